Context: an optimization exercise on an open-source flow, tuned for small area, a short achievable clock period and few clock cycles per item. The choices shown serve that exercise and are no tape-out recipe.
The RTL was checked by simulation tests, not by an equivalence proof against the original design.
Runs are listed by start time; runs that overlapped did not see each other's results, and the first one shown may already differ from the original design.
Some runs may be left out. An edit can pass the tests and still lose a function that they never use.

File: flow/config.mk
export PLATFORM = sky130hd
export DESIGN_NAME = ryu32
export DESIGN_NICKNAME = ryu32
export VERILOG_FILES = /design/flow/design.v
export SDC_FILE = /design/flow/constraint.sdc
export NUM_CORES = 4
export LEC_CHECK = 0
export CAP_MARGIN = 20
export CORE_MARGIN = 2
export CORE_UTILIZATION = 35
export SLEW_MARGIN = 20
File: flow/constraint.sdc
create_clock -name core_clock -period 20.0 [get_ports {clk}]
set_input_delay 4.0000 -clock core_clock [delete_from_list [all_inputs] [get_ports {clk}]]
set_output_delay 4.0000 -clock core_clock [all_outputs]
set_load 0.01 [all_outputs]
File: flow/design.v
module ryu32_tables (
    input  wire       sel_pow,   
    input  wire [5:0] idx,
    output reg  [60:0] value
);
    always @(*) begin
        value = 61'd0;
        if (!sel_pow) begin
            case (idx)
                6'd0: value = 61'h0800000000000000;
                6'd1: value = 61'h0666666666666667;
                6'd2: value = 61'h051eb851eb851eb9;
                6'd3: value = 61'h04189374bc6a7efa;
                6'd4: value = 61'h068db8bac710cb2a;
                6'd5: value = 61'h053e2d6238da3c22;
                6'd6: value = 61'h0431bde82d7b634e;
                6'd7: value = 61'h06b5fca6af2bd216;
                6'd8: value = 61'h055e63b88c230e78;
                6'd9: value = 61'h044b82fa09b5a52d;
                6'd10: value = 61'h06df37f675ef6eae;
                6'd11: value = 61'h057f5ff85e592558;
                6'd12: value = 61'h0465e6604b7a8447;
                6'd13: value = 61'h0709709a125da071;
                6'd14: value = 61'h05a126e1a84ae6c1;
                6'd15: value = 61'h0480ebe7b9d58567;
                6'd16: value = 61'h0734aca5f6226f0b;
                6'd17: value = 61'h05c3bd5191b525a3;
                6'd18: value = 61'h049c97747490eae9;
                6'd19: value = 61'h0760f253edb4ab0e;
                6'd20: value = 61'h05e72843249088d8;
                6'd21: value = 61'h04b8ed0283a6d3e0;
                6'd22: value = 61'h078e480405d7b966;
                6'd23: value = 61'h060b6cd004ac9452;
                6'd24: value = 61'h04d5f0a66a23a9db;
                6'd25: value = 61'h07bcb43d769f762b;
                6'd26: value = 61'h063090312bb2c4ef;
                6'd27: value = 61'h04f3a68dbc8f03f3;
                6'd28: value = 61'h07ec3daf94180651;
                6'd29: value = 61'h065697bfa9acd1da;
                6'd30: value = 61'h051212ffbaf0a7e2;
                default: value = 61'd0;
            endcase
        end else begin
            case (idx)
                6'd0: value = 61'h1000000000000000;
                6'd1: value = 61'h1400000000000000;
                6'd2: value = 61'h1900000000000000;
                6'd3: value = 61'h1f40000000000000;
                6'd4: value = 61'h1388000000000000;
                6'd5: value = 61'h186a000000000000;
                6'd6: value = 61'h1e84800000000000;
                6'd7: value = 61'h1312d00000000000;
                6'd8: value = 61'h17d7840000000000;
                6'd9: value = 61'h1dcd650000000000;
                6'd10: value = 61'h12a05f2000000000;
                6'd11: value = 61'h174876e800000000;
                6'd12: value = 61'h1d1a94a200000000;
                6'd13: value = 61'h12309ce540000000;
                6'd14: value = 61'h16bcc41e90000000;
                6'd15: value = 61'h1c6bf52634000000;
                6'd16: value = 61'h11c37937e0800000;
                6'd17: value = 61'h16345785d8a00000;
                6'd18: value = 61'h1bc16d674ec80000;
                6'd19: value = 61'h1158e460913d0000;
                6'd20: value = 61'h15af1d78b58c4000;
                6'd21: value = 61'h1b1ae4d6e2ef5000;
                6'd22: value = 61'h10f0cf064dd59200;
                6'd23: value = 61'h152d02c7e14af680;
                6'd24: value = 61'h1a784379d99db420;
                6'd25: value = 61'h108b2a2c28029094;
                6'd26: value = 61'h14adf4b7320334b9;
                6'd27: value = 61'h19d971e4fe8401e7;
                6'd28: value = 61'h1027e72f1f128130;
                6'd29: value = 61'h1431e0fae6d7217c;
                6'd30: value = 61'h193e5939a08ce9db;
                6'd31: value = 61'h1f8def8808b02452;
                6'd32: value = 61'h13b8b5b5056e16b3;
                6'd33: value = 61'h18a6e32246c99c60;
                6'd34: value = 61'h1ed09bead87c0378;
                6'd35: value = 61'h13426172c74d822b;
                6'd36: value = 61'h1812f9cf7920e2b6;
                6'd37: value = 61'h1e17b84357691b64;
                6'd38: value = 61'h12ced32a16a1b11e;
                6'd39: value = 61'h178287f49c4a1d66;
                6'd40: value = 61'h1d6329f1c35ca4bf;
                6'd41: value = 61'h125dfa371a19e6f7;
                6'd42: value = 61'h16f578c4e0a060b5;
                6'd43: value = 61'h1cb2d6f618c878e3;
                6'd44: value = 61'h11efc659cf7d4b8d;
                6'd45: value = 61'h166bb7f0435c9e71;
                6'd46: value = 61'h1c06a5ec5433c60d;
                default: value = 61'd0;
            endcase
        end
    end
endmodule
module ryu32 (
    input  wire        clk,
    input  wire        rst,
    input  wire        in_valid,
    output wire        in_ready,
    input  wire [31:0] in_x,
    output reg         out_valid,
    output reg  [31:0] out_m,
    output reg  [7:0]  out_e,
    output reg  [1:0]  out_cls,
    output reg         out_sign,
    output reg  [3:0]  out_len,
    output reg  [7:0]  out_sci
);
    localparam CLS_FINITE = 2'd0, CLS_ZERO = 2'd1, CLS_INF = 2'd2, CLS_NAN = 2'd3;
    localparam S_IDLE   = 4'd0,
               S_PARAM  = 4'd11,
               S_MUL_R  = 4'd1,
               S_MUL_P  = 4'd2,
               S_MUL_M  = 4'd3,
               S_EXTRA  = 4'd4,
               S_TZ     = 4'd5,
               S_TZ5    = 4'd6,
               S_DIGITS = 4'd7,
               S_STRIP  = 4'd8,
               S_ROUND  = 4'd9,
               S_FIN    = 4'd10;
    reg [3:0] state;
    assign in_ready = (state == S_IDLE);
    wire [7:0]  in_exp  = in_x[30:23];
    wire [22:0] in_mant = in_x[22:0];
    reg  [1:0]  in_cls;
    always @(*) begin
        if (in_exp == 8'hff)
            in_cls = (in_mant == 23'd0) ? CLS_INF : CLS_NAN;
        else if (in_exp == 8'd0 && in_mant == 23'd0)
            in_cls = CLS_ZERO;
        else
            in_cls = CLS_FINITE;
    end
    reg               sign;
    reg        [1:0]  cls;
    reg signed [9:0]  e2;         
    reg        [23:0] m2;
    reg               accept_bounds;
    reg               mm_shift;
    wire [25:0] mv = {m2, 2'b00};
    wire [25:0] mp = {m2, 2'b10};
    wire [25:0] mm = {m2, 2'b00} - 26'd1 - {25'd0, mm_shift};
    wire        case_a_c = ~e2[9];           
    wire [7:0]  ne2    = -e2[7:0];           
    function [31:0] pow5bits;
        input [31:0] e;
        pow5bits = ((e * 32'd1217359) >> 19) + 32'd1;
    endfunction
    reg [31:0] q;             
    reg [31:0] pi;            
    reg [31:0] p5_main, p5_extra;
    reg [6:0]  q7_c;
    reg signed [7:0] e10_c;
    reg [5:0]  idx_main_c, idx_extra_c;
    reg [6:0]  sh_main_c, sh_extra_c;
    always @(*) begin
        q        = 32'd0;
        pi       = 32'd0;
        p5_main  = 32'd0;
        p5_extra = 32'd0;
        if (case_a_c) begin
            q         = ({22'd0, e2} * 32'd78913) >> 18;
            p5_main   = pow5bits(q);
            p5_extra  = pow5bits(q - 32'd1);
            idx_main_c  = q[5:0];
            idx_extra_c = q[5:0] - 6'd1;
            sh_main_c   = q[6:0] + 7'd58 + p5_main[6:0] - e2[6:0];
            sh_extra_c  = q[6:0] - 7'd1 + 7'd58 + p5_extra[6:0] - e2[6:0];
            e10_c       = q[7:0];
        end else begin
            q         = ({24'd0, ne2} * 32'd732923) >> 20;
            pi        = {24'd0, ne2} - q;
            p5_main   = pow5bits(pi);
            p5_extra  = pow5bits(pi + 32'd1);
            idx_main_c  = pi[5:0];
            idx_extra_c = pi[5:0] + 6'd1;
            sh_main_c   = q[6:0] + 7'd61 - p5_main[6:0];
            sh_extra_c  = q[6:0] - 7'd1 + 7'd61 - p5_extra[6:0];
            e10_c       = q[7:0] + e2[7:0];
        end
        q7_c = q[6:0];
    end
    reg              case_a;
    reg [6:0]        q7;
    reg signed [7:0] e10;
    reg [5:0]        idx_main, idx_extra;
    reg [6:0]        sh_main, sh_extra;
    always @(posedge clk) begin
        if (state == S_PARAM) begin
            case_a    <= case_a_c;
            q7        <= q7_c;
            e10       <= e10_c;
            idx_main  <= idx_main_c;
            idx_extra <= idx_extra_c;
            sh_main   <= sh_main_c;
            sh_extra  <= sh_extra_c;
        end
    end
    reg  [25:0] mul_a;
    reg  [5:0]  mul_idx;
    reg  [6:0]  mul_sh;
    wire [60:0] mul_f;
    ryu32_tables u_tables (.sel_pow(~case_a), .idx(mul_idx), .value(mul_f));
    wire [86:0] mul_prod = {61'd0, mul_a} * {26'd0, mul_f};
    wire [86:0] mul_shifted = mul_prod >> mul_sh;
    wire [31:0] mul_res = mul_shifted[31:0];
    always @(*) begin
        mul_a   = mv;
        mul_idx = idx_main;
        mul_sh  = sh_main;
        case (state)
            S_MUL_P: mul_a = mp;
            S_MUL_M: mul_a = mm;
            S_EXTRA: begin
                mul_idx = idx_extra;
                mul_sh  = sh_extra;
            end
            default: ;
        endcase
    end
    reg [31:0] vr, vp, vm;
    reg        vm_tz, vr_tz;
    reg [3:0]  last_digit;
    reg [4:0]  removed;
    reg [25:0] tz_val;        
    reg [3:0]  tz_cnt;
    reg [1:0]  tz_target;     
    reg [31:0] res_m;
    reg signed [7:0] res_e;
    wire [31:0] vr_div10 = vr / 32'd10;
    wire [31:0] vp_div10 = vp / 32'd10;
    wire [31:0] vm_div10 = vm / 32'd10;
    wire [31:0] vr_mod10 = vr % 32'd10;
    wire [31:0] vm_mod10 = vm % 32'd10;
    wire        more_digits = vp_div10 > vm_div10;
    wire        extra_needed = (q7 != 7'd0) && ((vp - 32'd1) / 10 <= vm_div10);
    reg  [31:0] extra_val;
    wire [31:0] extra_mod10 = extra_val % 32'd10;
    wire [25:0] tz_div5 = tz_val / 5;
    wire        tz_mult5 = (tz_val % 5) == 0;
    wire [3:0]  lrd_tb = (vr_tz && last_digit == 4'd5 && !vr[0]) ? 4'd4 : last_digit;
    wire        round_up = ((vr == vm) && (!accept_bounds || !vm_tz)) || (lrd_tb >= 4'd5);
    reg [3:0] len_fin;
    always @(*) begin
        if      (res_m >= 32'd100000000) len_fin = 4'd9;
        else if (res_m >= 32'd10000000)  len_fin = 4'd8;
        else if (res_m >= 32'd1000000)   len_fin = 4'd7;
        else if (res_m >= 32'd100000)    len_fin = 4'd6;
        else if (res_m >= 32'd10000)     len_fin = 4'd5;
        else if (res_m >= 32'd1000)      len_fin = 4'd4;
        else if (res_m >= 32'd100)       len_fin = 4'd3;
        else if (res_m >= 32'd10)        len_fin = 4'd2;
        else                             len_fin = 4'd1;
    end
    always @(posedge clk) begin
        if (rst) begin
            state     <= S_IDLE;
            out_valid <= 1'b0;
        end else begin
            out_valid <= 1'b0;
            case (state)
                S_IDLE: begin
                    if (in_valid) begin
                        sign          <= in_x[31];
                        cls           <= in_cls;
                        accept_bounds <= ~in_mant[0];
                        mm_shift      <= (in_mant != 23'd0) || (in_exp <= 8'd1);
                        if (in_exp == 8'd0) begin
                            e2 <= -10'sd151;
                            m2 <= {1'b0, in_mant};
                        end else begin
                            e2 <= $signed({2'b00, in_exp}) - 10'sd152;
                            m2 <= {1'b1, in_mant};
                        end
                        res_m <= 32'd0;
                        res_e <= 8'sd0;
                        state <= (in_cls == CLS_FINITE) ? S_PARAM : S_FIN;
                    end
                end
                S_PARAM: begin
                    state <= S_MUL_R;
                end
                S_MUL_R: begin
                    vr    <= mul_res;
                    state <= S_MUL_P;
                end
                S_MUL_P: begin
                    vp    <= mul_res;
                    state <= S_MUL_M;
                end
                S_MUL_M: begin
                    vm    <= mul_res;
                    state <= S_EXTRA;
                end
                S_EXTRA: begin
                    extra_val  <= extra_needed ? mul_res : 32'd0;
                    vm_tz      <= 1'b0;
                    vr_tz      <= 1'b0;
                    removed    <= 5'd0;
                    state      <= S_TZ;
                end
                S_TZ: begin
                    last_digit <= extra_mod10[3:0];
                    if (case_a) begin
                        if (q7 <= 7'd9) begin
                            tz_cnt <= 4'd0;
                            if (mv % 5 == 0) begin
                                tz_target <= 2'd0;
                                tz_val    <= mv;
                            end else if (accept_bounds) begin
                                tz_target <= 2'd1;
                                tz_val    <= mm;
                            end else begin
                                tz_target <= 2'd2;
                                tz_val    <= mp;
                            end
                            state <= S_TZ5;
                        end else begin
                            state <= S_DIGITS;
                        end
                    end else begin
                        if (q7 <= 7'd1) begin
                            vr_tz <= 1'b1;
                            if (accept_bounds)
                                vm_tz <= mm_shift;
                            else
                                vp <= vp - 32'd1;
                        end else if (q7 < 7'd31) begin
                            vr_tz <= (mv & ((26'd1 << (q7 - 7'd1)) - 26'd1)) == 26'd0;
                        end
                        state <= S_DIGITS;
                    end
                end
                S_TZ5: begin
                    if ({3'd0, tz_cnt} >= q7 || !tz_mult5) begin
                        if ({3'd0, tz_cnt} >= q7) begin
                            case (tz_target)
                                2'd0:    vr_tz <= 1'b1;
                                2'd1:    vm_tz <= 1'b1;
                                default: vp    <= vp - 32'd1;
                            endcase
                        end
                        state <= S_DIGITS;
                    end else begin
                        tz_val <= tz_div5;
                        tz_cnt <= tz_cnt + 4'd1;
                    end
                end
                S_DIGITS: begin
                    if (more_digits) begin
                        vm_tz      <= vm_tz && (vm_mod10 == 32'd0);
                        vr_tz      <= vr_tz && (last_digit == 4'd0);
                        last_digit <= vr_mod10[3:0];
                        vr         <= vr_div10;
                        vp         <= vp_div10;
                        vm         <= vm_div10;
                        removed    <= removed + 5'd1;
                    end else begin
                        state <= vm_tz ? S_STRIP : S_ROUND;
                    end
                end
                S_STRIP: begin
                    if (vm_mod10 == 32'd0) begin
                        vr_tz      <= vr_tz && (last_digit == 4'd0);
                        last_digit <= vr_mod10[3:0];
                        vr         <= vr_div10;
                        vp         <= vp_div10;
                        vm         <= vm_div10;
                        removed    <= removed + 5'd1;
                    end else begin
                        state <= S_ROUND;
                    end
                end
                S_ROUND: begin
                    res_m <= vr + {31'd0, round_up};
                    res_e <= e10 + $signed({3'd0, removed});
                    state <= S_FIN;
                end
                S_FIN: begin
                    out_valid <= 1'b1;
                    out_m     <= res_m;
                    out_e     <= res_e;
                    out_cls   <= cls;
                    out_sign  <= sign;
                    case (cls)
                        CLS_FINITE: begin
                            out_len <= len_fin;
                            out_sci <= res_e + $signed({4'd0, len_fin}) - 8'sd1;
                        end
                        CLS_ZERO: begin
                            out_len <= 4'd1;
                            out_sci <= 8'sd0;
                        end
                        default: begin
                            out_len <= 4'd0;
                            out_sci <= 8'sd0;
                        end
                    endcase
                    state <= S_IDLE;
                end
                default: state <= S_IDLE;
            endcase
        end
    end
endmodule
File: flow/run.sh
#!/bin/bash
# synth_recipe.tcl (not shown) runs the flow's synth.tcl, then flattens the netlist and writes it again
# the make line also repeats each setting of config.mk as NAME=value (left out here)
make -C /OpenROAD-flow-scripts/flow DESIGN_CONFIG=/design/flow/config.mk WORK_HOME=/design/flow/orfs CLKGATE_MAP_FILE= SYNTH_SCRIPT=/design/flow/synth_recipe.tcl finish
==> flow_metrics.py, run 1 <==
metrics = {
    "min_path": {
        "hp-start": "sign$_DFFE_PP_",
        "whs_endpoint": "out_sign$_DFFE_PP_",
        "min_path_type": "flop to flop",
        "hold_depth": 0,
    },
    "global_route": {
        "grt_overflow": 0,
        "grt_antenna_before_repair": 32,
        "grt_pass1_wl_um": 658100,
        "grt_pass1_vias": 105500,
        "grt_max_degree": 110,
        "grtUsageTotal_pct": 24.78,
    },
    "cells_and_area": {
        "layout_common_cells": "nand2_1 (2102), fa_1 (1671), inv_1 (1365)",
        "area.growth.synth_to_final_pct": 6.416,
        "final_common_cell": "nand2_1",
        "n_fill_cell": 34250,
        "final_nets": 16440,
        "final_layout_size_suffix_gt1_share_pct": 5.952,
    },
    "synth": {
        "synth-seq-cells": 350,
        "syn_inst": 14310,
        "yosysSeqAreaShare_pct": 8.925,
        "synth_edf_count": 345,
        "yosysTopAreaCell": "fa_1",
        "synthFlopType": "edfxtp_1",
        "synth.area.top_cells": "fa_1 (29%), ha_1 (9.5%), edfxtp_1 (8.8%)",
        "ys_types": 153,
        "synth_area_per_cell_um2": 8.189,
        "synth_top_area_share_pct": 28.54,
        "async_reset_ff_share_pct": 0,
        "yosys_warnings": 2,
        "syn-cell-area_um2": 117200,
    },
    "worst_setup_path": {
        "rrSetupSlack_ps": 1500,
        "path_max_fanout": 24,
        "r2r_start": "state[2]$_SDFFE_PP0P_",
        "cpMostUsedCell": "o21ai_0",
        "reg2reg_depth": 62,
        "critPathRequiredTime_ps": 20430,
        "cp_slowest_cell": "a21oi_1",
        "critical-path-max-stage-delay_ps": 840,
        "endpoint_kind": "flop",
        "critPathArrivalTime_ps": 18930,
        "r2r-end": "vm[23]$_DFFE_PP_",
        "cp-start-kind": "flop",
        "worst-setup-path-type": "flop to flop",
    },
    "cts": {
        "clockBufferDepth": 3,
        "clkSinkCount": 350,
        "clkLatencyLatePin_ps": 640,
        "ctsHoldBuffers": 0,
        "cts.htree.levels": 2,
        "ctsResizeCount": 0,
        "cts_root_buf": "clkbuf_16",
        "post_cts_buffers": 0,
        "tritoncts": "built",
        "clk_pin_slew_ps": 70,
        "cts_inserted_buffers": 42,
    },
    "timing": {
        "period_share_pct": 92.48,
        "setup_ws_ps": 1503,
        "layout_min_cycle_time_ps": 18500,
        "holdWs_ps": 422.4,
        "fmax_mhz": 54.06,
        "rsz0062_at_grt": "no",
        "fin_skew_ps": 39.27,
        "hold_violations": 0,
        "drv_slew": 0,
        "finalSetupViolCount": 0,
        "fin_setup_tns_ps": 0,
        "slew_headroom_pct": 24.16,
        "worst_pin_slew_ps": 1129,
    },
    "drt": {
        "wire_per_inst_um": 23.43,
        "dr.first_iter.drc_count": 12270,
        "antenna_left": 0,
        "routed_via_density": 5.932,
        "wirelength_um": 428300,
        "drc": 0,
        "vias": 108400,
        "first_pass_iters": 7,
    },
    "floorplan": {
        "fp-row-count": 212,
        "core_um2": 333400,
        "die_area_um2": 339500,
        "die_h_um": 582.7,
        "die_x_um": 582.7,
        "ios": 92,
        "start_util_pct": 35.15,
    },
    "placement": {
        "gp_congestion": 1.012,
        "place_hpwl_um": 329600,
        "post-place-ws_ps": 1797,
        "port_buffers": 91,
    },
    "status": {
        "outcome": "timing/DRC/antenna clean",
    },
    "job": {
        "cap_violations": 0,
    },
}
==> cells by family after synthesis <==
family                     after synthesis  synth area share (%)
and+or+nand+nor                       4939                 19.43
AOI/OAI and AO/OA                     3257                 18.94
buffers and inverters                 2354                 7.717
DFF                                    350                 8.925
muxes                                  340                 3.067
adders and majority gates             2582                 38.23
xor gates and xnor gates               490                 3.686
==> worst max-delay path: cells and delay by family (launching register included) <==
family,cells,cell delay [ps]
adders and majority gates,8,3600
DFF,1,790
AOI/OAI and AO/OA,33,8550
buffers and inverters,7,1380
muxes,1,540
and+or+nand+nor,12,3060
xor gates and xnor gates,1,260
==> cell type report <==
| type | instances | area [um2] | area share (%) |
|---|---|---|---|
| timing repair buffer | 420 | 3476 | 2.787 |
| multi-input combinational | 11610 | 98570 | 79.03 |
| sequential | 350 | 10460 | 8.389 |
| antenna | 10 | 25.02 | 0.02006 |
| tap | 4387 | 5489 | 4.401 |
| inverter | 1424 | 5360 | 4.298 |
| clock buffer | 44 | 1059 | 0.8487 |
| clock inverter | 32 | 280.3 | 0.2247 |
==> metal layers <==
layer  global-route usage [%]  wire, um
met4                    8.557     17480
met3                    5.407     43850
met1                    34.48    180800
met5                        0        71
met2                    37.79    186100
==> cell usage after synthesis (33+ instances only) <==
library cell  number
buf_1             64
xnor2_1          394
and2_1           343
o31a_1            36
nor3_1           306
ha_1             892
or3_1             76
and3_1            74
a211oi_1         156
mux2i_1          261
mux2_2            67
edfxtp_1         345
a22oi_1           47
nand2_1         2103
o221ai_1          79
nand4_1          108
a21o_1           168
o2111ai_1         50
xor2_1            93
nand3_1          285
nor2b_1          118
a211o_1           45
o21a_1            90
a221oi_1          46
a31oi_1          130
buf_2             75
o21ai_1           39
a311oi_1          43
nor2_1          1045
o21ai_0          638
nor4_1           107
a21oi_1          765
clkinv_1          33
fa_1            1671
clkbuf_1         771
o22ai_1          141
o31ai_1           82
inv_1           1366
o211ai_1         131
nand2b_1         115
or2_2             55
==> stage by stage <==
step                      area (um2)  utilization [%]  cells
after floorplan               117200                -  14310
after global placement        123300            36.97  18180
after detailed placement      123300            36.98  18190
after CTS                     124600            37.38  18260
after global routing          124700            37.40  18270
final                         124700            37.41  18280
==> how the worst max path moves through the flow <==
stage	from	end	slack (ps)	cells after the start
after floorplan	state[0]$_SDFFE_PP0P_	vp[28]$_DFFE_PP_	3300	76
after global placement	vm[29]$_DFFE_PP_	vp[30]$_DFFE_PP_	1410	62
after detailed placement	vm[29]$_DFFE_PP_	vp[31]$_DFFE_PP_	1800	60
after CTS	vm[28]$_DFFE_PP_	vp[26]$_DFFE_PP_	1720	60
after global routing	vp[27]$_DFFE_PP_	vr[25]$_DFFE_PP_	210	65
final	state[2]$_SDFFE_PP0P_	vm[23]$_DFFE_PP_	1500	62
==> registers in the layout, indices dropped and copies added (netlist names), 6 cells and up <==
name / count
idx_extra: 6
out_sci: 8
e10: 7
extra_val: 32
q7: 7
out_e: 8
res_e: 8
idx_main: 6
vm: 32
m2: 24
res_m: 32
tz_val: 26
sh_main: 7
vr: 32
out_m: 32
e2: 9
sh_extra: 7
vp: 32
Testbench counts, summed over its fixed seeds: cycles 188,183, items 16,000.
Power of run 1 is left out: the tool's default activity adds up to more than one toggle a clock period on the data nets, which glitch-free logic cannot reach.
==> run 2: changes to the inputs <==
==> flow/design.v (replaced) <==
module ryu32_param (
    input  wire [7:0] ex,
    output reg        ca,      
    output reg  [5:0] idx,     
    output reg  [1:0] us,      
    output reg  [7:0] e10,     
    output reg        qz,      
    output reg        qa9,     
    output reg        qb1,     
    output reg        qbt,     
    output reg  [4:0] thr,     
    output reg        qnz,     
    output reg        x47      
);
    reg [28:0] t0;
    reg [28:0] t1;
    always @(*) begin
        case (ex[6:0])
            7'd0: t0 = {1'b0, 6'd46, 2'd0, 8'd210, 1'b0, 1'b0, 1'b0, 1'b0, 5'd24, 1'b1, 1'b1};
            7'd1: t0 = {1'b0, 6'd46, 2'd0, 8'd210, 1'b0, 1'b0, 1'b0, 1'b0, 5'd24, 1'b1, 1'b1};
            7'd2: t0 = {1'b0, 6'd46, 2'd1, 8'd210, 1'b0, 1'b0, 1'b0, 1'b0, 5'd24, 1'b1, 1'b1};
            7'd3: t0 = {1'b0, 6'd45, 2'd0, 8'd211, 1'b0, 1'b0, 1'b0, 1'b0, 5'd24, 1'b1, 1'b0};
            7'd4: t0 = {1'b0, 6'd45, 2'd1, 8'd211, 1'b0, 1'b0, 1'b0, 1'b0, 5'd24, 1'b1, 1'b0};
            7'd5: t0 = {1'b0, 6'd45, 2'd2, 8'd211, 1'b0, 1'b0, 1'b0, 1'b0, 5'd24, 1'b1, 1'b0};
            7'd6: t0 = {1'b0, 6'd44, 2'd0, 8'd212, 1'b0, 1'b0, 1'b0, 1'b0, 5'd24, 1'b1, 1'b0};
            7'd7: t0 = {1'b0, 6'd44, 2'd1, 8'd212, 1'b0, 1'b0, 1'b0, 1'b0, 5'd24, 1'b1, 1'b0};
            7'd8: t0 = {1'b0, 6'd44, 2'd2, 8'd212, 1'b0, 1'b0, 1'b0, 1'b0, 5'd24, 1'b1, 1'b0};
            7'd9: t0 = {1'b0, 6'd44, 2'd3, 8'd212, 1'b0, 1'b0, 1'b0, 1'b0, 5'd24, 1'b1, 1'b0};
            7'd10: t0 = {1'b0, 6'd43, 2'd0, 8'd213, 1'b0, 1'b0, 1'b0, 1'b0, 5'd24, 1'b1, 1'b0};
            7'd11: t0 = {1'b0, 6'd43, 2'd1, 8'd213, 1'b0, 1'b0, 1'b0, 1'b0, 5'd24, 1'b1, 1'b0};
            7'd12: t0 = {1'b0, 6'd43, 2'd2, 8'd213, 1'b0, 1'b0, 1'b0, 1'b0, 5'd24, 1'b1, 1'b0};
            7'd13: t0 = {1'b0, 6'd42, 2'd0, 8'd214, 1'b0, 1'b0, 1'b0, 1'b0, 5'd24, 1'b1, 1'b0};
            7'd14: t0 = {1'b0, 6'd42, 2'd1, 8'd214, 1'b0, 1'b0, 1'b0, 1'b0, 5'd24, 1'b1, 1'b0};
            7'd15: t0 = {1'b0, 6'd42, 2'd2, 8'd214, 1'b0, 1'b0, 1'b0, 1'b0, 5'd24, 1'b1, 1'b0};
            7'd16: t0 = {1'b0, 6'd41, 2'd0, 8'd215, 1'b0, 1'b0, 1'b0, 1'b0, 5'd24, 1'b1, 1'b0};
            7'd17: t0 = {1'b0, 6'd41, 2'd1, 8'd215, 1'b0, 1'b0, 1'b0, 1'b0, 5'd24, 1'b1, 1'b0};
            7'd18: t0 = {1'b0, 6'd41, 2'd2, 8'd215, 1'b0, 1'b0, 1'b0, 1'b0, 5'd24, 1'b1, 1'b0};
            7'd19: t0 = {1'b0, 6'd41, 2'd3, 8'd215, 1'b0, 1'b0, 1'b0, 1'b0, 5'd24, 1'b1, 1'b0};
            7'd20: t0 = {1'b0, 6'd40, 2'd0, 8'd216, 1'b0, 1'b0, 1'b0, 1'b0, 5'd24, 1'b1, 1'b0};
            7'd21: t0 = {1'b0, 6'd40, 2'd1, 8'd216, 1'b0, 1'b0, 1'b0, 1'b0, 5'd24, 1'b1, 1'b0};
            7'd22: t0 = {1'b0, 6'd40, 2'd2, 8'd216, 1'b0, 1'b0, 1'b0, 1'b0, 5'd24, 1'b1, 1'b0};
            7'd23: t0 = {1'b0, 6'd39, 2'd0, 8'd217, 1'b0, 1'b0, 1'b0, 1'b0, 5'd24, 1'b1, 1'b0};
            7'd24: t0 = {1'b0, 6'd39, 2'd1, 8'd217, 1'b0, 1'b0, 1'b0, 1'b0, 5'd24, 1'b1, 1'b0};
            7'd25: t0 = {1'b0, 6'd39, 2'd2, 8'd217, 1'b0, 1'b0, 1'b0, 1'b0, 5'd24, 1'b1, 1'b0};
            7'd26: t0 = {1'b0, 6'd38, 2'd0, 8'd218, 1'b0, 1'b0, 1'b0, 1'b0, 5'd24, 1'b1, 1'b0};
            7'd27: t0 = {1'b0, 6'd38, 2'd1, 8'd218, 1'b0, 1'b0, 1'b0, 1'b0, 5'd24, 1'b1, 1'b0};
            7'd28: t0 = {1'b0, 6'd38, 2'd2, 8'd218, 1'b0, 1'b0, 1'b0, 1'b0, 5'd24, 1'b1, 1'b0};
            7'd29: t0 = {1'b0, 6'd38, 2'd3, 8'd218, 1'b0, 1'b0, 1'b0, 1'b0, 5'd24, 1'b1, 1'b0};
            7'd30: t0 = {1'b0, 6'd37, 2'd0, 8'd219, 1'b0, 1'b0, 1'b0, 1'b0, 5'd24, 1'b1, 1'b0};
            7'd31: t0 = {1'b0, 6'd37, 2'd1, 8'd219, 1'b0, 1'b0, 1'b0, 1'b0, 5'd24, 1'b1, 1'b0};
            7'd32: t0 = {1'b0, 6'd37, 2'd2, 8'd219, 1'b0, 1'b0, 1'b0, 1'b0, 5'd24, 1'b1, 1'b0};
            7'd33: t0 = {1'b0, 6'd36, 2'd0, 8'd220, 1'b0, 1'b0, 1'b0, 1'b0, 5'd24, 1'b1, 1'b0};
            7'd34: t0 = {1'b0, 6'd36, 2'd1, 8'd220, 1'b0, 1'b0, 1'b0, 1'b0, 5'd24, 1'b1, 1'b0};
            7'd35: t0 = {1'b0, 6'd36, 2'd2, 8'd220, 1'b0, 1'b0, 1'b0, 1'b0, 5'd24, 1'b1, 1'b0};
            7'd36: t0 = {1'b0, 6'd35, 2'd0, 8'd221, 1'b0, 1'b0, 1'b0, 1'b0, 5'd24, 1'b1, 1'b0};
            7'd37: t0 = {1'b0, 6'd35, 2'd1, 8'd221, 1'b0, 1'b0, 1'b0, 1'b0, 5'd24, 1'b1, 1'b0};
            7'd38: t0 = {1'b0, 6'd35, 2'd2, 8'd221, 1'b0, 1'b0, 1'b0, 1'b0, 5'd24, 1'b1, 1'b0};
            7'd39: t0 = {1'b0, 6'd35, 2'd3, 8'd221, 1'b0, 1'b0, 1'b0, 1'b0, 5'd24, 1'b1, 1'b0};
            7'd40: t0 = {1'b0, 6'd34, 2'd0, 8'd222, 1'b0, 1'b0, 1'b0, 1'b0, 5'd24, 1'b1, 1'b0};
            7'd41: t0 = {1'b0, 6'd34, 2'd1, 8'd222, 1'b0, 1'b0, 1'b0, 1'b0, 5'd24, 1'b1, 1'b0};
            7'd42: t0 = {1'b0, 6'd34, 2'd2, 8'd222, 1'b0, 1'b0, 1'b0, 1'b0, 5'd24, 1'b1, 1'b0};
            7'd43: t0 = {1'b0, 6'd33, 2'd0, 8'd223, 1'b0, 1'b0, 1'b0, 1'b0, 5'd24, 1'b1, 1'b0};
            7'd44: t0 = {1'b0, 6'd33, 2'd1, 8'd223, 1'b0, 1'b0, 1'b0, 1'b0, 5'd24, 1'b1, 1'b0};
            7'd45: t0 = {1'b0, 6'd33, 2'd2, 8'd223, 1'b0, 1'b0, 1'b0, 1'b0, 5'd24, 1'b1, 1'b0};
            7'd46: t0 = {1'b0, 6'd32, 2'd0, 8'd224, 1'b0, 1'b0, 1'b0, 1'b0, 5'd24, 1'b1, 1'b0};
            7'd47: t0 = {1'b0, 6'd32, 2'd1, 8'd224, 1'b0, 1'b0, 1'b0, 1'b0, 5'd24, 1'b1, 1'b0};
            7'd48: t0 = {1'b0, 6'd32, 2'd2, 8'd224, 1'b0, 1'b0, 1'b0, 1'b0, 5'd24, 1'b1, 1'b0};
            7'd49: t0 = {1'b0, 6'd32, 2'd3, 8'd224, 1'b0, 1'b0, 1'b0, 1'b0, 5'd24, 1'b1, 1'b0};
            7'd50: t0 = {1'b0, 6'd31, 2'd0, 8'd225, 1'b0, 1'b0, 1'b0, 1'b0, 5'd24, 1'b1, 1'b0};
            7'd51: t0 = {1'b0, 6'd31, 2'd1, 8'd225, 1'b0, 1'b0, 1'b0, 1'b0, 5'd24, 1'b1, 1'b0};
            7'd52: t0 = {1'b0, 6'd31, 2'd2, 8'd225, 1'b0, 1'b0, 1'b0, 1'b0, 5'd24, 1'b1, 1'b0};
            7'd53: t0 = {1'b0, 6'd30, 2'd0, 8'd226, 1'b0, 1'b0, 1'b0, 1'b0, 5'd24, 1'b1, 1'b0};
            7'd54: t0 = {1'b0, 6'd30, 2'd1, 8'd226, 1'b0, 1'b0, 1'b0, 1'b0, 5'd24, 1'b1, 1'b0};
            7'd55: t0 = {1'b0, 6'd30, 2'd2, 8'd226, 1'b0, 1'b0, 1'b0, 1'b0, 5'd24, 1'b1, 1'b0};
            7'd56: t0 = {1'b0, 6'd29, 2'd0, 8'd227, 1'b0, 1'b0, 1'b0, 1'b0, 5'd24, 1'b1, 1'b0};
            7'd57: t0 = {1'b0, 6'd29, 2'd1, 8'd227, 1'b0, 1'b0, 1'b0, 1'b0, 5'd24, 1'b1, 1'b0};
            7'd58: t0 = {1'b0, 6'd29, 2'd2, 8'd227, 1'b0, 1'b0, 1'b0, 1'b0, 5'd24, 1'b1, 1'b0};
            7'd59: t0 = {1'b0, 6'd28, 2'd0, 8'd228, 1'b0, 1'b0, 1'b0, 1'b0, 5'd24, 1'b1, 1'b0};
            7'd60: t0 = {1'b0, 6'd28, 2'd1, 8'd228, 1'b0, 1'b0, 1'b0, 1'b0, 5'd24, 1'b1, 1'b0};
            7'd61: t0 = {1'b0, 6'd28, 2'd2, 8'd228, 1'b0, 1'b0, 1'b0, 1'b0, 5'd24, 1'b1, 1'b0};
            7'd62: t0 = {1'b0, 6'd28, 2'd3, 8'd228, 1'b0, 1'b0, 1'b0, 1'b0, 5'd24, 1'b1, 1'b0};
            7'd63: t0 = {1'b0, 6'd27, 2'd0, 8'd229, 1'b0, 1'b0, 1'b0, 1'b0, 5'd24, 1'b1, 1'b0};
            7'd64: t0 = {1'b0, 6'd27, 2'd1, 8'd229, 1'b0, 1'b0, 1'b0, 1'b0, 5'd24, 1'b1, 1'b0};
            7'd65: t0 = {1'b0, 6'd27, 2'd2, 8'd229, 1'b0, 1'b0, 1'b0, 1'b0, 5'd24, 1'b1, 1'b0};
            7'd66: t0 = {1'b0, 6'd26, 2'd0, 8'd230, 1'b0, 1'b0, 1'b0, 1'b0, 5'd24, 1'b1, 1'b0};
            7'd67: t0 = {1'b0, 6'd26, 2'd1, 8'd230, 1'b0, 1'b0, 1'b0, 1'b0, 5'd24, 1'b1, 1'b0};
            7'd68: t0 = {1'b0, 6'd26, 2'd2, 8'd230, 1'b0, 1'b0, 1'b0, 1'b0, 5'd24, 1'b1, 1'b0};
            7'd69: t0 = {1'b0, 6'd25, 2'd0, 8'd231, 1'b0, 1'b0, 1'b0, 1'b0, 5'd24, 1'b1, 1'b0};
            7'd70: t0 = {1'b0, 6'd25, 2'd1, 8'd231, 1'b0, 1'b0, 1'b0, 1'b0, 5'd24, 1'b1, 1'b0};
            7'd71: t0 = {1'b0, 6'd25, 2'd2, 8'd231, 1'b0, 1'b0, 1'b0, 1'b0, 5'd24, 1'b1, 1'b0};
            7'd72: t0 = {1'b0, 6'd25, 2'd3, 8'd231, 1'b0, 1'b0, 1'b0, 1'b0, 5'd24, 1'b1, 1'b0};
            7'd73: t0 = {1'b0, 6'd24, 2'd0, 8'd232, 1'b0, 1'b0, 1'b0, 1'b0, 5'd24, 1'b1, 1'b0};
            7'd74: t0 = {1'b0, 6'd24, 2'd1, 8'd232, 1'b0, 1'b0, 1'b0, 1'b0, 5'd24, 1'b1, 1'b0};
            7'd75: t0 = {1'b0, 6'd24, 2'd2, 8'd232, 1'b0, 1'b0, 1'b0, 1'b0, 5'd24, 1'b1, 1'b0};
            7'd76: t0 = {1'b0, 6'd23, 2'd0, 8'd233, 1'b0, 1'b0, 1'b0, 1'b0, 5'd24, 1'b1, 1'b0};
            7'd77: t0 = {1'b0, 6'd23, 2'd1, 8'd233, 1'b0, 1'b0, 1'b0, 1'b0, 5'd24, 1'b1, 1'b0};
            7'd78: t0 = {1'b0, 6'd23, 2'd2, 8'd233, 1'b0, 1'b0, 1'b0, 1'b0, 5'd24, 1'b1, 1'b0};
            7'd79: t0 = {1'b0, 6'd22, 2'd0, 8'd234, 1'b0, 1'b0, 1'b0, 1'b0, 5'd24, 1'b1, 1'b0};
            7'd80: t0 = {1'b0, 6'd22, 2'd1, 8'd234, 1'b0, 1'b0, 1'b0, 1'b0, 5'd24, 1'b1, 1'b0};
            7'd81: t0 = {1'b0, 6'd22, 2'd2, 8'd234, 1'b0, 1'b0, 1'b0, 1'b0, 5'd24, 1'b1, 1'b0};
            7'd82: t0 = {1'b0, 6'd22, 2'd3, 8'd234, 1'b0, 1'b0, 1'b0, 1'b0, 5'd24, 1'b1, 1'b0};
            7'd83: t0 = {1'b0, 6'd21, 2'd0, 8'd235, 1'b0, 1'b0, 1'b0, 1'b0, 5'd24, 1'b1, 1'b0};
            7'd84: t0 = {1'b0, 6'd21, 2'd1, 8'd235, 1'b0, 1'b0, 1'b0, 1'b0, 5'd24, 1'b1, 1'b0};
            7'd85: t0 = {1'b0, 6'd21, 2'd2, 8'd235, 1'b0, 1'b0, 1'b0, 1'b0, 5'd24, 1'b1, 1'b0};
            7'd86: t0 = {1'b0, 6'd20, 2'd0, 8'd236, 1'b0, 1'b0, 1'b0, 1'b0, 5'd24, 1'b1, 1'b0};
            7'd87: t0 = {1'b0, 6'd20, 2'd1, 8'd236, 1'b0, 1'b0, 1'b0, 1'b0, 5'd24, 1'b1, 1'b0};
            7'd88: t0 = {1'b0, 6'd20, 2'd2, 8'd236, 1'b0, 1'b0, 1'b0, 1'b0, 5'd24, 1'b1, 1'b0};
            7'd89: t0 = {1'b0, 6'd19, 2'd0, 8'd237, 1'b0, 1'b0, 1'b0, 1'b0, 5'd24, 1'b1, 1'b0};
            7'd90: t0 = {1'b0, 6'd19, 2'd1, 8'd237, 1'b0, 1'b0, 1'b0, 1'b0, 5'd24, 1'b1, 1'b0};
            7'd91: t0 = {1'b0, 6'd19, 2'd2, 8'd237, 1'b0, 1'b0, 1'b0, 1'b0, 5'd24, 1'b1, 1'b0};
            7'd92: t0 = {1'b0, 6'd19, 2'd3, 8'd237, 1'b0, 1'b0, 1'b0, 1'b0, 5'd24, 1'b1, 1'b0};
            7'd93: t0 = {1'b0, 6'd18, 2'd0, 8'd238, 1'b0, 1'b0, 1'b0, 1'b0, 5'd24, 1'b1, 1'b0};
            7'd94: t0 = {1'b0, 6'd18, 2'd1, 8'd238, 1'b0, 1'b0, 1'b0, 1'b0, 5'd24, 1'b1, 1'b0};
            7'd95: t0 = {1'b0, 6'd18, 2'd2, 8'd238, 1'b0, 1'b0, 1'b0, 1'b0, 5'd24, 1'b1, 1'b0};
            7'd96: t0 = {1'b0, 6'd17, 2'd0, 8'd239, 1'b0, 1'b0, 1'b0, 1'b0, 5'd24, 1'b1, 1'b0};
            7'd97: t0 = {1'b0, 6'd17, 2'd1, 8'd239, 1'b0, 1'b0, 1'b0, 1'b0, 5'd24, 1'b1, 1'b0};
            7'd98: t0 = {1'b0, 6'd17, 2'd2, 8'd239, 1'b0, 1'b0, 1'b0, 1'b0, 5'd24, 1'b1, 1'b0};
            7'd99: t0 = {1'b0, 6'd16, 2'd0, 8'd240, 1'b0, 1'b0, 1'b0, 1'b0, 5'd24, 1'b1, 1'b0};
            7'd100: t0 = {1'b0, 6'd16, 2'd1, 8'd240, 1'b0, 1'b0, 1'b0, 1'b0, 5'd24, 1'b1, 1'b0};
            7'd101: t0 = {1'b0, 6'd16, 2'd2, 8'd240, 1'b0, 1'b0, 1'b0, 1'b0, 5'd24, 1'b1, 1'b0};
            7'd102: t0 = {1'b0, 6'd16, 2'd3, 8'd240, 1'b0, 1'b0, 1'b0, 1'b0, 5'd24, 1'b1, 1'b0};
            7'd103: t0 = {1'b0, 6'd15, 2'd0, 8'd241, 1'b0, 1'b0, 1'b0, 1'b0, 5'd24, 1'b1, 1'b0};
            7'd104: t0 = {1'b0, 6'd15, 2'd1, 8'd241, 1'b0, 1'b0, 1'b0, 1'b0, 5'd24, 1'b1, 1'b0};
            7'd105: t0 = {1'b0, 6'd15, 2'd2, 8'd241, 1'b0, 1'b0, 1'b0, 1'b0, 5'd24, 1'b1, 1'b0};
            7'd106: t0 = {1'b0, 6'd14, 2'd0, 8'd242, 1'b0, 1'b0, 1'b0, 1'b0, 5'd24, 1'b1, 1'b0};
            7'd107: t0 = {1'b0, 6'd14, 2'd1, 8'd242, 1'b0, 1'b0, 1'b0, 1'b0, 5'd24, 1'b1, 1'b0};
            7'd108: t0 = {1'b0, 6'd14, 2'd2, 8'd242, 1'b0, 1'b0, 1'b0, 1'b1, 5'd24, 1'b1, 1'b0};
            7'd109: t0 = {1'b0, 6'd13, 2'd0, 8'd243, 1'b0, 1'b0, 1'b0, 1'b1, 5'd24, 1'b1, 1'b0};
            7'd110: t0 = {1'b0, 6'd13, 2'd1, 8'd243, 1'b0, 1'b0, 1'b0, 1'b1, 5'd24, 1'b1, 1'b0};
            7'd111: t0 = {1'b0, 6'd13, 2'd2, 8'd243, 1'b0, 1'b0, 1'b0, 1'b1, 5'd24, 1'b1, 1'b0};
            7'd112: t0 = {1'b0, 6'd13, 2'd3, 8'd243, 1'b0, 1'b0, 1'b0, 1'b1, 5'd24, 1'b1, 1'b0};
            7'd113: t0 = {1'b0, 6'd12, 2'd0, 8'd244, 1'b0, 1'b0, 1'b0, 1'b1, 5'd24, 1'b1, 1'b0};
            7'd114: t0 = {1'b0, 6'd12, 2'd1, 8'd244, 1'b0, 1'b0, 1'b0, 1'b1, 5'd23, 1'b1, 1'b0};
            7'd115: t0 = {1'b0, 6'd12, 2'd2, 8'd244, 1'b0, 1'b0, 1'b0, 1'b1, 5'd22, 1'b1, 1'b0};
            7'd116: t0 = {1'b0, 6'd11, 2'd0, 8'd245, 1'b0, 1'b0, 1'b0, 1'b1, 5'd22, 1'b1, 1'b0};
            7'd117: t0 = {1'b0, 6'd11, 2'd1, 8'd245, 1'b0, 1'b0, 1'b0, 1'b1, 5'd21, 1'b1, 1'b0};
            7'd118: t0 = {1'b0, 6'd11, 2'd2, 8'd245, 1'b0, 1'b0, 1'b0, 1'b1, 5'd20, 1'b1, 1'b0};
            7'd119: t0 = {1'b0, 6'd10, 2'd0, 8'd246, 1'b0, 1'b0, 1'b0, 1'b1, 5'd20, 1'b1, 1'b0};
            7'd120: t0 = {1'b0, 6'd10, 2'd1, 8'd246, 1'b0, 1'b0, 1'b0, 1'b1, 5'd19, 1'b1, 1'b0};
            7'd121: t0 = {1'b0, 6'd10, 2'd2, 8'd246, 1'b0, 1'b0, 1'b0, 1'b1, 5'd18, 1'b1, 1'b0};
            7'd122: t0 = {1'b0, 6'd10, 2'd3, 8'd246, 1'b0, 1'b0, 1'b0, 1'b1, 5'd17, 1'b1, 1'b0};
            7'd123: t0 = {1'b0, 6'd9, 2'd0, 8'd247, 1'b0, 1'b0, 1'b0, 1'b1, 5'd17, 1'b1, 1'b0};
            7'd124: t0 = {1'b0, 6'd9, 2'd1, 8'd247, 1'b0, 1'b0, 1'b0, 1'b1, 5'd16, 1'b1, 1'b0};
            7'd125: t0 = {1'b0, 6'd9, 2'd2, 8'd247, 1'b0, 1'b0, 1'b0, 1'b1, 5'd15, 1'b1, 1'b0};
            7'd126: t0 = {1'b0, 6'd8, 2'd0, 8'd248, 1'b0, 1'b0, 1'b0, 1'b1, 5'd15, 1'b1, 1'b0};
            7'd127: t0 = {1'b0, 6'd8, 2'd1, 8'd248, 1'b0, 1'b0, 1'b0, 1'b1, 5'd14, 1'b1, 1'b0};
            default: t0 = 29'd0;
        endcase
    end
    always @(*) begin
        case (ex[6:0])
            7'd0: t1 = {1'b0, 6'd8, 2'd2, 8'd248, 1'b0, 1'b0, 1'b0, 1'b1, 5'd13, 1'b1, 1'b0};
            7'd1: t1 = {1'b0, 6'd7, 2'd0, 8'd249, 1'b0, 1'b0, 1'b0, 1'b1, 5'd13, 1'b1, 1'b0};
            7'd2: t1 = {1'b0, 6'd7, 2'd1, 8'd249, 1'b0, 1'b0, 1'b0, 1'b1, 5'd12, 1'b1, 1'b0};
            7'd3: t1 = {1'b0, 6'd7, 2'd2, 8'd249, 1'b0, 1'b0, 1'b0, 1'b1, 5'd11, 1'b1, 1'b0};
            7'd4: t1 = {1'b0, 6'd7, 2'd3, 8'd249, 1'b0, 1'b0, 1'b0, 1'b1, 5'd10, 1'b1, 1'b0};
            7'd5: t1 = {1'b0, 6'd6, 2'd0, 8'd250, 1'b0, 1'b0, 1'b0, 1'b1, 5'd10, 1'b1, 1'b0};
            7'd6: t1 = {1'b0, 6'd6, 2'd1, 8'd250, 1'b0, 1'b0, 1'b0, 1'b1, 5'd9, 1'b1, 1'b0};
            7'd7: t1 = {1'b0, 6'd6, 2'd2, 8'd250, 1'b0, 1'b0, 1'b0, 1'b1, 5'd8, 1'b1, 1'b0};
            7'd8: t1 = {1'b0, 6'd5, 2'd0, 8'd251, 1'b0, 1'b0, 1'b0, 1'b1, 5'd8, 1'b1, 1'b0};
            7'd9: t1 = {1'b0, 6'd5, 2'd1, 8'd251, 1'b0, 1'b0, 1'b0, 1'b1, 5'd7, 1'b1, 1'b0};
            7'd10: t1 = {1'b0, 6'd5, 2'd2, 8'd251, 1'b0, 1'b0, 1'b0, 1'b1, 5'd6, 1'b1, 1'b0};
            7'd11: t1 = {1'b0, 6'd4, 2'd0, 8'd252, 1'b0, 1'b0, 1'b0, 1'b1, 5'd6, 1'b1, 1'b0};
            7'd12: t1 = {1'b0, 6'd4, 2'd1, 8'd252, 1'b0, 1'b0, 1'b0, 1'b1, 5'd5, 1'b1, 1'b0};
            7'd13: t1 = {1'b0, 6'd4, 2'd2, 8'd252, 1'b0, 1'b0, 1'b0, 1'b1, 5'd4, 1'b1, 1'b0};
            7'd14: t1 = {1'b0, 6'd4, 2'd3, 8'd252, 1'b0, 1'b0, 1'b0, 1'b1, 5'd3, 1'b1, 1'b0};
            7'd15: t1 = {1'b0, 6'd3, 2'd0, 8'd253, 1'b0, 1'b0, 1'b0, 1'b1, 5'd3, 1'b1, 1'b0};
            7'd16: t1 = {1'b0, 6'd3, 2'd1, 8'd253, 1'b0, 1'b0, 1'b0, 1'b1, 5'd2, 1'b1, 1'b0};
            7'd17: t1 = {1'b0, 6'd3, 2'd2, 8'd253, 1'b0, 1'b0, 1'b0, 1'b1, 5'd1, 1'b1, 1'b0};
            7'd18: t1 = {1'b0, 6'd2, 2'd0, 8'd254, 1'b0, 1'b0, 1'b0, 1'b1, 5'd1, 1'b1, 1'b0};
            7'd19: t1 = {1'b0, 6'd2, 2'd1, 8'd254, 1'b0, 1'b0, 1'b0, 1'b1, 5'd0, 1'b1, 1'b0};
            7'd20: t1 = {1'b0, 6'd2, 2'd2, 8'd254, 1'b0, 1'b0, 1'b0, 1'b1, 5'd0, 1'b1, 1'b0};
            7'd21: t1 = {1'b0, 6'd1, 2'd0, 8'd255, 1'b0, 1'b0, 1'b0, 1'b1, 5'd0, 1'b1, 1'b0};
            7'd22: t1 = {1'b0, 6'd1, 2'd1, 8'd255, 1'b0, 1'b0, 1'b1, 1'b0, 5'd0, 1'b1, 1'b0};
            7'd23: t1 = {1'b0, 6'd1, 2'd2, 8'd255, 1'b0, 1'b0, 1'b1, 1'b0, 5'd0, 1'b0, 1'b0};
            7'd24: t1 = {1'b1, 6'd0, 2'd0, 8'd0, 1'b1, 1'b0, 1'b0, 1'b0, 5'd0, 1'b0, 1'b0};
            7'd25: t1 = {1'b1, 6'd0, 2'd1, 8'd0, 1'b1, 1'b0, 1'b0, 1'b0, 5'd0, 1'b0, 1'b0};
            7'd26: t1 = {1'b1, 6'd0, 2'd2, 8'd0, 1'b1, 1'b0, 1'b0, 1'b0, 5'd0, 1'b0, 1'b0};
            7'd27: t1 = {1'b1, 6'd0, 2'd3, 8'd0, 1'b1, 1'b0, 1'b0, 1'b0, 5'd0, 1'b0, 1'b0};
            7'd28: t1 = {1'b1, 6'd1, 2'd0, 8'd1, 1'b0, 1'b1, 1'b0, 1'b0, 5'd0, 1'b1, 1'b0};
            7'd29: t1 = {1'b1, 6'd1, 2'd1, 8'd1, 1'b0, 1'b1, 1'b0, 1'b0, 5'd0, 1'b1, 1'b0};
            7'd30: t1 = {1'b1, 6'd1, 2'd2, 8'd1, 1'b0, 1'b1, 1'b0, 1'b0, 5'd0, 1'b1, 1'b0};
            7'd31: t1 = {1'b1, 6'd2, 2'd0, 8'd2, 1'b0, 1'b1, 1'b0, 1'b0, 5'd0, 1'b1, 1'b0};
            7'd32: t1 = {1'b1, 6'd2, 2'd1, 8'd2, 1'b0, 1'b1, 1'b0, 1'b0, 5'd0, 1'b1, 1'b0};
            7'd33: t1 = {1'b1, 6'd2, 2'd2, 8'd2, 1'b0, 1'b1, 1'b0, 1'b0, 5'd0, 1'b1, 1'b0};
            7'd34: t1 = {1'b1, 6'd3, 2'd0, 8'd3, 1'b0, 1'b1, 1'b0, 1'b0, 5'd0, 1'b1, 1'b0};
            7'd35: t1 = {1'b1, 6'd3, 2'd1, 8'd3, 1'b0, 1'b1, 1'b0, 1'b0, 5'd0, 1'b1, 1'b0};
            7'd36: t1 = {1'b1, 6'd3, 2'd2, 8'd3, 1'b0, 1'b1, 1'b0, 1'b0, 5'd0, 1'b1, 1'b0};
            7'd37: t1 = {1'b1, 6'd3, 2'd3, 8'd3, 1'b0, 1'b1, 1'b0, 1'b0, 5'd0, 1'b1, 1'b0};
            7'd38: t1 = {1'b1, 6'd4, 2'd0, 8'd4, 1'b0, 1'b1, 1'b0, 1'b0, 5'd0, 1'b1, 1'b0};
            7'd39: t1 = {1'b1, 6'd4, 2'd1, 8'd4, 1'b0, 1'b1, 1'b0, 1'b0, 5'd0, 1'b1, 1'b0};
            7'd40: t1 = {1'b1, 6'd4, 2'd2, 8'd4, 1'b0, 1'b1, 1'b0, 1'b0, 5'd0, 1'b1, 1'b0};
            7'd41: t1 = {1'b1, 6'd5, 2'd0, 8'd5, 1'b0, 1'b1, 1'b0, 1'b0, 5'd0, 1'b1, 1'b0};
            7'd42: t1 = {1'b1, 6'd5, 2'd1, 8'd5, 1'b0, 1'b1, 1'b0, 1'b0, 5'd0, 1'b1, 1'b0};
            7'd43: t1 = {1'b1, 6'd5, 2'd2, 8'd5, 1'b0, 1'b1, 1'b0, 1'b0, 5'd0, 1'b1, 1'b0};
            7'd44: t1 = {1'b1, 6'd6, 2'd0, 8'd6, 1'b0, 1'b1, 1'b0, 1'b0, 5'd0, 1'b1, 1'b0};
            7'd45: t1 = {1'b1, 6'd6, 2'd1, 8'd6, 1'b0, 1'b1, 1'b0, 1'b0, 5'd0, 1'b1, 1'b0};
            7'd46: t1 = {1'b1, 6'd6, 2'd2, 8'd6, 1'b0, 1'b1, 1'b0, 1'b0, 5'd0, 1'b1, 1'b0};
            7'd47: t1 = {1'b1, 6'd6, 2'd3, 8'd6, 1'b0, 1'b1, 1'b0, 1'b0, 5'd0, 1'b1, 1'b0};
            7'd48: t1 = {1'b1, 6'd7, 2'd0, 8'd7, 1'b0, 1'b1, 1'b0, 1'b0, 5'd0, 1'b1, 1'b0};
            7'd49: t1 = {1'b1, 6'd7, 2'd1, 8'd7, 1'b0, 1'b1, 1'b0, 1'b0, 5'd0, 1'b1, 1'b0};
            7'd50: t1 = {1'b1, 6'd7, 2'd2, 8'd7, 1'b0, 1'b1, 1'b0, 1'b0, 5'd0, 1'b1, 1'b0};
            7'd51: t1 = {1'b1, 6'd8, 2'd0, 8'd8, 1'b0, 1'b1, 1'b0, 1'b0, 5'd0, 1'b1, 1'b0};
            7'd52: t1 = {1'b1, 6'd8, 2'd1, 8'd8, 1'b0, 1'b1, 1'b0, 1'b0, 5'd0, 1'b1, 1'b0};
            7'd53: t1 = {1'b1, 6'd8, 2'd2, 8'd8, 1'b0, 1'b1, 1'b0, 1'b0, 5'd0, 1'b1, 1'b0};
            7'd54: t1 = {1'b1, 6'd9, 2'd0, 8'd9, 1'b0, 1'b1, 1'b0, 1'b0, 5'd0, 1'b1, 1'b0};
            7'd55: t1 = {1'b1, 6'd9, 2'd1, 8'd9, 1'b0, 1'b1, 1'b0, 1'b0, 5'd0, 1'b1, 1'b0};
            7'd56: t1 = {1'b1, 6'd9, 2'd2, 8'd9, 1'b0, 1'b1, 1'b0, 1'b0, 5'd0, 1'b1, 1'b0};
            7'd57: t1 = {1'b1, 6'd9, 2'd3, 8'd9, 1'b0, 1'b1, 1'b0, 1'b0, 5'd0, 1'b1, 1'b0};
            7'd58: t1 = {1'b1, 6'd10, 2'd0, 8'd10, 1'b0, 1'b0, 1'b0, 1'b0, 5'd0, 1'b1, 1'b0};
            7'd59: t1 = {1'b1, 6'd10, 2'd1, 8'd10, 1'b0, 1'b0, 1'b0, 1'b0, 5'd0, 1'b1, 1'b0};
            7'd60: t1 = {1'b1, 6'd10, 2'd2, 8'd10, 1'b0, 1'b0, 1'b0, 1'b0, 5'd0, 1'b1, 1'b0};
            7'd61: t1 = {1'b1, 6'd11, 2'd0, 8'd11, 1'b0, 1'b0, 1'b0, 1'b0, 5'd0, 1'b1, 1'b0};
            7'd62: t1 = {1'b1, 6'd11, 2'd1, 8'd11, 1'b0, 1'b0, 1'b0, 1'b0, 5'd0, 1'b1, 1'b0};
            7'd63: t1 = {1'b1, 6'd11, 2'd2, 8'd11, 1'b0, 1'b0, 1'b0, 1'b0, 5'd0, 1'b1, 1'b0};
            7'd64: t1 = {1'b1, 6'd12, 2'd0, 8'd12, 1'b0, 1'b0, 1'b0, 1'b0, 5'd0, 1'b1, 1'b0};
            7'd65: t1 = {1'b1, 6'd12, 2'd1, 8'd12, 1'b0, 1'b0, 1'b0, 1'b0, 5'd0, 1'b1, 1'b0};
            7'd66: t1 = {1'b1, 6'd12, 2'd2, 8'd12, 1'b0, 1'b0, 1'b0, 1'b0, 5'd0, 1'b1, 1'b0};
            7'd67: t1 = {1'b1, 6'd12, 2'd3, 8'd12, 1'b0, 1'b0, 1'b0, 1'b0, 5'd0, 1'b1, 1'b0};
            7'd68: t1 = {1'b1, 6'd13, 2'd0, 8'd13, 1'b0, 1'b0, 1'b0, 1'b0, 5'd0, 1'b1, 1'b0};
            7'd69: t1 = {1'b1, 6'd13, 2'd1, 8'd13, 1'b0, 1'b0, 1'b0, 1'b0, 5'd0, 1'b1, 1'b0};
            7'd70: t1 = {1'b1, 6'd13, 2'd2, 8'd13, 1'b0, 1'b0, 1'b0, 1'b0, 5'd0, 1'b1, 1'b0};
            7'd71: t1 = {1'b1, 6'd14, 2'd0, 8'd14, 1'b0, 1'b0, 1'b0, 1'b0, 5'd0, 1'b1, 1'b0};
            7'd72: t1 = {1'b1, 6'd14, 2'd1, 8'd14, 1'b0, 1'b0, 1'b0, 1'b0, 5'd0, 1'b1, 1'b0};
            7'd73: t1 = {1'b1, 6'd14, 2'd2, 8'd14, 1'b0, 1'b0, 1'b0, 1'b0, 5'd0, 1'b1, 1'b0};
            7'd74: t1 = {1'b1, 6'd15, 2'd0, 8'd15, 1'b0, 1'b0, 1'b0, 1'b0, 5'd0, 1'b1, 1'b0};
            7'd75: t1 = {1'b1, 6'd15, 2'd1, 8'd15, 1'b0, 1'b0, 1'b0, 1'b0, 5'd0, 1'b1, 1'b0};
            7'd76: t1 = {1'b1, 6'd15, 2'd2, 8'd15, 1'b0, 1'b0, 1'b0, 1'b0, 5'd0, 1'b1, 1'b0};
            7'd77: t1 = {1'b1, 6'd15, 2'd3, 8'd15, 1'b0, 1'b0, 1'b0, 1'b0, 5'd0, 1'b1, 1'b0};
            7'd78: t1 = {1'b1, 6'd16, 2'd0, 8'd16, 1'b0, 1'b0, 1'b0, 1'b0, 5'd0, 1'b1, 1'b0};
            7'd79: t1 = {1'b1, 6'd16, 2'd1, 8'd16, 1'b0, 1'b0, 1'b0, 1'b0, 5'd0, 1'b1, 1'b0};
            7'd80: t1 = {1'b1, 6'd16, 2'd2, 8'd16, 1'b0, 1'b0, 1'b0, 1'b0, 5'd0, 1'b1, 1'b0};
            7'd81: t1 = {1'b1, 6'd17, 2'd0, 8'd17, 1'b0, 1'b0, 1'b0, 1'b0, 5'd0, 1'b1, 1'b0};
            7'd82: t1 = {1'b1, 6'd17, 2'd1, 8'd17, 1'b0, 1'b0, 1'b0, 1'b0, 5'd0, 1'b1, 1'b0};
            7'd83: t1 = {1'b1, 6'd17, 2'd2, 8'd17, 1'b0, 1'b0, 1'b0, 1'b0, 5'd0, 1'b1, 1'b0};
            7'd84: t1 = {1'b1, 6'd18, 2'd0, 8'd18, 1'b0, 1'b0, 1'b0, 1'b0, 5'd0, 1'b1, 1'b0};
            7'd85: t1 = {1'b1, 6'd18, 2'd1, 8'd18, 1'b0, 1'b0, 1'b0, 1'b0, 5'd0, 1'b1, 1'b0};
            7'd86: t1 = {1'b1, 6'd18, 2'd2, 8'd18, 1'b0, 1'b0, 1'b0, 1'b0, 5'd0, 1'b1, 1'b0};
            7'd87: t1 = {1'b1, 6'd18, 2'd3, 8'd18, 1'b0, 1'b0, 1'b0, 1'b0, 5'd0, 1'b1, 1'b0};
            7'd88: t1 = {1'b1, 6'd19, 2'd0, 8'd19, 1'b0, 1'b0, 1'b0, 1'b0, 5'd0, 1'b1, 1'b0};
            7'd89: t1 = {1'b1, 6'd19, 2'd1, 8'd19, 1'b0, 1'b0, 1'b0, 1'b0, 5'd0, 1'b1, 1'b0};
            7'd90: t1 = {1'b1, 6'd19, 2'd2, 8'd19, 1'b0, 1'b0, 1'b0, 1'b0, 5'd0, 1'b1, 1'b0};
            7'd91: t1 = {1'b1, 6'd20, 2'd0, 8'd20, 1'b0, 1'b0, 1'b0, 1'b0, 5'd0, 1'b1, 1'b0};
            7'd92: t1 = {1'b1, 6'd20, 2'd1, 8'd20, 1'b0, 1'b0, 1'b0, 1'b0, 5'd0, 1'b1, 1'b0};
            7'd93: t1 = {1'b1, 6'd20, 2'd2, 8'd20, 1'b0, 1'b0, 1'b0, 1'b0, 5'd0, 1'b1, 1'b0};
            7'd94: t1 = {1'b1, 6'd21, 2'd0, 8'd21, 1'b0, 1'b0, 1'b0, 1'b0, 5'd0, 1'b1, 1'b0};
            7'd95: t1 = {1'b1, 6'd21, 2'd1, 8'd21, 1'b0, 1'b0, 1'b0, 1'b0, 5'd0, 1'b1, 1'b0};
            7'd96: t1 = {1'b1, 6'd21, 2'd2, 8'd21, 1'b0, 1'b0, 1'b0, 1'b0, 5'd0, 1'b1, 1'b0};
            7'd97: t1 = {1'b1, 6'd21, 2'd3, 8'd21, 1'b0, 1'b0, 1'b0, 1'b0, 5'd0, 1'b1, 1'b0};
            7'd98: t1 = {1'b1, 6'd22, 2'd0, 8'd22, 1'b0, 1'b0, 1'b0, 1'b0, 5'd0, 1'b1, 1'b0};
            7'd99: t1 = {1'b1, 6'd22, 2'd1, 8'd22, 1'b0, 1'b0, 1'b0, 1'b0, 5'd0, 1'b1, 1'b0};
            7'd100: t1 = {1'b1, 6'd22, 2'd2, 8'd22, 1'b0, 1'b0, 1'b0, 1'b0, 5'd0, 1'b1, 1'b0};
            7'd101: t1 = {1'b1, 6'd23, 2'd0, 8'd23, 1'b0, 1'b0, 1'b0, 1'b0, 5'd0, 1'b1, 1'b0};
            7'd102: t1 = {1'b1, 6'd23, 2'd1, 8'd23, 1'b0, 1'b0, 1'b0, 1'b0, 5'd0, 1'b1, 1'b0};
            7'd103: t1 = {1'b1, 6'd23, 2'd2, 8'd23, 1'b0, 1'b0, 1'b0, 1'b0, 5'd0, 1'b1, 1'b0};
            7'd104: t1 = {1'b1, 6'd24, 2'd0, 8'd24, 1'b0, 1'b0, 1'b0, 1'b0, 5'd0, 1'b1, 1'b0};
            7'd105: t1 = {1'b1, 6'd24, 2'd1, 8'd24, 1'b0, 1'b0, 1'b0, 1'b0, 5'd0, 1'b1, 1'b0};
            7'd106: t1 = {1'b1, 6'd24, 2'd2, 8'd24, 1'b0, 1'b0, 1'b0, 1'b0, 5'd0, 1'b1, 1'b0};
            7'd107: t1 = {1'b1, 6'd24, 2'd3, 8'd24, 1'b0, 1'b0, 1'b0, 1'b0, 5'd0, 1'b1, 1'b0};
            7'd108: t1 = {1'b1, 6'd25, 2'd0, 8'd25, 1'b0, 1'b0, 1'b0, 1'b0, 5'd0, 1'b1, 1'b0};
            7'd109: t1 = {1'b1, 6'd25, 2'd1, 8'd25, 1'b0, 1'b0, 1'b0, 1'b0, 5'd0, 1'b1, 1'b0};
            7'd110: t1 = {1'b1, 6'd25, 2'd2, 8'd25, 1'b0, 1'b0, 1'b0, 1'b0, 5'd0, 1'b1, 1'b0};
            7'd111: t1 = {1'b1, 6'd26, 2'd0, 8'd26, 1'b0, 1'b0, 1'b0, 1'b0, 5'd0, 1'b1, 1'b0};
            7'd112: t1 = {1'b1, 6'd26, 2'd1, 8'd26, 1'b0, 1'b0, 1'b0, 1'b0, 5'd0, 1'b1, 1'b0};
            7'd113: t1 = {1'b1, 6'd26, 2'd2, 8'd26, 1'b0, 1'b0, 1'b0, 1'b0, 5'd0, 1'b1, 1'b0};
            7'd114: t1 = {1'b1, 6'd27, 2'd0, 8'd27, 1'b0, 1'b0, 1'b0, 1'b0, 5'd0, 1'b1, 1'b0};
            7'd115: t1 = {1'b1, 6'd27, 2'd1, 8'd27, 1'b0, 1'b0, 1'b0, 1'b0, 5'd0, 1'b1, 1'b0};
            7'd116: t1 = {1'b1, 6'd27, 2'd2, 8'd27, 1'b0, 1'b0, 1'b0, 1'b0, 5'd0, 1'b1, 1'b0};
            7'd117: t1 = {1'b1, 6'd27, 2'd3, 8'd27, 1'b0, 1'b0, 1'b0, 1'b0, 5'd0, 1'b1, 1'b0};
            7'd118: t1 = {1'b1, 6'd28, 2'd0, 8'd28, 1'b0, 1'b0, 1'b0, 1'b0, 5'd0, 1'b1, 1'b0};
            7'd119: t1 = {1'b1, 6'd28, 2'd1, 8'd28, 1'b0, 1'b0, 1'b0, 1'b0, 5'd0, 1'b1, 1'b0};
            7'd120: t1 = {1'b1, 6'd28, 2'd2, 8'd28, 1'b0, 1'b0, 1'b0, 1'b0, 5'd0, 1'b1, 1'b0};
            7'd121: t1 = {1'b1, 6'd29, 2'd0, 8'd29, 1'b0, 1'b0, 1'b0, 1'b0, 5'd0, 1'b1, 1'b0};
            7'd122: t1 = {1'b1, 6'd29, 2'd1, 8'd29, 1'b0, 1'b0, 1'b0, 1'b0, 5'd0, 1'b1, 1'b0};
            7'd123: t1 = {1'b1, 6'd29, 2'd2, 8'd29, 1'b0, 1'b0, 1'b0, 1'b0, 5'd0, 1'b1, 1'b0};
            7'd124: t1 = {1'b1, 6'd30, 2'd0, 8'd30, 1'b0, 1'b0, 1'b0, 1'b0, 5'd0, 1'b1, 1'b0};
            7'd125: t1 = {1'b1, 6'd30, 2'd1, 8'd30, 1'b0, 1'b0, 1'b0, 1'b0, 5'd0, 1'b1, 1'b0};
            7'd126: t1 = {1'b1, 6'd30, 2'd2, 8'd30, 1'b0, 1'b0, 1'b0, 1'b0, 5'd0, 1'b1, 1'b0};
            default: t1 = 29'd0;
        endcase
    end
    always @(*) {ca, idx, us, e10, qz, qa9, qb1, qbt, thr, qnz, x47} = ex[7] ? t1 : t0;
endmodule
module ryu32_rom (
    input  wire       ca,
    input  wire [5:0] idx,
    output reg [63:0] f
);
    reg [63:0] f0;
    reg [63:0] f1;
    always @(*) begin
        case (idx)
            6'd1: f0 = 64'h1400000000000000;
            6'd2: f0 = 64'h1900000000000000;
            6'd3: f0 = 64'h1f40000000000000;
            6'd4: f0 = 64'h1388000000000000;
            6'd5: f0 = 64'h186a000000000000;
            6'd6: f0 = 64'h1e84800000000000;
            6'd7: f0 = 64'h1312d00000000000;
            6'd8: f0 = 64'h17d7840000000000;
            6'd9: f0 = 64'h1dcd650000000000;
            6'd10: f0 = 64'h12a05f2000000000;
            6'd11: f0 = 64'h174876e800000000;
            6'd12: f0 = 64'h1d1a94a200000000;
            6'd13: f0 = 64'h12309ce540000000;
            6'd14: f0 = 64'h16bcc41e90000000;
            6'd15: f0 = 64'h1c6bf52634000000;
            6'd16: f0 = 64'h11c37937e0800000;
            6'd17: f0 = 64'h16345785d8a00000;
            6'd18: f0 = 64'h1bc16d674ec80000;
            6'd19: f0 = 64'h1158e460913d0000;
            6'd20: f0 = 64'h15af1d78b58c4000;
            6'd21: f0 = 64'h1b1ae4d6e2ef5000;
            6'd22: f0 = 64'h10f0cf064dd59200;
            6'd23: f0 = 64'h152d02c7e14af680;
            6'd24: f0 = 64'h1a784379d99db420;
            6'd25: f0 = 64'h108b2a2c28029094;
            6'd26: f0 = 64'h14adf4b7320334b9;
            6'd27: f0 = 64'h19d971e4fe8401e7;
            6'd28: f0 = 64'h1027e72f1f128130;
            6'd29: f0 = 64'h1431e0fae6d7217c;
            6'd30: f0 = 64'h193e5939a08ce9db;
            6'd31: f0 = 64'h1f8def8808b02452;
            6'd32: f0 = 64'h13b8b5b5056e16b3;
            6'd33: f0 = 64'h18a6e32246c99c60;
            6'd34: f0 = 64'h1ed09bead87c0378;
            6'd35: f0 = 64'h13426172c74d822b;
            6'd36: f0 = 64'h1812f9cf7920e2b6;
            6'd37: f0 = 64'h1e17b84357691b64;
            6'd38: f0 = 64'h12ced32a16a1b11e;
            6'd39: f0 = 64'h178287f49c4a1d66;
            6'd40: f0 = 64'h1d6329f1c35ca4bf;
            6'd41: f0 = 64'h125dfa371a19e6f7;
            6'd42: f0 = 64'h16f578c4e0a060b5;
            6'd43: f0 = 64'h1cb2d6f618c878e3;
            6'd44: f0 = 64'h11efc659cf7d4b8d;
            6'd45: f0 = 64'h166bb7f0435c9e71;
            6'd46: f0 = 64'h380d4bd8a8678c1a;
            default: f0 = 64'd0;
        endcase
    end
    always @(*) begin
        case (idx)
            6'd0: f1 = 64'h1000000000000000;
            6'd1: f1 = 64'h199999999999999c;
            6'd2: f1 = 64'h147ae147ae147ae4;
            6'd3: f1 = 64'h10624dd2f1a9fbe8;
            6'd4: f1 = 64'h1a36e2eb1c432ca8;
            6'd5: f1 = 64'h14f8b588e368f088;
            6'd6: f1 = 64'h10c6f7a0b5ed8d38;
            6'd7: f1 = 64'h1ad7f29abcaf4858;
            6'd8: f1 = 64'h15798ee2308c39e0;
            6'd9: f1 = 64'h112e0be826d694b4;
            6'd10: f1 = 64'h1b7cdfd9d7bdbab8;
            6'd11: f1 = 64'h15fd7fe179649560;
            6'd12: f1 = 64'h119799812dea111c;
            6'd13: f1 = 64'h1c25c268497681c4;
            6'd14: f1 = 64'h16849b86a12b9b04;
            6'd15: f1 = 64'h1203af9ee756159c;
            6'd16: f1 = 64'h1cd2b297d889bc2c;
            6'd17: f1 = 64'h170ef54646d4968c;
            6'd18: f1 = 64'h12725dd1d243aba4;
            6'd19: f1 = 64'h1d83c94fb6d2ac38;
            6'd20: f1 = 64'h179ca10c92422360;
            6'd21: f1 = 64'h12e3b40a0e9b4f80;
            6'd22: f1 = 64'h1e392010175ee598;
            6'd23: f1 = 64'h182db34012b25148;
            6'd24: f1 = 64'h1357c299a88ea76c;
            6'd25: f1 = 64'h1ef2d0f5da7dd8ac;
            6'd26: f1 = 64'h18c240c4aecb13bc;
            6'd27: f1 = 64'h13ce9a36f23c0fcc;
            6'd28: f1 = 64'h1fb0f6be50601944;
            6'd29: f1 = 64'h195a5efea6b34768;
            6'd30: f1 = 64'h14484bfeebc29f88;
            default: f1 = 64'd0;
        endcase
    end
    always @(*) f = ca ? f1 : f0;
endmodule
module ryu32 (
    input  wire        clk,
    input  wire        rst,
    input  wire        in_valid,
    output wire        in_ready,
    input  wire [31:0] in_x,
    output reg         out_valid,
    output reg  [31:0] out_m,
    output reg  [7:0]  out_e,
    output reg  [1:0]  out_cls,
    output reg         out_sign,
    output reg  [3:0]  out_len,
    output reg  [7:0]  out_sci
);
    localparam CLS_FINITE = 2'd0, CLS_ZERO = 2'd1, CLS_INF = 2'd2, CLS_NAN = 2'd3;
    reg rdy;
    always @(posedge clk) rdy <= ~rst;
    assign in_ready = rdy;
    reg        v0;
    reg [31:0] x0;
    always @(posedge clk) begin
        v0 <= in_valid & rdy & ~rst;
        x0 <= in_x;
    end
    wire [7:0]  ex = x0[30:23];
    wire [22:0] ma = x0[22:0];
    wire        ma_nz = |ma;
    wire [1:0]  cls_c = (ex == 8'hff) ? (ma_nz ? CLS_NAN : CLS_INF) :
                        ((ex == 8'd0 && !ma_nz) ? CLS_ZERO : CLS_FINITE);
    wire [23:0] m2_c = {ex != 8'd0, ma};
    wire       p_ca, p_qz, p_qa9, p_qb1, p_qbt, p_qnz, p_x47;
    wire [5:0] p_idx;
    wire [1:0] p_us;
    wire [7:0] p_e10;
    wire [4:0] p_thr;
    ryu32_param u_param (.ex(ex), .ca(p_ca), .idx(p_idx), .us(p_us), .e10(p_e10), .qz(p_qz),
                         .qa9(p_qa9), .qb1(p_qb1), .qbt(p_qbt), .thr(p_thr), .qnz(p_qnz), .x47(p_x47));
    wire [63:0] f_rom;
    ryu32_rom u_rom (.ca(p_ca), .idx(p_idx), .f(f_rom));
    wire [63:0] fp_c = f_rom << p_us;
    wire [6:0] nib_sum = m2_c[3:0] + m2_c[7:4] + m2_c[11:8] + m2_c[15:12] + m2_c[19:16] + m2_c[23:20];
    wire       m5_c = (nib_sum % 7'd5) == 7'd0;
    wire       tzb_c = (m2_c & ((24'd1 << p_thr) - 24'd1)) == 24'd0;
    reg        v1;
    reg [23:0] m2_1;
    reg [63:0] fp_1;
    reg [7:0]  e10_1;
    reg [1:0]  cls_1;
    reg        sign_1, ab_1, mms_1, ca_1, qz_1, qa9_1, qb1_1, qbt_1, qnz_1, x47_1, m5_1, tzb_1;
    always @(posedge clk) begin
        v1     <= v0 & ~rst;
        m2_1   <= m2_c;
        fp_1   <= fp_c;
        e10_1  <= p_e10;
        cls_1  <= cls_c;
        sign_1 <= x0[31];
        ab_1   <= ~ma[0];
        mms_1  <= ma_nz || (ex <= 8'd1);
        ca_1   <= p_ca;
        qz_1   <= p_qz;
        qa9_1  <= p_qa9;
        qb1_1  <= p_qb1;
        qbt_1  <= p_qbt;
        qnz_1  <= p_qnz;
        x47_1  <= p_x47;
        m5_1   <= m5_c;
        tzb_1  <= tzb_c;
    end
    wire [87:0] P;
    ryu32_mul u_mul (.a(m2_1), .b(fp_1), .p(P));
    wire [29:0] vr_c = P[87:58];
    wire [59:0] F60 = {P[57:0], 2'b00};
    wire [65:0] Sp  = {6'd0, F60} + {1'b0, fp_1, 1'b0};
    wire [4:0]  c2_c = Sp[64:60];
    wire        int_p = Sp[59:36] == 24'd0;
    wire [65:0] kf  = mms_1 ? {1'b0, fp_1, 1'b0} : {2'b00, fp_1};
    wire [65:0] T   = kf + {6'h3f, ~F60};          
    wire [4:0]  c1_c = T[64:60] + 5'd1;
    wire        int_m = &T[59:36];
    wire        int_r = F60[59:36] == 24'd0;
    wire [63:0] F10 = {F60, 3'b000} + {2'b00, F60, 1'b0};
    wire [3:0]  t_c = F10[63:60];                  
    reg vr_tz_c, vm_tz_c, vpdec_c;
    always @(*) begin
        vr_tz_c = 1'b0;
        vm_tz_c = 1'b0;
        vpdec_c = 1'b0;
        if (ca_1) begin
            if (qz_1) begin
                vr_tz_c = m5_1;
                vm_tz_c = !m5_1 && ab_1;
                vpdec_c = !m5_1 && !ab_1;
            end else if (qa9_1) begin
                vr_tz_c = int_r;
                vm_tz_c = ab_1 && int_m;
                vpdec_c = !ab_1 && int_p;
            end
        end else begin
            if (qb1_1) begin
                vr_tz_c = 1'b1;
                vm_tz_c = ab_1 && mms_1;
                vpdec_c = !ab_1;
            end else if (qbt_1) begin
                vr_tz_c = tzb_1;
            end
        end
    end
    reg        v2;
    reg [29:0] vr_2;
    reg [4:0]  c1_2, c2_2;
    reg [3:0]  ex_2;
    reg [7:0]  e10_2;
    reg [1:0]  cls_2;
    reg        sign_2, ab_2, vr_tz_2, vm_tz_2, vpdec_2, qnz_2, x47_2;
    always @(posedge clk) begin
        v2      <= v1 & ~rst;
        vr_2    <= vr_c;
        c1_2    <= c1_c;
        c2_2    <= c2_c;
        ex_2    <= t_c;
        e10_2   <= e10_1;
        cls_2   <= cls_1;
        sign_2  <= sign_1;
        ab_2    <= ab_1;
        vr_tz_2 <= vr_tz_c;
        vm_tz_2 <= vm_tz_c;
        vpdec_2 <= vpdec_c;
        qnz_2   <= qnz_1;
        x47_2   <= x47_1;
    end
    function [3:0] dstep;
        input [3:0] r;
        begin
            dstep[3] = r[3] | (r[2] & (r[1] | r[0]));
            dstep[2] = (~r[3] & r[2] & ~r[1] & ~r[0]) | (r[3] & r[0]);
            dstep[1] = (~r[3] & ~r[2] & r[1]) | (r[2] & r[1] & r[0]) | (r[3] & ~r[0]);
            dstep[0] = (~r[3] & ~r[2] & r[0]) | (r[2] & r[1] & ~r[0]) | (r[3] & ~r[0]);
        end
    endfunction
    localparam SPLIT = 10;    
    reg [29:0] Qa [0:9];
    reg [3:0]  ra [1:9];
    reg [3:0]  sta, rra;
    integer ka, ia;
    always @(*) begin
        Qa[0] = vr_2;
        for (ka = 1; ka < 10; ka = ka + 1) begin
            rra = 4'd0;
            Qa[ka] = 30'd0;
            for (ia = 29; ia >= SPLIT; ia = ia - 1) begin
                sta = dstep(rra);
                Qa[ka][ia] = sta[3];
                rra = {sta[2:0], Qa[ka-1][ia]};
            end
            ra[ka] = rra;
        end
    end
    integer k4, k5, k6, k7, k8, k9;
    wire        wrap = (vr_2 > 30'd429496729) || (vr_2 == 30'd429496729 && ex_2 >= 4'd6);
    wire [3:0]  t4 = ex_2 + 4'd4;
    wire [3:0]  xd_c = wrap ? ((t4 >= 4'd10) ? t4 - 4'd10 : t4) : ex_2;
    wire [4:0]  c2d  = c2_2 - {4'd0, vpdec_2};           
    wire [4:0]  c2p  = c2_2 - 5'd1;                       
    wire        c1ge = c1_2 >= 5'd10;
    wire [3:0]  c1lo_c = c1ge ? (c1_2[3:0] - 4'd10) : c1_2[3:0];    
    wire [1:0]  c1hi_c = (c1_2 >= 5'd20) ? 2'd2 : {1'b0, c1ge};
    wire [4:0]  tA_c = (c2d >= 5'd10) ? 5'd0 : (5'd10 - c2d);       
    wire [4:0]  tB_c = (c2d >= 5'd11) ? (5'd20 - c2d) : 5'd15;      
    wire [4:0]  tP_c = (c2p >= 5'd10) ? 5'd0 : (5'd10 - c2p);
    wire        c1z_c = c1_2 == 5'd0;
    wire        xz_c  = c1z_c && c2p == 5'd0;
    reg        v3;
    reg [29:0] Qa_3 [0:9];
    reg [3:0]  ra_3 [1:9];
    reg [4:0]  c1_3, tA_3, tB_3, tP_3;
    reg [3:0]  c1lo_3, c1s_3, ex_3;
    reg [1:0]  c1hi_3;
    reg        c1z_3, xz_3;
    reg [7:0]  e10_3;
    reg [1:0]  cls_3;
    reg        sign_3, ab_3, vr_tz_3, vm_tz_3, qnz_3, x47_3;
    always @(posedge clk) begin
        v3      <= v2 & ~rst;
        for (k4 = 0; k4 < 10; k4 = k4 + 1) Qa_3[k4] <= Qa[k4];
        for (k4 = 1; k4 < 10; k4 = k4 + 1) ra_3[k4] <= ra[k4];
        c1_3    <= c1_2;
        c1lo_3  <= c1lo_c;
        c1hi_3  <= c1hi_c;
        c1s_3   <= c1ge ? c1lo_c : 4'd0;
        tA_3    <= tA_c;
        tB_3    <= tB_c;
        tP_3    <= tP_c;
        c1z_3   <= c1z_c;
        xz_3    <= xz_c;
        ex_3    <= xd_c;
        e10_3   <= e10_2;
        cls_3   <= cls_2;
        sign_3  <= sign_2;
        ab_3    <= ab_2;
        vr_tz_3 <= vr_tz_2;
        vm_tz_3 <= vm_tz_2;
        qnz_3   <= qnz_2;
        x47_3   <= x47_2;
    end
    reg [29:0] Q [0:9];
    reg [3:0]  D [0:9];
    reg [3:0]  stb, rrb;
    integer kb, ib;
    always @(*) begin
        Q[0] = Qa_3[0];
        for (kb = 1; kb < 10; kb = kb + 1) begin
            rrb = ra_3[kb];
            Q[kb] = Qa_3[kb];
            for (ib = SPLIT - 1; ib >= 0; ib = ib - 1) begin
                stb = dstep(rrb);
                Q[kb][ib] = stb[3];
                rrb = {stb[2:0], Q[kb-1][ib]};
            end
            D[kb-1] = rrb;
        end
        D[9] = {3'd0, Q[9][0]};    
    end
    reg [9:0] z, n9;
    always @(*) begin
        for (k5 = 0; k5 < 10; k5 = k5 + 1) begin
            z[k5]  = (D[k5] == 4'd0);
            n9[k5] = (D[k5] == 4'd9);
        end
    end
    reg [3:0] zrun2, nrun2;
    reg       zgo, ngo;
    always @(*) begin
        zrun2 = 4'd0; nrun2 = 4'd0; zgo = 1'b1; ngo = 1'b1;
        for (k6 = 2; k6 < 10; k6 = k6 + 1) begin
            zgo = zgo & z[k6];
            ngo = ngo & n9[k6];
            zrun2 = zrun2 + {3'd0, zgo};
            nrun2 = nrun2 + {3'd0, ngo};
        end
    end
    wire       d0lt = ({1'b0, D[0]} < c1_3);                               
    wire       k1 = d0lt || ({1'b0, D[0]} >= tA_3);                        
    wire       lo = (z[1] && d0lt) || (D[1] == 4'd1 && D[0] < c1s_3);      
    wire       hi = (n9[1] && {1'b0, D[0]} >= tA_3) || (D[1] == 4'd8 && {1'b0, D[0]} >= tB_3);   
    wire [3:0] K  = !k1 ? 4'd0 : (lo ? 4'd2 + zrun2 : (hi ? 4'd2 + nrun2 : 4'd1));
    wire       more_pre = d0lt || ({1'b0, D[0]} >= tP_3);
    wire       xneed = qnz_3 && !xz_3 && !more_pre;
    wire [3:0] ld0 = (xneed && !x47_3) ? ex_3 : 4'd0;
    wire       d0eq = D[0] == c1lo_3;
    wire       l2eq = d0eq && D[1] == {2'b00, c1hi_3};
    wire [3:0] TZV = !d0eq ? 4'd0 : (!l2eq ? 4'd1 : 4'd2 + zrun2);
    wire       vm_tz1 = vm_tz_3 && (TZV >= K);
    wire [3:0] R = vm_tz1 ? TZV : K;
    reg [10:0] zp;
    always @(*) begin
        zp[0] = 1'b1;
        for (k7 = 0; k7 < 10; k7 = k7 + 1) zp[k7+1] = zp[k7] & z[k7];
    end
    reg [3:0]  ld;
    reg        vrz, lrlt;
    reg [29:0] QR;
    reg        zp_rm1;
    always @(*) begin
        ld = ld0; QR = Q[0]; zp_rm1 = 1'b1;
        for (k8 = 1; k8 < 10; k8 = k8 + 1) begin
            if (R == k8) begin
                ld = D[k8-1];
                QR = Q[k8];
                zp_rm1 = zp[k8-1];
            end
        end
        vrz = vr_tz_3 && ((R == 4'd0) || (ld0 == 4'd0 && zp_rm1));
        if (R == 4'd0)      lrlt = !c1z_3;
        else if (R == 4'd1) lrlt = d0lt;
        else                lrlt = lo && (zrun2 >= R - 4'd2);
    end
    wire [3:0]  lrd = (vrz && ld == 4'd5 && !QR[0]) ? 4'd4 : ld;
    wire        ru = (!lrlt && (!ab_3 || !vm_tz1)) || (lrd >= 4'd5);
    reg [3:0] N;
    reg [10:0] top9;    
    reg        all9;
    always @(*) begin
        N = 4'd0;
        for (k9 = 0; k9 < 10; k9 = k9 + 1) if (!z[k9]) N = k9 + 1;
        top9[10] = 1'b1;
        for (k9 = 9; k9 >= 0; k9 = k9 - 1) top9[k9] = top9[k9+1] & (n9[k9] | (k9 >= N));
        all9 = 1'b1;
        for (k9 = 0; k9 < 10; k9 = k9 + 1) if (R == k9) all9 = top9[k9];
    end
    reg        v4, ru_4, c9_4, short_4;
    reg [29:0] QR_4;
    reg [3:0]  R_4, N_4;
    reg [7:0]  e10_4;
    reg [1:0]  cls_4;
    reg        sign_4;
    always @(posedge clk) begin
        v4      <= v3 & ~rst;
        ru_4    <= ru;
        c9_4    <= ru && all9;
        short_4 <= N <= R;
        QR_4    <= QR;
        R_4     <= R;
        N_4     <= N;
        e10_4   <= e10_3;
        cls_4   <= cls_3;
        sign_4  <= sign_3;
    end
    wire [31:0] m_c   = {2'b00, QR_4} + {31'd0, ru_4};
    wire [7:0]  e_c   = e10_4 + {4'd0, R_4};
    wire [3:0]  len_c = short_4 ? 4'd1 : (N_4 - R_4 + {3'd0, c9_4});
    wire [7:0]  sci_c = short_4 ? e_c : (e10_4 + {4'd0, N_4} - 8'd1 + {7'd0, c9_4});
    always @(posedge clk) begin
        out_valid <= v4 & ~rst;
        out_cls   <= cls_4;
        out_sign  <= sign_4;
        if (cls_4 == CLS_FINITE) begin
            out_m   <= m_c;
            out_e   <= e_c;
            out_len <= len_c;
            out_sci <= sci_c;
        end else begin
            out_m   <= 32'd0;
            out_e   <= 8'd0;
            out_len <= (cls_4 == CLS_ZERO) ? 4'd1 : 4'd0;
            out_sci <= 8'd0;
        end
    end
endmodule
module ryu32_mul (
    input  wire [23:0] a,
    input  wire [63:0] b,
    output wire [87:0] p
);
    localparam NR = 13;
    wire [26:0] ax = {3'b000, a, 1'b0};
    reg  [89:0] rows [0:NR];
    reg  [65:0] r;
    reg  [2:0]  g;
    reg         one, two, neg;
    integer i;
    always @(*) begin
        rows[NR] = 90'd0;
        for (i = 0; i < NR; i = i + 1) begin
            g   = ax[2*i +: 3];
            one = g[1] ^ g[0];
            two = (g == 3'b011) || (g == 3'b100);
            neg = g[2] & ~(g[1] & g[0]);
            r   = ({66{one}} & {2'b00, b}) | ({66{two}} & {1'b0, b, 1'b0});
            r   = r ^ {66{neg}};
            rows[i] = ({24'd0, ~r[65], r[64:0]} << (2*i)) & ~TMASK;
            if (2*i >= TC) rows[NR][2*i] = neg;
        end
    end
    localparam TC = 18;
    localparam [89:0] TMASK = (90'd1 << TC) - 90'd1;
    localparam [89:0] TBIAS = 90'h24_0000;
    localparam [89:0] KC = TBIAS - (90'h2_0000_0000_0000_0000 * 90'h155_5555);   
    wire [89:0] sum = rows[0] + rows[1] + rows[2] + rows[3] + rows[4] + rows[5] + rows[6] + rows[7]
                    + rows[8] + rows[9] + rows[10] + rows[11] + rows[12] + rows[13] + KC;
    assign p = sum[87:0];
endmodule
==> run 2 against run 1 <==
Against the previous run: synthesized area is 30% lower; non-clock buffer count shrank 134; worst setup slack better by 2700 ps; sequential cell count rose by 160; clock-buffer cell count rose by 27; worst hold slack got worse by 97 ps; final cell count decreased by 29%; synthesized cell count shrank 28%; utilization is 0.11 points lower; die area decreased by 30%; clock skew rose by 38 ps; critical path depth fell by 12; largest cell class unchanged.
==> flow_metrics.py, run 2 <==
metrics = {
    "status": {
        "outcome": "timing/DRC/antenna clean",
    },
    "global_route": {
        "grt_antenna_before_repair": 19,
        "grt_pass1_wl_um": 497800,
        "grt_overflow": 0,
        "grt_pass1_vias": 79800,
        "grt_max_degree": 104,
        "grtUsageTotal_pct": 26.69,
    },
    "timing": {
        "slew_headroom_pct": 18.15,
        "period_share_pct": 78.95,
        "fin_setup_tns_ps": 0,
        "finalSetupViolCount": 0,
        "rsz0062_at_grt": "no",
        "hold_violations": 0,
        "fin_skew_ps": 77.18,
        "drv_slew": 0,
        "worst_pin_slew_ps": 1215,
        "layout_min_cycle_time_ps": 15790,
        "fmax_mhz": 63.33,
    },
    "min_path": {
        "whs_endpoint": "e10_4[3]$_DFF_P_",
        "min_path_type": "flop to flop",
        "hold_depth": 0,
        "hp-start": "e10_3[3]$_DFF_P_",
    },
    "cts": {
        "ctsResizeCount": 0,
        "cts_root_buf": "clkbuf_16",
        "clkSinkCount": 510,
        "cts_inserted_buffers": 59,
        "clk_pin_slew_ps": 60,
        "post_cts_buffers": 0,
        "cts.htree.levels": 2,
        "ctsHoldBuffers": 0,
        "clockBufferDepth": 3,
        "tritoncts": "built",
        "clkLatencyLatePin_ps": 730,
    },
    "worst_setup_path": {
        "r2r_start": "ra_3[1][0]$_DFF_P_",
        "critPathBufInv": 6,
        "critical-path-top-delay-family": "compound AO/OA/AOI/OAI gates",
        "cp-start-kind": "flop",
        "critPathArrivalTime_ps": 16370,
        "reg2reg_depth": 50,
        "cp_slowest_cell": "dfxtp_1",
        "worst-setup-path-type": "flop to flop",
        "path_max_fanout": 32,
        "critical-path-max-stage-delay_ps": 1000,
        "endpoint_kind": "flop",
        "worst-path-stages": 50,
        "critPathRequiredTime_ps": 20580,
        "rrSetupSlack_ps": 4210,
        "cpMostUsedCell": "ha_1",
        "r2r-end": "c9_4$_DFF_P_",
    },
    "synth": {
        "syn_inst": 10370,
        "synthFlopType": "dfxtp_1",
        "synth_most_common_cell": "nand2_1",
        "synth.area.top_cells": "fa_1 (16%), dfxtp_1 (13%), xnor2_1 (8.3%)",
        "synth_area_per_cell_um2": 7.862,
        "synth-seq-cells": 510,
        "yosysTopAreaCell": "fa_1",
        "syn-cell-area_um2": 81520,
        "yosysSeqAreaShare_pct": 12.52,
        "yosys_warnings": 11,
        "ys_top_cells_by_count": "nand2_1 (777), xnor2_1 (771), nor2_1 (733), inv_1 (695), a22oi_1 (665)",
        "synth_edf_count": 0,
        "synth_top_area_share_pct": 15.99,
        "async_reset_ff_share_pct": 0,
        "ys_types": 141,
    },
    "floorplan": {
        "start_util_pct": 35.13,
        "die_x_um": 486.6,
        "die_area_um2": 236800,
        "core_um2": 232100,
        "die_h_um": 486.6,
        "fp-row-count": 177,
        "ios": 92,
    },
    "drt": {
        "routed_via_density": 6.320,
        "antenna_left": 0,
        "wirelength_um": 327500,
        "vias": 81790,
        "first_pass_iters": 7,
        "dr.first_iter.drc_count": 9870,
        "wire_per_inst_um": 25.31,
        "drc": 0,
    },
    "cells_and_area": {
        "largest_register_ffs": 64,
        "layout_common_cells": "nand2_1 (777), xnor2_1 (771), nor2_1 (723)",
        "final_nets": 10990,
        "final_layout_size_suffix_gt1_share_pct": 6.175,
        "final_common_cell": "nand2_1",
        "regMostFlops": "fp_1",
        "area.growth.synth_to_final_pct": 6.174,
    },
    "job": {
        "cap_violations": 0,
    },
    "placement": {
        "place_hpwl_um": 233500,
        "gp_congestion": 0.9936,
        "port_buffers": 90,
    },
}
==> run 2: per-layer routing <==
| metal | up-vias | routed length, um | GRT usage, % |
|---|---|---|---|
| met2 | 4550 | 147200 | 42.65 |
| met3 | 976 | 31040 | 5.565 |
| met5 | - | 31 | 0 |
| met4 | 6 | 17410 | 12.39 |
| met1 | 40040 | 131900 | 34.34 |
| li1 | 36230 | - | - |
==> run 2: final cells by class <==
type	count	area (um2)
inverter	723	2714
tap	3043	3807
timing repair buffer	286	2355
sequential	510	10230
clock inverter	40	489.2
fill	23970	145500
clock buffer	71	1613
multi-input combinational	8264	65340
antenna	5	12.51
==> run 2: worst max-delay path by stage <==
stage / startpoint / endpoint / slack, ps
floorplan: ra_3[1][0]$_DFF_P_ / c9_4$_DFF_P_ / 7000
finish: ra_3[1][0]$_DFF_P_ / c9_4$_DFF_P_ / 4210
detailed placement: ra_3[1][0]$_DFF_P_ / c9_4$_DFF_P_ / 4000
CTS: ra_3[1][0]$_DFF_P_ / c9_4$_DFF_P_ / 3960
global placement: ra_3[1][0]$_DFF_P_ / c9_4$_DFF_P_ / 4440
global route: ra_3[1][0]$_DFF_P_ / c9_4$_DFF_P_ / 3060
==> run 2: worst register-to-register path: cells and delay by family, from the launching register on <==
kind | cells | cell delay, ps
compound gates | 22 | 6830
buf+inv | 6 | 1090
flops | 1 | 1000
fa+ha+maj | 9 | 3490
simple gates | 12 | 2930
mux | 1 | 400
==> run 2: through the flow <==
step                      instance area, um2  hold WS, ps  utilization (%)  std cells  setup WS, ps
after floorplan                        81530        309.6                -      10370          6999
after global placement                 84390        312.7            36.36      12820          4439
after detailed placement               84410        312.1            36.37      12830          3999
after CTS                              86510        325.2            37.27      12940          3961
after global routing                   86540        330.1            37.29      12940          3062
final                                  86560        325.0            37.29      12940          4209
==> run 2: kinds of logic (layout without fill, tap and decap cells) <==
group | Yosys count | count (layout) | share of synthesized area (%)
AO/OA/AOI/OAI | 3273 | 3273 | 28.11
XOR/XNOR | 877 | 877 | 9.422
adder cells (fa/ha/maj) | 1130 | 1130 | 23.29
buffers and inverters | 1598 | 1120 | 7.597
flip-flops | 510 | 510 | 12.52
multiplexers | 212 | 212 | 2.735
other | 1 | 9 | 0.004600
AND/OR/NAND/NOR | 2768 | 2768 | 16.32
Testbench counts for the RTL of run 2, summed over its fixed seeds: cycles 16,056, items 16,000.
Power of run 2 is left out for the same reason.
==> run 3: changes to the inputs <==
--- a/flow/design.v
+++ b/flow/design.v
@@ -449,10 +449,35 @@
     ryu32_mul u_mul (.a(m2_1), .b(fp_1), .p(P));
-    wire [29:0] vr_c = P[87:58];
-    wire [59:0] F60 = {P[57:0], 2'b00};
-    wire [65:0] Sp  = {6'd0, F60} + {1'b0, fp_1, 1'b0};
-    wire [4:0]  c2_c = Sp[64:60];
+    reg        v2;
+    reg [87:0] P_2;
+    reg [63:0] fp_2;
+    reg [7:0]  e10_2;
+    reg [1:0]  cls_2;
+    reg        sign_2, ab_2, mms_2, ca_2, qz_2, qa9_2, qb1_2, qbt_2, qnz_2, x47_2, m5_2, tzb_2;
+    always @(posedge clk) begin
+        v2     <= v1 & ~rst;
+        P_2    <= P;
+        fp_2   <= fp_1;
+        e10_2  <= e10_1;
+        cls_2  <= cls_1;
+        sign_2 <= sign_1;
+        ab_2   <= ab_1;
+        mms_2  <= mms_1;
+        ca_2   <= ca_1;
+        qz_2   <= qz_1;
+        qa9_2  <= qa9_1;
+        qb1_2  <= qb1_1;
+        qbt_2  <= qbt_1;
+        qnz_2  <= qnz_1;
+        x47_2  <= x47_1;
+        m5_2   <= m5_1;
+        tzb_2  <= tzb_1;
+    end
+    wire [29:0] vr_2 = P_2[87:58];
+    wire [59:0] F60 = {P_2[57:0], 2'b00};
+    wire [65:0] Sp  = {6'd0, F60} + {1'b0, fp_2, 1'b0};
+    wire [4:0]  c2_2 = Sp[64:60];
     wire        int_p = Sp[59:36] == 24'd0;
-    wire [65:0] kf  = mms_1 ? {1'b0, fp_1, 1'b0} : {2'b00, fp_1};
+    wire [65:0] kf  = mms_2 ? {1'b0, fp_2, 1'b0} : {2'b00, fp_2};
     wire [65:0] T   = kf + {6'h3f, ~F60};          
-    wire [4:0]  c1_c = T[64:60] + 5'd1;
+    wire [4:0]  c1_2 = T[64:60] + 5'd1;
     wire        int_m = &T[59:36];
@@ -460,25 +485,25 @@
     wire [63:0] F10 = {F60, 3'b000} + {2'b00, F60, 1'b0};
-    wire [3:0]  t_c = F10[63:60];                  
-    reg vr_tz_c, vm_tz_c, vpdec_c;
+    wire [3:0]  ex_2 = F10[63:60];                 
+    reg vr_tz_2, vm_tz_2, vpdec_2;
     always @(*) begin
-        vr_tz_c = 1'b0;
-        vm_tz_c = 1'b0;
-        vpdec_c = 1'b0;
-        if (ca_1) begin
-            if (qz_1) begin
-                vr_tz_c = m5_1;
-                vm_tz_c = !m5_1 && ab_1;
-                vpdec_c = !m5_1 && !ab_1;
-            end else if (qa9_1) begin
-                vr_tz_c = int_r;
-                vm_tz_c = ab_1 && int_m;
-                vpdec_c = !ab_1 && int_p;
+        vr_tz_2 = 1'b0;
+        vm_tz_2 = 1'b0;
+        vpdec_2 = 1'b0;
+        if (ca_2) begin
+            if (qz_2) begin
+                vr_tz_2 = m5_2;
+                vm_tz_2 = !m5_2 && ab_2;
+                vpdec_2 = !m5_2 && !ab_2;
+            end else if (qa9_2) begin
+                vr_tz_2 = int_r;
+                vm_tz_2 = ab_2 && int_m;
+                vpdec_2 = !ab_2 && int_p;
             end
         end else begin
-            if (qb1_1) begin
-                vr_tz_c = 1'b1;
-                vm_tz_c = ab_1 && mms_1;
-                vpdec_c = !ab_1;
-            end else if (qbt_1) begin
-                vr_tz_c = tzb_1;
+            if (qb1_2) begin
+                vr_tz_2 = 1'b1;
+                vm_tz_2 = ab_2 && mms_2;
+                vpdec_2 = !ab_2;
+            end else if (qbt_2) begin
+                vr_tz_2 = tzb_2;
             end
@@ -486,25 +511,2 @@
     end
-    reg        v2;
-    reg [29:0] vr_2;
-    reg [4:0]  c1_2, c2_2;
-    reg [3:0]  ex_2;
-    reg [7:0]  e10_2;
-    reg [1:0]  cls_2;
-    reg        sign_2, ab_2, vr_tz_2, vm_tz_2, vpdec_2, qnz_2, x47_2;
-    always @(posedge clk) begin
-        v2      <= v1 & ~rst;
-        vr_2    <= vr_c;
-        c1_2    <= c1_c;
-        c2_2    <= c2_c;
-        ex_2    <= t_c;
-        e10_2   <= e10_1;
-        cls_2   <= cls_1;
-        sign_2  <= sign_1;
-        ab_2    <= ab_1;
-        vr_tz_2 <= vr_tz_c;
-        vm_tz_2 <= vm_tz_c;
-        vpdec_2 <= vpdec_c;
-        qnz_2   <= qnz_1;
-        x47_2   <= x47_1;
-    end
     function [3:0] dstep;
@@ -518,3 +520,3 @@
     endfunction
-    localparam SPLIT = 10;    
+    localparam SPLIT = 9;    
     reg [29:0] Qa [0:9];
@@ -536,3 +538,3 @@
     end
-    integer k4, k5, k6, k7, k8, k9;
+    integer k4, k5, k6, k7, k8, k9, kr;
     wire        wrap = (vr_2 > 30'd429496729) || (vr_2 == 30'd429496729 && ex_2 >= 4'd6);
@@ -608,11 +610,8 @@
     end
-    reg [3:0] zrun2, nrun2;
-    reg       zgo, ngo;
+    reg [9:0] zt, nt;
     always @(*) begin
-        zrun2 = 4'd0; nrun2 = 4'd0; zgo = 1'b1; ngo = 1'b1;
+        zt[0] = 1'b1; zt[1] = 1'b1; nt[0] = 1'b1; nt[1] = 1'b1;
         for (k6 = 2; k6 < 10; k6 = k6 + 1) begin
-            zgo = zgo & z[k6];
-            ngo = ngo & n9[k6];
-            zrun2 = zrun2 + {3'd0, zgo};
-            nrun2 = nrun2 + {3'd0, ngo};
+            zt[k6] = zt[k6-1] & z[k6];
+            nt[k6] = nt[k6-1] & n9[k6];
         end
@@ -623,3 +622,2 @@
     wire       hi = (n9[1] && {1'b0, D[0]} >= tA_3) || (D[1] == 4'd8 && {1'b0, D[0]} >= tB_3);   
-    wire [3:0] K  = !k1 ? 4'd0 : (lo ? 4'd2 + zrun2 : (hi ? 4'd2 + nrun2 : 4'd1));
     wire       more_pre = d0lt || ({1'b0, D[0]} >= tP_3);
@@ -629,33 +627,25 @@
     wire       l2eq = d0eq && D[1] == {2'b00, c1hi_3};
-    wire [3:0] TZV = !d0eq ? 4'd0 : (!l2eq ? 4'd1 : 4'd2 + zrun2);
-    wire       vm_tz1 = vm_tz_3 && (TZV >= K);
-    wire [3:0] R = vm_tz1 ? TZV : K;
-    reg [10:0] zp;
+    reg [9:0] Kt, Tt, Rt, Rh;
+    reg       vm_tz1;
     always @(*) begin
-        zp[0] = 1'b1;
-        for (k7 = 0; k7 < 10; k7 = k7 + 1) zp[k7+1] = zp[k7] & z[k7];
+        Kt[0] = 1'b1; Kt[1] = k1; Kt[2] = lo | hi;
+        Tt[0] = 1'b1; Tt[1] = d0eq; Tt[2] = l2eq;
+        for (k7 = 3; k7 < 10; k7 = k7 + 1) begin
+            Kt[k7] = (lo & zt[k7-1]) | (hi & nt[k7-1]);
+            Tt[k7] = l2eq & zt[k7-1];
+        end
+        vm_tz1 = vm_tz_3 & (&(~Kt | Tt));
+        Rt = vm_tz1 ? Tt : Kt;
+        for (k7 = 0; k7 < 9; k7 = k7 + 1) Rh[k7] = Rt[k7] & ~Rt[k7+1];
+        Rh[9] = Rt[9];
     end
-    reg [3:0]  ld;
-    reg        vrz, lrlt;
-    reg [29:0] QR;
-    reg        zp_rm1;
+    reg [10:0] zp, hz;
     always @(*) begin
-        ld = ld0; QR = Q[0]; zp_rm1 = 1'b1;
-        for (k8 = 1; k8 < 10; k8 = k8 + 1) begin
-            if (R == k8) begin
-                ld = D[k8-1];
-                QR = Q[k8];
-                zp_rm1 = zp[k8-1];
-            end
-        end
-        vrz = vr_tz_3 && ((R == 4'd0) || (ld0 == 4'd0 && zp_rm1));
-        if (R == 4'd0)      lrlt = !c1z_3;
-        else if (R == 4'd1) lrlt = d0lt;
-        else                lrlt = lo && (zrun2 >= R - 4'd2);
+        zp[0] = 1'b1;
+        for (k8 = 0; k8 < 10; k8 = k8 + 1) zp[k8+1] = zp[k8] & z[k8];
+        hz[10] = 1'b1;
+        for (k8 = 9; k8 >= 0; k8 = k8 - 1) hz[k8] = hz[k8+1] & z[k8];
     end
-    wire [3:0]  lrd = (vrz && ld == 4'd5 && !QR[0]) ? 4'd4 : ld;
-    wire        ru = (!lrlt && (!ab_3 || !vm_tz1)) || (lrd >= 4'd5);
-    reg [3:0] N;
+    reg [3:0]  N;
     reg [10:0] top9;    
-    reg        all9;
     always @(*) begin
@@ -664,6 +654,28 @@
         top9[10] = 1'b1;
-        for (k9 = 9; k9 >= 0; k9 = k9 - 1) top9[k9] = top9[k9+1] & (n9[k9] | (k9 >= N));
-        all9 = 1'b1;
-        for (k9 = 0; k9 < 10; k9 = k9 + 1) if (R == k9) all9 = top9[k9];
+        for (k9 = 9; k9 >= 0; k9 = k9 - 1) top9[k9] = top9[k9+1] & (n9[k9] | hz[k9]);
     end
+    reg [3:0]  ld, R;
+    reg        lrlt, zp_rm1, all9, short;
+    reg [29:0] QR;
+    always @(*) begin
+        ld = Rh[0] ? ld0 : 4'd0;
+        QR = Rh[0] ? Q[0] : 30'd0;
+        lrlt = Rh[0] & !c1z_3 | Rh[1] & d0lt;
+        zp_rm1 = Rh[0];
+        all9 = Rh[0] & top9[0];
+        short = Rh[0] & hz[0];
+        R = 4'd0;
+        for (kr = 1; kr < 10; kr = kr + 1) begin
+            ld = ld | ({4{Rh[kr]}} & D[kr-1]);
+            QR = QR | ({30{Rh[kr]}} & Q[kr]);
+            zp_rm1 = zp_rm1 | (Rh[kr] & zp[kr-1]);
+            all9 = all9 | (Rh[kr] & top9[kr]);
+            short = short | (Rh[kr] & hz[kr]);
+            if (kr >= 2) lrlt = lrlt | (Rh[kr] & lo & zt[kr-1]);
+            R = R | ({4{Rh[kr]}} & kr[3:0]);
+        end
+    end
+    wire        vrz = vr_tz_3 && (Rh[0] || (ld0 == 4'd0 && zp_rm1));
+    wire [3:0]  lrd = (vrz && ld == 4'd5 && !QR[0]) ? 4'd4 : ld;
+    wire        ru = (!lrlt && (!ab_3 || !vm_tz1)) || (lrd >= 4'd5);
     reg        v4, ru_4, c9_4, short_4;
@@ -678,3 +690,3 @@
         c9_4    <= ru && all9;
-        short_4 <= N <= R;
+        short_4 <= short;
         QR_4    <= QR;
==> flow/flow/run.sh (new file) <==
#!/bin/bash
set -euo pipefail
bash standard.sh SETUP_SLACK_MARGIN=12 finish > layout_make.log 2>&1
==> flow/standard.sh (new file) <==
#!/bin/bash
# synth_recipe.tcl (not shown) runs the flow's synth.tcl, then flattens the netlist and writes it again
# the make line also repeats each setting of config.mk as NAME=value (left out here)
make -C /OpenROAD-flow-scripts/flow DESIGN_CONFIG=/design/flow/config.mk WORK_HOME=/design/flow/orfs CLKGATE_MAP_FILE= SYNTH_SCRIPT=/design/flow/synth_recipe.tcl "${@:-finish}"
removed: flow/run.sh
==> run 3 against run 2 <==
Against the previous run: die area decreased by 0.76%; routed wire length decreased by 3.1%; highest routed layer unchanged; worst setup slack improved by 6500 ps; synthesized area decreased by 0.77%; critical path depth decreased by 12; non-clock buffer count increased by 138; largest cell class unchanged; final cell count decreased by 1.0%; clock skew decreased by 3.3 ps.
==> flow_metrics.py, run 3 <==
metrics = {
    "drt": {
        "wire_per_inst_um": 24.77,
        "drc": 0,
        "routed_via_density": 6.168,
        "dr.first_iter.drc_count": 9000,
        "wirelength_um": 317300,
        "first_pass_iters": 7,
        "vias": 79010,
        "antenna_left": 0,
    },
    "cts": {
        "cts.htree.levels": 3,
        "cts_root_buf": "clkbuf_16",
        "clkSinkCount": 611,
        "cts_inserted_buffers": 78,
        "clkLatencyLatePin_ps": 770,
        "ctsHoldBuffers": 0,
        "tritoncts": "built",
        "clockBufferDepth": 3,
        "clk_pin_slew_ps": 60,
    },
    "timing": {
        "worst_pin_slew_ps": 1164,
        "layout_min_cycle_time_ps": 9286,
        "finalSetupViolCount": 0,
        "hold_violations": 0,
        "period_share_pct": 46.43,
        "fin_setup_tns_ps": 0,
        "drv_slew": 0,
        "rsz0062_at_grt": "yes",
        "fin_skew_ps": 73.85,
        "fmax_mhz": 107.7,
        "slew_headroom_pct": 21.43,
    },
    "worst_setup_path": {
        "critPathBufInv": 3,
        "cp_slowest_cell": "fa_1",
        "critical-path-max-stage-delay_ps": 590,
        "worst-setup-path-type": "flop to flop",
        "path_max_fanout": 5,
        "critical-path-top-delay-family": "compound AO/OA/AOI/OAI gates",
        "cpMostUsedCell": "fa_1",
        "endpoint_kind": "flop",
        "critPathArrivalTime_ps": 9900,
        "cp-start-kind": "flop",
        "critPathRequiredTime_ps": 20610,
    },
    "global_route": {
        "grt_antenna_before_repair": 15,
        "grt_overflow": 0,
        "grt_pass1_vias": 76920,
        "grt_max_degree": 156,
        "grtUsageTotal_pct": 25.97,
        "grt_pass1_wl_um": 480000,
    },
    "floorplan": {
        "core_um2": 229900,
        "ios": 92,
        "start_util_pct": 35.19,
        "die_area_um2": 235000,
        "die_x_um": 484.8,
        "fp-row-count": 176,
        "die_h_um": 484.8,
    },
    "min_path": {
        "min_path_type": "flop to flop",
    },
    "synth": {
        "synth_area_per_cell_um2": 8.058,
        "syn_inst": 10040,
        "ys_types": 146,
        "synthFlopType": "dfxtp_1",
        "synth.area.top_cells": "fa_1 (16%), dfxtp_1 (15%), xnor2_1 (7.6%)",
        "yosysSeqAreaShare_pct": 15.12,
        "syn-cell-area_um2": 80900,
        "synth-seq-cells": 611,
        "ys_top_cells_by_count": "nand2_1 (758), nor2_1 (712), xnor2_1 (706), clkbuf_1 (667), a22oi_1 (659)",
        "synth_most_common_cell": "nand2_1",
        "yosysTopAreaCell": "fa_1",
        "synth_edf_count": 0,
        "yosys_warnings": 11,
        "synth_top_area_share_pct": 15.94,
        "async_reset_ff_share_pct": 0,
    },
    "cells_and_area": {
        "area.growth.synth_to_final_pct": 12.14,
        "final_layout_size_suffix_gt1_share_pct": 10.79,
        "final_nets": 10840,
        "regMostFlops": "P_2",
        "stdcell_area_um2": 90720,
        "largest_register_ffs": 70,
        "layout_common_cells": "nand2_1 (750), xnor2_1 (698), nor2_1 (696)",
        "final_common_cell": "nand2_1",
        "utilization_pct": 39.46,
        "n_fill_cell": 23200,
    },
    "job": {
        "cap_violations": 0,
    },
    "status": {
        "outcome": "timing/DRC/antenna clean",
    },
    "placement": {
        "post_dp_cell_area_um2": 83960,
        "place_hpwl_um": 219700,
        "gp_congestion": 0.9812,
        "port_buffers": 90,
    },
}
[run 3: cell types whose count changed in the layout (fill, tap and decap cells not counted), sizes merged, moves of 26 or more]
cell    delta
xor2      +81
o21a      +26
buf      +105
nand4     -38
bufbuf    +33
a21oi     -69
dfxtp    +101
o211ai    -39
clkbuf    +36
o21ai     -37
mux2i     -32
xnor2     -65
inv       -54
[run 3: final timing paths]
| path | startpoint | to | slack, ps | depth (start not counted) |
|---|---|---|---|---|
| setup / recovery | m2_1[21]$_DFF_P_ | P_2[82]$_DFF_P_ | 10710 | 38 |
| hold / removal | e10_1[4]$_DFF_P_ | e10_2[4]$_DFF_P_ | 300 | 0 |
| setup reg to reg | m2_1[21]$_DFF_P_ | P_2[82]$_DFF_P_ | 10710 | 38 |
| hold reg to reg | e10_1[4]$_DFF_P_ | e10_2[4]$_DFF_P_ | 300 | 0 |
[run 3: layer usage]
layer / GRT usage (%) / share of wire (%) / vias up / wire (um)
li1: - / - / 35220 / -
met1: 33.11 / 40 / 38520 / 126700
met2: 41.42 / 45 / 4298 / 143600
met3: 5.270 / 9.1 / 954 / 28990
met4: 13.33 / 5.7 / 8 / 17950
met5: 0 / 0.015 / - / 47
[run 3: cells by family (layout without fill, tap and decap cells)]
group	count (synthesis)	in the layout	synth area share, %
AND/OR/NAND/NOR	2678	2680	15.91
other	1	9	0.004635
buffers and inverters	1510	1241	7.224
flip-flops	611	611	15.12
multiplexers	198	201	2.666
adder cells (fa/ha/maj)	1109	1109	23.07
AO/OA/AOI/OAI	3039	3039	26.33
XOR/XNOR	893	893	9.668
[run 3: area by class of cell]
| class | instances | area, um2 | share of cell area (%) |
|---|---|---|---|
| repair buffers | 424 | 4652 | 5.128 |
| clock buffers | 105 | 2235 | 2.463 |
| repair inverters | 1 | 8.758 | 0.009655 |
| diodes | 5 | 12.51 | 0.01379 |
| multi-input cells | 7926 | 64520 | 71.12 |
| inverters | 671 | 2572 | 2.836 |
| flip-flops and latches | 611 | 12330 | 13.60 |
| well taps | 3026 | 3786 | 4.174 |
| clock inverters | 40 | 598.1 | 0.6593 |
[run 3: timing repair]
item,4_1_cts,5_1_grt
setup buffers,90,29
pin swaps,87,35
gates resized for setup,308,117
setup endpoints to repair,119,94
gates cloned,39,1
[run 3: stage by stage]
| stage | std cells | hold slack (ps) | worst slack [ps] |
|---|---|---|---|
| floorplan | 10040 | 309.6 | 11030 |
| global placement | 12500 | 310.2 | 8737 |
| detailed placement | 12500 | 312.1 | 8780 |
| CTS | 12770 | 284.0 | 10700 |
| global route | 12800 | 295.8 | 10370 |
| finish | 12810 | 297.0 | 10710 |
[run 3: worst reg2reg max path: cells and delay by family, from the launching register on]
family	cells	cell delay, ps
AO/OA/AOI/OAI	19	3550
buffers and inverters	3	260
XOR/XNOR	2	220
multiplexers	1	300
AND/OR/NAND/NOR	5	1060
adder cells (fa/ha/maj)	8	3390
flip-flops	1	420
Testbench counts for the RTL of run 3, summed over its fixed seeds: cycles 16,056, items 16,000.
Power of run 3 is left out for the same reason.
==> run 4: too many edits to list; what changed since run 3 <==
flow/design.v: 752 -> 2197 lines; modules unchanged: 2
  ryu32: edited, 340 -> 340 lines
  ryu32_mul: edited, 33 -> 1478 lines, shown in part
==> module ryu32, changes in run 4 <==
@@ -71,4 +71,4 @@
     reg        v2;
-    reg [87:0] P_2;
-    reg [63:0] fp_2;
+    reg [87:20] P_2;      
+    reg [63:20] fp_2;
     reg [7:0]  e10_2;
@@ -78,4 +78,4 @@
         v2     <= v1 & ~rst;
-        P_2    <= P;
-        fp_2   <= fp_1;
+        P_2    <= P[87:20];
+        fp_2   <= fp_1[63:20];
         e10_2  <= e10_1;
@@ -96,7 +96,7 @@
     wire [29:0] vr_2 = P_2[87:58];
-    wire [59:0] F60 = {P_2[57:0], 2'b00};
-    wire [65:0] Sp  = {6'd0, F60} + {1'b0, fp_2, 1'b0};
+    wire [59:0] F60 = {P_2[57:20], 22'd0};
+    wire [65:0] Sp  = {6'd0, F60} + {1'b0, fp_2, 21'd0};
     wire [4:0]  c2_2 = Sp[64:60];
     wire        int_p = Sp[59:36] == 24'd0;
-    wire [65:0] kf  = mms_2 ? {1'b0, fp_2, 1'b0} : {2'b00, fp_2};
+    wire [65:0] kf  = mms_2 ? {1'b0, fp_2, 21'd0} : {2'b00, fp_2, 20'd0};
     wire [65:0] T   = kf + {6'h3f, ~F60};          
==> module ryu32_mul, changes in run 4, first 50 of 1500 lines <==
@@ -5,29 +5,1474 @@
 );
-    localparam NR = 13;
     wire [26:0] ax = {3'b000, a, 1'b0};
-    reg  [89:0] rows [0:NR];
-    reg  [65:0] r;
-    reg  [2:0]  g;
-    reg         one, two, neg;
-    integer i;
-    always @(*) begin
-        rows[NR] = 90'd0;
-        for (i = 0; i < NR; i = i + 1) begin
-            g   = ax[2*i +: 3];
-            one = g[1] ^ g[0];
-            two = (g == 3'b011) || (g == 3'b100);
-            neg = g[2] & ~(g[1] & g[0]);
-            r   = ({66{one}} & {2'b00, b}) | ({66{two}} & {1'b0, b, 1'b0});
-            r   = r ^ {66{neg}};
-            rows[i] = ({24'd0, ~r[65], r[64:0]} << (2*i)) & ~TMASK;
-            if (2*i >= TC) rows[NR][2*i] = neg;
+    wire [12:0] ng;
+    wire [65:0] rb0;
+    wire [65:0] rb1;
+    wire [65:0] rb2;
+    wire [65:0] rb3;
+    wire [65:0] rb4;
+    wire [65:0] rb5;
+    wire [65:0] rb6;
+    wire [65:0] rb7;
+    wire [65:0] rb8;
+    wire [65:0] rb9;
+    wire [65:0] rb10;
+    wire [65:0] rb11;
+    wire [65:0] rb12;
+    genvar gi;
+    generate
+        for (gi = 0; gi < 13; gi = gi + 1) begin : g_row
+            wire [2:0]  g   = ax[2*gi +: 3];
+            wire        one = g[1] ^ g[0];
+            wire        two = (g == 3'b011) || (g == 3'b100);
+            wire        neg = g[2] & ~(g[1] & g[0]);
+            wire [65:0] r   = (({66{one}} & {2'b00, b}) | ({66{two}} & {1'b0, b, 1'b0})) ^ {66{neg}};
+            assign ng[gi] = neg;
         end
-    end
-    localparam TC = 18;
-    localparam [89:0] TMASK = (90'd1 << TC) - 90'd1;
-    localparam [89:0] TBIAS = 90'h24_0000;
-    localparam [89:0] KC = TBIAS - (90'h2_0000_0000_0000_0000 * 90'h155_5555);   
-    wire [89:0] sum = rows[0] + rows[1] + rows[2] + rows[3] + rows[4] + rows[5] + rows[6] + rows[7]
==> flow/flow/run.sh (replaced) <==
#!/bin/bash
set -euo pipefail
bash standard.sh SETUP_SLACK_MARGIN=10 finish > layout_make.log 2>&1
--- a/flow/config.mk
+++ b/flow/config.mk
@@ -9,3 +9,3 @@
 export CORE_MARGIN = 2
-export CORE_UTILIZATION = 35
+export CORE_UTILIZATION = 25
 export SLEW_MARGIN = 20
==> run 4 against run 3 <==
Against the previous run: final area fell by 5.4%; routed wire length down 8.4%; critical path depth grew 3; fmax fell by 2.9%; synthesized cell count shrank 3.5%; register-to-register slack got worse by 280 ps; die area is 36% higher; highest routed layer unchanged.
==> flow_metrics.py, run 4 <==
metrics = {
    "drt": {
        "drc": 0,
        "wire_per_inst_um": 21.68,
        "antenna_left": 0,
        "first_pass_iters": 9,
        "wirelength_um": 290700,
        "vias": 74680,
        "routed_via_density": 5.570,
        "dr.first_iter.drc_count": 8841,
    },
    "synth": {
        "synth-seq-cells": 589,
        "synthFlopType": "dfxtp_1",
        "synth.area.top_cells": "fa_1 (16%), dfxtp_1 (15%), xnor2_1 (8.5%)",
        "yosys_warnings": 10,
        "yosysSeqAreaShare_pct": 15.01,
        "async_reset_ff_share_pct": 0,
        "synth_edf_count": 0,
        "synth_top_area_share_pct": 16.48,
        "ys_top_cells_by_count": "xnor2_1 (767), nor2_1 (691), nand2_1 (671), a22oi_1 (659), clkbuf_1 (658)",
        "ys_types": 145,
        "syn_inst": 9686,
        "yosysTopAreaCell": "fa_1",
        "synth_area_per_cell_um2": 8.113,
        "syn-cell-area_um2": 78580,
        "synth_most_common_cell": "xnor2_1",
    },
    "placement": {
        "post-place-ws_ps": 8397,
        "gp_congestion": 0.9936,
        "port_buffers": 90,
        "place_hpwl_um": 204400,
    },
    "timing": {
        "drv_slew": 0,
        "period_share_pct": 47.81,
        "hold_violations": 0,
        "fmax_mhz": 104.6,
        "slew_headroom_pct": 19.19,
        "fin_skew_ps": 57.57,
        "rsz0062_at_grt": "no",
        "fin_setup_tns_ps": 0,
        "setup_ws_ps": 10440,
        "layout_min_cycle_time_ps": 9562,
        "finalSetupViolCount": 0,
        "worst_pin_slew_ps": 1200,
    },
    "cts": {
        "ctsHoldBuffers": 0,
        "clkSinkCount": 589,
        "cts_inserted_buffers": 72,
        "tritoncts": "built",
        "clkLatencyLatePin_ps": 720,
        "cts.htree.levels": 3,
        "clockBufferDepth": 3,
        "clk_pin_slew_ps": 70,
        "cts_root_buf": "clkbuf_16",
    },
    "cells_and_area": {
        "area.growth.synth_to_final_pct": 9.213,
        "final_layout_size_suffix_gt1_share_pct": 7.471,
        "final_nets": 10280,
        "layout_common_cells": "xnor2_1 (767), nor2_1 (679), nand2_1 (670)",
        "final_common_cell": "xnor2_1",
        "largest_register_ffs": 68,
        "regMostFlops": "P_2",
    },
    "worst_setup_path": {
        "endpoint_kind": "flop",
        "r2r-end": "P_2[87]$_DFF_P_",
        "rrSetupSlack_ps": 10440,
        "cpMostUsedCell": "fa_1",
        "r2r_start": "m2_1[1]$_DFF_P_",
        "crit_start": "m2_1[1]$_DFF_P_",
        "critPathArrivalTime_ps": 10100,
        "cp-endpoint": "P_2[87]$_DFF_P_",
        "path_max_fanout": 48,
        "critPathRequiredTime_ps": 20540,
        "critical-path-max-stage-delay_ps": 550,
        "cp-start-kind": "flop",
        "worst-setup-path-type": "flop to flop",
        "cp_slowest_cell": "fa_1",
        "reg2reg_depth": 41,
    },
    "floorplan": {
        "start_util_pct": 25.15,
        "core_um2": 312400,
        "die_x_um": 564.7,
        "ios": 92,
        "die_h_um": 564.7,
        "die_area_um2": 318800,
        "fp-row-count": 205,
    },
    "global_route": {
        "grt_pass1_vias": 70750,
        "grt_overflow": 0,
        "grt_max_degree": 144,
        "grt_pass1_wl_um": 438300,
        "grt_antenna_before_repair": 10,
        "grtUsageTotal_pct": 17.41,
    },
    "job": {
        "cap_violations": 0,
    },
    "status": {
        "outcome": "timing/DRC/antenna clean",
    },
    "min_path": {
        "min_path_type": "flop to flop",
        "hp-start": "qz_1$_SDFF_PN0_",
    },
}
==> run 4: changes by cell type after synthesis, moves of 17 or more <==
cell	change
xnor2_1	+61
inv_1	-44
o21a_1	-17
o21ai_0	-35
ha_1	-56
nand2_1	-87
xor2_1	-73
a211oi_1	-18
nor2_1	-21
dfxtp_1	-22
nand3_1	-43
a31oi_1	-28
o22ai_1	+30
==> run 4: logic make-up (layout without fill, tap and decap cells) <==
family          after synthesis  after routing  synth area share (%)
compound gates             3004           3004                 26.79
mux                         221            221                 3.084
xor+xnor                    881            881                 9.819
simple gates               2470           2470                 15.04
fa+ha+maj                  1066           1066                 23.07
buf+inv                    1454           1027                 7.186
other cells                   1             10              0.004772
flops                       589            589                 15.01
==> run 4: stage by stage <==
stage | cells | hold WS (ps) | instance area (um2) | util [%]
floorplan | 9689 | 309.6 | 78590 | -
global placement | 13260 | 310.7 | 82870 | 26.53
detailed placement | 13260 | 312.1 | 82870 | 26.53
CTS | 13390 | 299.0 | 85550 | 27.39
global route | 13400 | 311.0 | 85810 | 27.47
finish | 13410 | 308.8 | 85820 | 27.47
==> run 4: timing repair <==
action	in CTS	in global routing
resized for setup	25	43
endpoints found under the setup margin	29	32
pin swaps	1	9
setup buffers	3	9
==> run 4: final cells by class <==
cell class                      count  area (um2)
Antenna cell                        6       15.01
Clock buffer                       89        1906
Clock inverter                     42       648.1
Fill cell                       33670      226600
Inverter                          626        2355
Multi-Input combinational cell   7646       61510
Sequential cell                   589       11840
Tap cell                         4140        5180
Timing Repair Buffer              270        2374
==> run 4: routing by layer <==
metal / GRT usage, % / vias to the layer above / routed length (um)
li1: - / 33780 / -
met1: 24.09 / 36100 / 125100
met2: 26.16 / 4021 / 123400
met3: 3.791 / 782 / 29350
met4: 6.799 / 4 / 12780
met5: 0 / - / 57
==> run 4: worst min path at each step <==
stage	cells after the start	endpoint
after global routing	0	qz_2$_DFF_P_
final	0	qz_2$_DFF_P_
after CTS	0	qz_2$_DFF_P_
after detailed placement	0	cls_3[1]$_DFF_P_
after global placement	0	e10_3[3]$_DFF_P_
after floorplan	0	ab_2$_DFF_P_
==> run 4: worst max-delay path, delay by kind of cell (launching register included) <==
kind	cells	cell delay [ps]
xor+xnor	2	270
fa+ha+maj	7	3220
compound gates	18	3340
simple gates	7	1220
buf+inv	7	900
flops	1	370
Testbench counts for the RTL of run 4, summed over its fixed seeds: cycles 16,056, items 16,000.
Power of run 4 is left out for the same reason.
==> run 5: changes to the inputs <==
--- a/flow/design.v
+++ b/flow/design.v
@@ -422,4 +422,14 @@
     wire       tzb_c = (m2_c & ((24'd1 << p_thr) - 24'd1)) == 24'd0;
+    wire [26:0] m2x = {3'b000, m2_c, 1'b0};
+    reg  [12:0] bone_c, btwo_c, bneg_c;
+    integer kbd;
+    always @(*) begin
+        for (kbd = 0; kbd < 13; kbd = kbd + 1) begin
+            bone_c[kbd] = m2x[2*kbd+1] ^ m2x[2*kbd];
+            btwo_c[kbd] = (m2x[2*kbd +: 3] == 3'b011) || (m2x[2*kbd +: 3] == 3'b100);
+            bneg_c[kbd] = m2x[2*kbd+2] & ~(m2x[2*kbd+1] & m2x[2*kbd]);
+        end
+    end
     reg        v1;
-    reg [23:0] m2_1;
+    reg [12:0] bone_1, btwo_1, bneg_1;
     reg [63:0] fp_1;
@@ -430,3 +440,5 @@
         v1     <= v0 & ~rst;
-        m2_1   <= m2_c;
+        bone_1 <= bone_c;
+        btwo_1 <= btwo_c;
+        bneg_1 <= bneg_c;
         fp_1   <= fp_c;
@@ -448,3 +460,3 @@
     wire [87:0] P;
-    ryu32_mul u_mul (.a(m2_1), .b(fp_1), .p(P));
+    ryu32_mul u_mul (.bone(bone_1), .btwo(btwo_1), .bneg(bneg_1), .b(fp_1), .p(P));
     reg        v2;
@@ -720,3 +732,5 @@
 module ryu32_mul (
-    input  wire [23:0] a,
+    input  wire [12:0] bone,    
+    input  wire [12:0] btwo,    
+    input  wire [12:0] bneg,    
     input  wire [63:0] b,
@@ -724,3 +738,2 @@
 );
-    wire [26:0] ax = {3'b000, a, 1'b0};
     wire [12:0] ng;
@@ -742,6 +755,5 @@
         for (gi = 0; gi < 13; gi = gi + 1) begin : g_row
-            wire [2:0]  g   = ax[2*gi +: 3];
-            wire        one = g[1] ^ g[0];
-            wire        two = (g == 3'b011) || (g == 3'b100);
-            wire        neg = g[2] & ~(g[1] & g[0]);
+            wire        one = bone[gi];
+            wire        two = btwo[gi];
+            wire        neg = bneg[gi];
             wire [65:0] r   = (({66{one}} & {2'b00, b}) | ({66{two}} & {1'b0, b, 1'b0})) ^ {66{neg}};
==> flow/flow/run.sh (replaced) <==
#!/bin/bash
set -euo pipefail
bash standard.sh SETUP_SLACK_MARGIN=12 MATCH_CELL_FOOTPRINT=0 finish > layout_make.log 2>&1
==> run 5 against run 4 <==
Against the previous run: global-route usage about the same; highest routed layer unchanged; synthesized area down 0.35%; sequential cell count up 13; largest cell class unchanged; sequential share of layout area up 0.11 points; critical path depth down 4; first-iteration DRC count up 5.5%; utilization up 0.81 points; clock-buffer cell count up 9; worst hold slack better by 14 ps; worst setup slack better by 1500 ps.
==> flow_metrics.py, run 5 <==
metrics = {
    "cells_and_area": {
        "area.growth.synth_to_final_pct": 12.66,
        "final_nets": 10320,
        "n_fill_cell": 33440,
        "largest_register_ffs": 68,
        "final_common_cell": "xnor2_1",
        "stdcell_area_um2": 88220,
        "final_layout_size_suffix_gt1_share_pct": 10.20,
        "regMostFlops": "P_2",
        "layout_common_cells": "xnor2_1 (809), nor2_1 (706), a22oi_1 (699)",
    },
    "timing": {
        "fmax_mhz": 124.5,
        "worst_pin_slew_ps": 1136,
        "rsz0062_at_grt": "yes",
        "setup_ws_ps": 11970,
        "slew_headroom_pct": 23.68,
        "finalSetupViolCount": 0,
        "fin_skew_ps": 43.93,
        "drv_slew": 0,
        "period_share_pct": 40.15,
        "layout_min_cycle_time_ps": 8031,
        "hold_violations": 0,
        "fin_setup_tns_ps": 0,
    },
    "drt": {
        "routed_via_density": 5.544,
        "vias": 74540,
        "antenna_left": 0,
        "wirelength_um": 292300,
        "dr.first_iter.drc_count": 9328,
        "wire_per_inst_um": 21.74,
        "first_pass_iters": 7,
        "drc": 0,
    },
    "worst_setup_path": {
        "critical-path-max-stage-delay_ps": 570,
        "critPathArrivalTime_ps": 8650,
        "endpoint_kind": "flop",
        "critPathRequiredTime_ps": 20620,
        "cp_slowest_cell": "fa_1",
        "cpMostUsedCell": "fa_1",
        "cp-start-kind": "flop",
        "worst-setup-path-type": "flop to flop",
        "path_max_fanout": 12,
    },
    "synth": {
        "ys_top_cells_by_count": "xnor2_1 (815), nor2_1 (718), a22oi_1 (708), fa_1 (647), clkbuf_1 (645)",
        "yosysTopAreaCell": "fa_1",
        "syn-cell-area_um2": 78310,
        "ys_types": 139,
        "synth.area.top_cells": "fa_1 (17%), dfxtp_1 (15%), xnor2_1 (9.1%)",
        "synth_edf_count": 0,
        "yosysSeqAreaShare_pct": 15.39,
        "synth_most_common_cell": "xnor2_1",
        "synth_top_area_share_pct": 16.54,
        "synth-seq-cells": 602,
        "async_reset_ff_share_pct": 0,
        "synthFlopType": "dfxtp_1",
        "yosys_warnings": 10,
        "synth_area_per_cell_um2": 8.135,
        "syn_inst": 9626,
    },
    "placement": {
        "place_hpwl_um": 204000,
        "post-place-ws_ps": 10010,
        "port_buffers": 90,
        "gp_congestion": 1.002,
        "post_dp_cell_area_um2": 82280,
    },
    "cts": {
        "cts_inserted_buffers": 73,
        "clkLatencyLatePin_ps": 720,
        "cts_root_buf": "clkbuf_16",
        "clk_pin_slew_ps": 70,
        "clkSinkCount": 602,
        "cts.htree.levels": 3,
        "tritoncts": "built",
        "clockBufferDepth": 3,
    },
    "global_route": {
        "grt_antenna_before_repair": 12,
        "grt_pass1_vias": 69880,
        "grt_max_degree": 106,
        "grt_overflow": 0,
        "grtUsageTotal_pct": 17.46,
        "grt_pass1_wl_um": 437200,
    },
    "floorplan": {
        "die_area_um2": 317700,
        "ios": 92,
        "die_h_um": 563.7,
        "start_util_pct": 25.11,
        "die_x_um": 563.7,
        "fp-row-count": 205,
        "core_um2": 311900,
    },
    "status": {
        "outcome": "timing/DRC/antenna clean",
    },
    "job": {
        "cap_violations": 0,
    },
    "min_path": {
        "min_path_type": "flop to flop",
    },
}
run 5: changes by cell type after synthesis, sizes merged, moves of 19 or more:
cell and delta:
nand3 +19, a21oi -45, xnor2 +48, a22oi +50, nand2 -61, xor2 -40
o22ai -39, o31ai -28, o21ai -20, nor2 +26
run 5: final cells by class:
type,instances,area [um2],share of cell area (%)
sequential,602,12260,13.90
clock buffer,98,2178,2.469
timing repair buffer,374,3918,4.441
tap,4140,5180,5.872
clock inverter,34,538.0,0.6099
inverter,628,2390,2.709
antenna,4,10.01,0.01135
multi-input combinational,7566,61740,69.99
run 5: worst paths after layout:
check	start	endpoint	slack (ps)	cells past startpoint
max	fp_1[16]$_DFF_P_	P_2[87]$_DFF_P_	11970	37
min	qb1_1$_SDFF_PN0_	qb1_2$_DFF_P_	320	0
max reg2reg	fp_1[16]$_DFF_P_	P_2[87]$_DFF_P_	11970	37
min reg2reg	qb1_1$_SDFF_PN0_	qb1_2$_DFF_P_	320	0
run 5: kinds of logic (layout without fill, tap and decap cells):
logic type,after synthesis,in the layout,synth area share (%)
AO/OA/AOI/OAI,2957,2957,26.49
AND/OR/NAND/NOR,2456,2456,15.11
buffers and inverters,1461,1134,7.222
adder cells (fa/ha/maj),1060,1060,23.07
XOR/XNOR,890,890,9.972
flip-flops,602,602,15.39
multiplexers,199,199,2.734
other,1,8,0.004789
run 5: layer usage:
metal / GRT usage (%) / up-vias / wire length, um
li1: - / 33720 / -
met1: 23.88 / 36070 / 123000
met2: 26.37 / 3999 / 125800
met3: 3.793 / 752 / 29960
met4: 7.249 / 4 / 13520
met5: 0 / - / 28
run 5: worst max-delay path: cells and delay by family (launching register included):
family,cells,cell delay [ps]
AOI/OAI and AO/OA,21,3810
xor gates and xnor gates,2,240
adders and majority gates,6,2800
buffers and inverters,6,530
DFF,1,350
and+or+nand+nor,2,190
run 5: repair_timing:
action	4_1_cts	5_1_grt
pin swaps	18	65
endpoints found under the hold margin	0	0
resized for setup	182	231
endpoints found under the setup margin	115	74
gates cloned	19	7
hold buffers	0	0
setup buffers	29	90
run 5: through the flow:
step / hold WS [ps] / utilization (%) / cells
detailed placement: 312.1 / 26.38 / 13160
floorplan: 309.6 / - / 9629
CTS: 323.8 / 27.67 / 13340
finish: 323.0 / 28.29 / 13450
global route: 329.6 / 28.28 / 13440
global placement: 310.0 / 26.38 / 13160
Testbench counts for the RTL of run 5, summed over its fixed seeds: cycles 16,056, items 16,000.
Power of run 5 is left out for the same reason.
==> run 6: changes to the inputs <==
==> flow/flow/run.sh (replaced) <==
#!/bin/bash
set -euo pipefail
bash standard.sh SETUP_SLACK_MARGIN=13 MATCH_CELL_FOOTPRINT=0 finish > layout_make.log 2>&1
==> run 6 against run 5 <==
Against the previous run: synthesized cell count unchanged; routed wire length up 6.3%; still clean; fmax up 2.4%; final area up 8.1%; utilization up 2.3 points; critical path depth down 7; worst hold slack about the same; clock skew up 2.0 ps; synthesized area unchanged.
==> flow_metrics.py, run 6 <==
metrics = {
    "timing": {
        "fin_setup_tns_ps": 0,
        "setup_ws_ps": 12160,
        "worst_pin_slew_ps": 1229,
        "layout_min_cycle_time_ps": 7843,
        "fin_skew_ps": 45.92,
        "fmax_mhz": 127.5,
        "drv_slew": 0,
        "period_share_pct": 39.22,
        "rsz0062_at_grt": "yes",
        "hold_violations": 0,
        "finalSetupViolCount": 0,
        "slew_headroom_pct": 17.77,
    },
    "worst_setup_path": {
        "critPathArrivalTime_ps": 8400,
        "cp_slowest_cell": "fa_1",
        "critical-path-max-stage-delay_ps": 690,
        "critPathRequiredTime_ps": 20560,
        "r2r_start": "btwo_1[9]$_DFF_P_",
        "path_max_fanout": 61,
        "endpoint_kind": "flop",
        "cp-start-kind": "flop",
        "crit_start": "btwo_1[9]$_DFF_P_",
        "worst-setup-path-type": "flop to flop",
        "cpMostUsedCell": "fa_1",
    },
    "cells_and_area": {
        "final_common_cell": "xnor2_1",
        "largest_register_ffs": 68,
        "stdcell_area_um2": 95330,
        "area.growth.synth_to_final_pct": 21.74,
        "final_nets": 10770,
        "regMostFlops": "P_2",
        "utilization_pct": 30.57,
        "layout_common_cells": "xnor2_1 (802), a22oi_1 (692), nor2_1 (671)",
        "final_layout_size_suffix_gt1_share_pct": 18.43,
    },
    "placement": {
        "place_hpwl_um": 200100,
        "port_buffers": 90,
        "gp_congestion": 1.012,
        "post-place-ws_ps": 10600,
        "post_dp_cell_area_um2": 82510,
    },
    "min_path": {
        "hp-start": "qb1_1$_SDFF_PN0_",
        "min_path_type": "flop to flop",
    },
    "synth": {
        "synthFlopType": "dfxtp_1",
        "yosysSeqAreaShare_pct": 15.39,
        "synth_most_common_cell": "xnor2_1",
        "syn_inst": 9626,
        "ys_types": 139,
        "async_reset_ff_share_pct": 0,
        "synth_area_per_cell_um2": 8.135,
        "yosys_warnings": 10,
        "ys_top_cells_by_count": "xnor2_1 (815), nor2_1 (718), a22oi_1 (708), fa_1 (647), clkbuf_1 (645)",
        "syn-cell-area_um2": 78310,
        "synth-seq-cells": 602,
        "synth_edf_count": 0,
        "synth.area.top_cells": "fa_1 (17%), dfxtp_1 (15%), xnor2_1 (9.1%)",
        "synth_top_area_share_pct": 16.54,
        "yosysTopAreaCell": "fa_1",
    },
    "cts": {
        "cts_inserted_buffers": 73,
        "clockBufferDepth": 3,
        "tritoncts": "built",
        "cts_root_buf": "clkbuf_16",
        "clkSinkCount": 602,
        "clkLatencyLatePin_ps": 710,
        "ctsHoldBuffers": 0,
        "cts.htree.levels": 3,
        "clk_pin_slew_ps": 70,
    },
    "status": {
        "outcome": "timing/DRC/antenna clean",
    },
    "drt": {
        "first_pass_iters": 10,
        "dr.first_iter.drc_count": 9310,
        "routed_via_density": 5.632,
        "wirelength_um": 310600,
        "vias": 78290,
        "drc": 0,
        "wire_per_inst_um": 22.34,
        "antenna_left": 0,
    },
    "floorplan": {
        "core_um2": 311900,
        "die_x_um": 563.7,
        "die_area_um2": 317700,
        "fp-row-count": 205,
        "ios": 92,
        "die_h_um": 563.7,
        "start_util_pct": 25.11,
    },
    "global_route": {
        "grtUsageTotal_pct": 17.99,
        "grt_pass1_wl_um": 451000,
        "grt_antenna_before_repair": 12,
        "grt_overflow": 0,
        "grt_pass1_vias": 72090,
        "grt_max_degree": 95,
    },
    "job": {
        "cap_violations": 0,
    },
}
run 6: stage by stage:
stage	std cells	hold WS (ps)
finish	13900	323.3
global route	13900	326.2
CTS	13540	325.8
detailed placement	13180	312.1
global placement	13180	310.5
floorplan	9629	309.6
run 6: worst max-delay path: cells and delay by family, from the launching register on:
kind | cells | cell delay, ps
adders and majority gates | 6 | 3100
xor gates and xnor gates | 1 | 230
DFF | 1 | 390
buffers and inverters | 8 | 1240
AOI/OAI and AO/OA | 10 | 2120
and+or+nand+nor | 5 | 430
run 6: final timing paths:
check                           slack [ps]  cells past startpoint         endpoint
worst max-delay path                 12160                     30  P_2[71]$_DFF_P_
worst min-delay path                   320                      0    qb1_2$_DFF_P_
worst max register to register       12160                     30  P_2[71]$_DFF_P_
worst min register to register         320                      0    qb1_2$_DFF_P_
run 6: cell families after synthesis:
group	synth area share, %
adders and majority gates	23.07
DFF	15.39
muxes	2.734
buffers and inverters	7.222
AOI/OAI and AO/OA	26.49
other	0.004789
and+or+nand+nor	15.11
xor gates and xnor gates	9.972
run 6: final cells by class:
class,count,area (um2)
antenna,6,15.01
clock buffer,91,2017
clock inverter,43,563.0
fill,32830,216600
inverter,628,2456
multi-input combinational,7573,64890
sequential,602,12300
tap,4140,5180
timing repair buffer,817,7911
timing repair inverter,1,5.005
run 6: what timing repair did:
action                     in CTS  in global routing
setup buffers                 202                338
gates cloned                   25                 19
setup endpoints to repair     164                115
pin swaps                     126                271
gates resized for setup       487                676
run 6: layer usage:
layer	share of wire, %	global-route usage (%)	up-vias
met2	43	27.27	4717
met3	11	4.143	983
met4	5.3	7.850	6
li1	-	-	34620
met1	41	24.25	37960
met5	0.014	0	-
Power of run 6 is left out for the same reason.

[what the ideal ports hide]
The flow's constraints put no driver on any port. The routed layouts listed below were extracted and timed again, unchanged, in two steps.
Step 1 sets driving cells, clkbuf_16 on the clock port and buf_2 on the other inputs (assumed; they add their load-dependent delay and slew).
Step 2 also shifts input and output timing later by t, the mid clock arrival at the registers, as if the neighbouring blocks saw the same clock.
a / b / c = ideal ports / drivers / drivers and shift; a / b = the first two.
run	shift t [ns]	setup slack, ns	slew at the worst register clock pin (ns)	worst slew at a driven data input, ns
run 1	0.692	1.503 / 1.503 / 1.503	0.07 / 0.07	0.22
run 2	0.779	4.209 / 4.209 / 4.209	0.08 / 0.08	0.08
run 3	0.811	10.714 / 10.714 / 10.714	0.07 / 0.07	0.12
run 4	0.770	10.438 / 10.438 / 10.438	0.09 / 0.09	0.11
run 5	0.793	11.969 / 11.969 / 11.969	0.07 / 0.07	0.03
run 6	0.776	12.157 / 12.157 / 12.157	0.08 / 0.08	0.05
After both steps setup and hold are still met in every run listed.
